Background: an optimization exercise with open tools, aiming at small area. Do not read the settings as production practice. Where RTL was checked, it was by simulation tests only, not by an equivalence proof against the original. Runs are listed by start time; runs that overlapped did not see each other's results, and the first one shown may already differ from the original design. Not every run is shown, and edits may drop behaviour that the tests do not exercise. The RTL of run 1 was laid out without a check of its function. Power figures rest on the tool's default switching activity, not on a simulated workload. The flow treats the clock pin as an ideal source, which a real chip does not have.

`flow/config.mk`:
```
export PLATFORM = sky130hd
export DESIGN_NAME = sq_serial_parser
export DESIGN_NICKNAME = sq_serial_parser
export VERILOG_FILES = /design/flow/design.v
export SDC_FILE = /design/flow/constraint.sdc
export NUM_CORES = 4
export LEC_CHECK = 0
export CAP_MARGIN = 20
export CORE_MARGIN = 2
export CORE_UTILIZATION = 40
export PLACE_DENSITY = 0.6
export SLEW_MARGIN = 20
```
`flow/constraint.sdc`:
```
create_clock -name core_clock -period 5.0 [get_ports {clk}]
set_input_delay 1.0000 -clock core_clock [delete_from_list [all_inputs] [get_ports {clk}]]
set_output_delay 1.0000 -clock core_clock [all_outputs]
set_load 0.01 [all_outputs]
```
`flow/design.v`:
```
module sq_serial_parser (
    input  wire         clk,
    input  wire         rst,
    input  wire         in_valid,
    input  wire [7:0]   in_byte,
    input  wire         role_tx,
    input  wire         store_wr_ok,
    input  wire         store_rd_ok,
    input  wire [15:0]  store_rd_value,
    output reg          echo_valid,
    output reg  [7:0]   echo_byte,
    output reg  [4:0]   fired,
    output reg          store_wr,
    output reg  [9:0]   store_wr_value,
    output reg          store_rd,
    output reg          report_valid,
    output reg  [15:0]  report_value,
    output reg          diag_valid,
    output reg  [1:0]   diag_info,
    output reg  [15:0]  node_id,
    output reg  [9:0]   tid,
    output reg          tx_armed,
    output reg  [511:0] tx_bitmap
);
    localparam integer WLEN = 134;
    reg  [8*WLEN-1:0] win;
    wire [8*WLEN-1:0] w = {in_byte, win[8*WLEN-1:8]};
    function [7:0] wb;
        input [8*WLEN-1:0] v;
        input integer i;
        begin
            wb = v[8*i +: 8];
        end
    endfunction
    function is_digit;
        input [7:0] c;
        begin
            is_digit = (c >= 8'h30) && (c <= 8'h39);
        end
    endfunction
    function [9:0] dec3;
        input [7:0] p0, p1, p2;
        begin
            if (is_digit(p0) && is_digit(p1) && is_digit(p2))
                dec3 = (p0 - 8'h30) * 10'd100 + (p1 - 8'h30) * 10'd10 + (p2 - 8'h30);
            else
                dec3 = 10'd0;
        end
    endfunction
    function [4:0] hexval;
        input [7:0] c;
        begin
            if (c >= 8'h30 && c <= 8'h39)
                hexval = {1'b0, c[3:0]};
            else if (c >= 8'h41 && c <= 8'h46)
                hexval = {1'b0, c[3:0] + 4'd9};
            else if (c >= 8'h61 && c <= 8'h66)
                hexval = {1'b0, c[3:0] + 4'd9};
            else
                hexval = 5'h10;
        end
    endfunction
    function [7:0] hexpair;
        input [7:0] h, l;
        reg [4:0] vh, vl;
        begin
            vh = hexval(h);
            vl = hexval(l);
            if (vh[4] || vl[4])
                hexpair = 8'h00;
            else
                hexpair = {vh[3:0], vl[3:0]};
        end
    endfunction
    function [39:0] prefix;
        input [8*WLEN-1:0] v;
        input integer i;
        begin
            prefix = {wb(v, i), wb(v, i+1), wb(v, i+2), wb(v, i+3), wb(v, i+4)};
        end
    endfunction
    wire term  = (wb(w, 133) == 8'h3B);
    wire m_sid = term && (prefix(w, 125) == "#SID,");
    wire m_rid = term && (prefix(w, 128) == "#RID,");
    wire m_tid = term && (prefix(w, 125) == "#TID,");
    wire m_arm = term && (prefix(w, 127) == "#ARM,");
    wire m_det = term && (prefix(w, 0)   == "#DET,");
    wire [9:0] dec_val = dec3(wb(w, 130), wb(w, 131), wb(w, 132));
    wire       arm_val = (wb(w, 132) == 8'h31);
    reg  [511:0] det_val;
    integer k;
    always @* begin
        for (k = 0; k < 64; k = k + 1)
            det_val[8*k +: 8] = hexpair(wb(w, 5 + 2*k), wb(w, 6 + 2*k));
    end
    always @(posedge clk) begin
        if (rst) begin
            win            <= {8*WLEN{1'b0}};
            echo_valid     <= 1'b0;
            echo_byte      <= 8'h00;
            fired          <= 5'b0;
            store_wr       <= 1'b0;
            store_wr_value <= 10'd0;
            store_rd       <= 1'b0;
            report_valid   <= 1'b0;
            report_value   <= 16'h0000;
            diag_valid     <= 1'b0;
            diag_info      <= 2'd0;
            node_id        <= 16'hFFFF;
            tid            <= 10'd0;
            tx_armed       <= 1'b0;
            tx_bitmap      <= 512'd0;
        end else begin
            echo_valid   <= 1'b0;
            fired        <= 5'b0;
            store_wr     <= 1'b0;
            store_rd     <= 1'b0;
            report_valid <= 1'b0;
            diag_valid   <= 1'b0;
            if (in_valid) begin
                win        <= w;
                echo_valid <= 1'b1;
                echo_byte  <= in_byte;
                fired      <= {m_det, m_arm, m_tid, m_rid, m_sid};
                if (m_sid) begin
                    store_wr       <= 1'b1;
                    store_wr_value <= dec_val;
                    if (store_wr_ok) begin
                        node_id <= {6'd0, dec_val};
                    end else begin
                        diag_valid <= 1'b1;
                        diag_info  <= 2'd2;
                    end
                end
                if (m_rid) begin
                    store_rd <= 1'b1;
                    if (store_rd_ok) begin
                        node_id      <= store_rd_value;
                        report_valid <= 1'b1;
                        report_value <= store_rd_value;
                    end else begin
                        diag_valid <= 1'b1;
                        diag_info  <= 2'd1;
                    end
                end
                if (m_tid)
                    tid <= dec_val;
                if (m_arm && role_tx)
                    tx_armed <= arm_val;
                if (m_det && role_tx)
                    tx_bitmap <= det_val;
            end
        end
    end
endmodule
```
`flow/run.sh`:
```
#!/bin/bash
# synth_recipe.tcl (not shown) runs the flow's synth.tcl, then flattens the netlist and writes it again
# the make line also repeats each setting of config.mk as NAME=value (left out here)
make -C /OpenROAD-flow-scripts/flow DESIGN_CONFIG=/design/flow/config.mk WORK_HOME=/design/flow/orfs CLKGATE_MAP_FILE= SYNTH_SCRIPT=/design/flow/synth_recipe.tcl finish
```
==> results.toml, run 1 <==
[clock_tree]
cts_tree = "built"
clkSinkCount = 1639
cts.repair.resized = 0
ctsHoldBuffers = 0
htree_levels = 4
cts_root_buffer = "clkbuf_16"
cts_buffer_depth = 3
cts.clk_slew.worst_paths_ps = 60
worstSkewPairLatency_ps = 820
postCtsSetupRepairBufs = 0
cts_made_buffers = 181

[floorplan]
core_area_mm2 = 0.193
rows = 161
start_util_pct = 40.3
fp.dieH_um = 445
die-area_mm2 = 0.198
io-pin-count = 615
die_x_um = 445

[timing]
final.setup.tns_ps = 0
drv_slew = 0
slew_headroom_pct = 18.4
grt_setup_unrepaired = "no"
worst_pin_slew_ps = 1220
hold_viol = 0
max_freq_mhz = 227
setup_ws_ps = 595
setup_viol = 0
fin_skew_ps = 31.0
min_period_ps = 4400
period_share_pct = 88.1

[place]
gp_congestion = 0.897
pre_cts_slack_ps = 652
io_buffers = 614
hpwl_mm = 157

[global_routing]
grt_usage_pct = 21.3
antenna_found_initial = 1
grt_max_degree = 185
grt_first_pass_wirelength_mm = 339
grt_pass1_vias = 57793
overflow = 0

[worst_setup_path]
crit_path_end_kind = "flop"
crit_type = "flop to flop"
critPathMaxFanout = 7
critPathArrivalTime_ps = 5160
critPathLaunchType = "flop"
crit_path_max_incr_delay_ps = 490
path_cells = "inv_1 > ha_1 > ha_1 > fa_1 > ha_1 > xnor2_1 > fa_1 > xnor2_1 > xnor2_1 > xnor3_1 > xnor3_1 > xor2_1 > nand3_1 > a21oi_1"
crit_required_ps = 5760
slowest_stage = "dfxtp_1"

[synthesis]
syn_avg_cell_area_um2 = 9.17
synthXorXnorAreaFrac_pct = 4.35
synth-edff-count = 0
synth_comb_area_leader = "simple AND/OR/NAND/NOR gates"
synth.area.mux_share_pct = 15.3
synth_cell_types = 71
yosys_register_bits = 1639
synth-compound-area-share_pct = 9.76
yosys.area_share.adder_pct = 7.32
syn_inst = 8478
synth_simple_gate_area_share_pct = 17.1
synth_flop_cell = "dfxtp_1"
synth.yosys.seq_area_share_pct = 42.2
netlist_area_mm2 = 0.0777
async_flop_share_pct = 0
yosysWarnings = 1

[drt]
vias = 60299
ant_nets = 0
first_pass_iters = 5
drt_iter0_drc = 3103
wire_per_inst_um = 19.0
drc_errors = 0
viasPerCell = 5.22
routed_wirelength_mm = 219

[final_layout]
finalNetCount = 9357
drive_gt1_share_pct = 6.23
area_delta_synth_final_pct = 19.0

[pwr]
swShare_pct = 22.4
p_int_uw = 21300
p_per_area_mw_per_mm2 = 297
power_switching_uw = 6150
p_leak_uw = 0.0357
p_clk_share_pct = 49.0
pwr-share-seq_pct = 47.6
comb_power_share_pct = 3.4
irDropWorstVdd_mv = 0.305

[run]
maxCapViolations = 0

[status]
status = "timing/DRC/antenna clean"

[worst_hold_path]
hp-class = "flop to flop"
layer usage:
layer,wire length (um),track usage [%]
met2,104000,36.1
met3,8850,3.47
met1,95900,26.6
met4,9910,9.72
met5,0,0
placed cells by master, fill, tap and decap left out, types with 12 or more instances in the layout:
cell	n
a22oi_1	72
o22ai_1	53
o21bai_1	125
clkbuf_8	37
or3_1	14
a31oi_1	91
mux2i_1	1175
nor3b_1	58
or4b_2	60
mux2_2	15
xnor2_1	367
clkbuf_1	40
ha_1	437
buf_4	83
clkdlybuf4s50_1	612
nand2_1	266
clkinv_2	31
nor3_1	374
nand2b_1	48
xor2_1	14
nor2_1	1664
a21oi_1	480
clkbuf_16	187
a2111oi_1	42
inv_1	299
nand4_1	15
a2111oi_2	65
nor2b_1	163
nor4b_1	67
nand3_1	84
or3b_2	12
buf_12	21
a311oi_1	60
a2bb2oi_1	72
dfxtp_1	1639
o21ai_0	19
power by group through the flow:
| stage | registers [uW] | clock network, uW | logic, uW |
|---|---|---|---|
| finish | 13100 | 13500 | 931 |
| global route | 13100 | 14400 | 997 |
| CTS | 13100 | 13900 | 931 |
| detailed placement | 13400 | 0 | 927 |
| global placement | 13400 | 0 | 920 |
| floorplan | 13400 | 0 | 707 |
synth_stat cells (72+ instances only):
master	instances	area, um^2
a2111oi_1	104	1040
a21oi_1	480	2400
a22oi_1	72	541
a2bb2oi_1	72	631
a31oi_1	91	569
clkbuf_1	414	1550
dfxtp_1	1639	32800
ha_1	437	5470
inv_1	299	1120
mux2i_1	1175	11800
nand2_1	266	998
nand3_1	85	425
nor2_1	1664	6250
nor2b_1	163	1020
nor3_1	374	1870
o21bai_1	125	938
xnor2_1	367	3210
metrics by stage:
step           power, uW  util (%)  instance area, um^2  cells  hold WS, ps
2_1_floorplan      14100         -                77700   8478          451
5_1_grt            28500      48.0                92500  11551          472
3_3_place_gp       14300      44.7                86200  11221          441
4_1_cts            27900      47.8                92200  11548          455
3_5_place_dp       14300      44.7                86200  11221          447
6_report           27500      48.0                92500  11552          455
registers in the layout (all words and copies together) (netlist names):
| signal | count |
|---|---|
| diag_info | 2 |
| diag_valid | 1 |
| echo_byte | 8 |
| echo_valid | 1 |
| fired | 5 |
| node_id | 16 |
| report_valid | 1 |
| report_value | 16 |
| store_wr_value | 10 |
| tid | 10 |
| tx_armed | 1 |
| tx_bitmap | 512 |
| win | 1056 |
worst max-delay path: cells and delay by family, from the launching register on:
family	cells	cell delay, ps
DFF	1	490
xor gates and xnor gates	6	1520
and+or+nand+nor	1	110
buffers and inverters	1	190
AOI/OAI and AO/OA	1	150
adders and majority gates	5	1890
cell families after synthesis:
logic type | Yosys count
adders and majority gates | 448
buffers and inverters | 800
and+or+nand+nor | 2885
muxes | 1190
DFF | 1639
xor gates and xnor gates | 383
AOI/OAI and AO/OA | 1133
path summary, 6_finish.rpt:
kind	from	to	slack, ps	depth (start not counted)
worst max-delay path	win[1050]$_SDFFE_PP0P_	store_wr_value[9]$_SDFFE_PP0P_	600	14
worst max register to register	win[1050]$_SDFFE_PP0P_	store_wr_value[9]$_SDFFE_PP0P_	600	14
worst min register to register	diag_info[1]$_SDFFE_PP0P_	diag_info[1]$_SDFFE_PP0P_	450	2
worst min-delay path	diag_info[1]$_SDFFE_PP0P_	diag_info[1]$_SDFFE_PP0P_	450	2
final cells by class:
class | instances | area (um^2)
Antenna cell | 3 | 7.51
Clock buffer | 264 | 5340
Clock inverter | 63 | 679
Fill cell | 18028 | 100000
Inverter | 299 | 1120
Multi-Input combinational cell | 6039 | 42200
Sequential cell | 1639 | 32800
Tap cell | 2526 | 3160
Timing Repair Buffer | 719 | 7220
==> run 2, diff against run 1 <==
==> flow/design.v (replaced) <==
module sq_serial_parser (
    input  wire         clk,
    input  wire         rst,
    input  wire         in_valid,
    input  wire [7:0]   in_byte,
    input  wire         role_tx,
    input  wire         store_wr_ok,
    input  wire         store_rd_ok,
    input  wire [15:0]  store_rd_value,
    output reg          echo_valid,
    output reg  [7:0]   echo_byte,
    output reg  [4:0]   fired,
    output wire         store_wr,
    output reg  [9:0]   store_wr_value,
    output wire         store_rd,
    output wire         report_valid,
    output wire [15:0]  report_value,
    output wire         diag_valid,
    output wire [1:0]   diag_info,
    output reg  [15:0]  node_id,
    output reg  [9:0]   tid,
    output reg          tx_armed,
    output reg  [511:0] tx_bitmap
);
    localparam [4:0] C_PLAIN = 5'b10000;
    localparam [4:0] C_DET   = 5'b10001;
    localparam [4:0] C_SID   = 5'b10010;
    localparam [4:0] C_TID   = 5'b10100;
    localparam [4:0] C_ARM   = 5'b11000;
    localparam [4:0] C_RID   = 5'b10011;
    localparam [2:0] P_SID = 3'd0, P_TID = 3'd1, P_ARM = 3'd2, P_RID = 3'd3, P_DET = 3'd4;
    reg  [639:0] cw;           
    reg          det4;           
    reg  [2:0]   pt;             
    reg  [2:0]   pl;             
    reg  [7:0]   cnt;            
    reg          okr;            
    reg  [4:0] hexc;
    always @* begin
        if (in_byte >= 8'h30 && in_byte <= 8'h39)
            hexc = {1'b0, in_byte[3:0]};
        else if ((in_byte >= 8'h41 && in_byte <= 8'h46) ||
                 (in_byte >= 8'h61 && in_byte <= 8'h66))
            hexc = {1'b0, in_byte[3:0] + 4'd9};
        else
            hexc = C_PLAIN;
    end
    wire comma = (in_byte == 8'h2C);
    reg  [4:0] code;
    always @* begin
        code = hexc;
        if (comma && pl == 3'd4) begin
            case (pt)
                P_SID:   code = C_SID;
                P_TID:   code = C_TID;
                P_ARM:   code = C_ARM;
                P_RID:   code = C_RID;
                default: code = C_DET;
            endcase
        end
    end
    reg [2:0] pt_n, pl_n;
    always @* begin
        pt_n = pt;
        pl_n = 3'd0;
        if (in_byte == 8'h23) begin
            pl_n = 3'd1;
        end else begin
            case (pl)
                3'd1: begin
                    pl_n = 3'd2;
                    case (in_byte)
                        "S":     pt_n = P_SID;
                        "T":     pt_n = P_TID;
                        "A":     pt_n = P_ARM;
                        "R":     pt_n = P_RID;
                        "D":     pt_n = P_DET;
                        default: pl_n = 3'd0;
                    endcase
                end
                3'd2: begin
                    case (pt)
                        P_ARM:   pl_n = (in_byte == "R") ? 3'd3 : 3'd0;
                        P_DET:   pl_n = (in_byte == "E") ? 3'd3 : 3'd0;
                        default: pl_n = (in_byte == "I") ? 3'd3 : 3'd0;
                    endcase
                end
                3'd3: begin
                    case (pt)
                        P_ARM:   pl_n = (in_byte == "M") ? 3'd4 : 3'd0;
                        P_DET:   pl_n = (in_byte == "T") ? 3'd4 : 3'd0;
                        default: pl_n = (in_byte == "D") ? 3'd4 : 3'd0;
                    endcase
                end
                default: pl_n = 3'd0;
            endcase
        end
    end
    wire term = (in_byte == 8'h3B);
    wire g1   = |cnt;
    wire g2   = |cnt[7:1];
    wire g4   = |cnt[7:2];
    wire g129 = cnt[7] & cnt[0];
    wire m_sid = term && g4   && (cw[620 +: 5] == C_SID);
    wire m_tid = term && g4   && (cw[620 +: 5] == C_TID);
    wire m_arm = term && g2   && (cw[630 +: 5] == C_ARM);
    wire m_rid = term && g1   && (cw[635 +: 5] == C_RID);
    wire m_det = term && g129 && det4;
    function is_digit;
        input [4:0] c;
        begin
            is_digit = !c[4] && (c[3:0] <= 4'd9);
        end
    endfunction
    wire [4:0] p0 = cw[625 +: 5];
    wire [4:0] p1 = cw[630 +: 5];
    wire [4:0] p2 = cw[635 +: 5];
    wire [9:0] dec_val = (is_digit(p0) && is_digit(p1) && is_digit(p2)) ?
                         p0[3:0] * 10'd100 + p1[3:0] * 10'd10 + p2[3:0] : 10'd0;
    wire       arm_val = (p2 == 5'b00001);
    reg  [511:0] det_val;
    integer k;
    always @* begin
        for (k = 0; k < 64; k = k + 1)
            det_val[8*k +: 8] = (cw[5*(2*k) + 4] || cw[5*(2*k+1) + 4]) ? 8'h00 :
                                {cw[5*(2*k) +: 4], cw[5*(2*k+1) +: 4]};
    end
    assign store_wr     = fired[0];
    assign store_rd     = fired[1];
    assign report_valid = fired[1] & okr;
    assign report_value = node_id;
    assign diag_valid   = (fired[0] | fired[1]) & ~okr;
    assign diag_info    = {fired[0], fired[1]};
    always @(posedge clk) begin
        if (in_valid) begin
            cw   <= {code, cw[639:5]};
            det4 <= (cw[0 +: 5] == C_DET);
        end
    end
    always @(posedge clk) begin
        echo_byte      <= in_byte;
        store_wr_value <= dec_val;
        okr            <= m_sid ? store_wr_ok : store_rd_ok;
    end
    always @(posedge clk) begin
        if (rst) begin
            pt         <= P_SID;
            pl         <= 3'd0;
            cnt        <= 8'd0;
            echo_valid <= 1'b0;
            fired      <= 5'b0;
            node_id    <= 16'hFFFF;
            tid        <= 10'd0;
            tx_armed   <= 1'b0;
            tx_bitmap  <= 512'd0;
        end else begin
            echo_valid <= in_valid;
            fired      <= in_valid ? {m_det, m_arm, m_tid, m_rid, m_sid} : 5'b0;
            if (in_valid) begin
                pt <= pt_n;
                pl <= pl_n;
                if (!g129)
                    cnt <= cnt + 8'd1;
                if (m_sid && store_wr_ok)
                    node_id <= {6'd0, dec_val};
                if (m_rid && store_rd_ok)
                    node_id <= store_rd_value;
                if (m_tid)
                    tid <= dec_val;
                if (m_arm && role_tx)
                    tx_armed <= arm_val;
                if (m_det && role_tx)
                    tx_bitmap <= det_val;
            end
        end
    end
endmodule
==> results.toml, run 2 <==
[timing]
slew_headroom_pct = 28.6
min_period_ps = 3600
period_share_pct = 71.9
setup_viol = 0
worst_pin_slew_ps = 1070
holdWs_ps = 427
hold_viol = 0
grt_setup_unrepaired = "no"
fin_skew_ps = 20.7
max_freq_mhz = 278
final.setup.tns_ps = 0
drv_slew = 0
setup_ws_ps = 1400

[global_routing]
antenna_found_initial = 1
use_met2_pct = 31.2
grt_max_degree = 175
grt_usage_pct = 19.6
top_usage_layer = "met2"
grt.met3_usage_pct = 5.08
grt_pass1_vias = 26587
grt_first_pass_wirelength_mm = 162
overflow = 0
gr-usage-met1_pct = 26.4

[drt]
ant_nets = 0
first_pass_iters = 5
drt_iter0_drc = 2114
vias = 27407
viasPerCell = 5.10
wire_per_inst_um = 20.1
drc_errors = 0
routed_wirelength_mm = 108

[floorplan]
fp.dieH_um = 325
start_util_pct = 40.5
core_area_mm2 = 0.102
die-area_mm2 = 0.106
io-pin-count = 615
rows = 117
die_x_um = 325

[clock_tree]
cts_made_buffers = 119
clkSinkCount = 1219
cts_buffer_depth = 3
postCtsSetupRepairBufs = 0
cts_root_buffer = "clkbuf_16"
cts.repair.resized = 0
htree_levels = 3
cts_tree = "built"
cts.clk_slew.worst_paths_ps = 60
ctsHoldBuffers = 0
worstSkewPairLatency_ps = 710

[synthesis]
synth_cell_types = 61
synth_top_area_share_pct = 46.6
yosys_register_bits = 1219
async_flop_share_pct = 0
syn_inst = 3349
yosysMostFrequentCell = "edfxtp_1"
synth_area_leaders = "edfxtp_1, dfxtp_1, a21oi_1"
synth.yosys.seq_area_share_pct = 74.6
synth_area_leader_cell = "edfxtp_1"
synth_flop_cell = "edfxtp_1"
ys_top_cells_by_count = "edfxtp_1, dfxtp_1, a21oi_1"
synth-edff-count = 641
netlist_area_mm2 = 0.0413
yosysWarnings = 1
syn_avg_cell_area_um2 = 12.3

[status]
status = "timing/DRC/antenna clean"

[final_layout]
diodes = 0
largestRegisters = "cw: 640 flops, tx_bitmap: 512 flops, node_id: 16 flops"
fin_cells = 5378
final_common_cell = "edfxtp_1"
regMostFlops = "cw"
area_delta_synth_final_pct = 27.9
fillCellCount = 8982
drive_gt1_share_pct = 5.99
final_cell_mix = "edfxtp_1, clkdlybuf4s50_1, dfxtp_1"
largest_register_ffs = 640
utilization_pct = 51.7
finalNetCount = 3971

[pwr]
comb_power_share_pct = 2.4
p_int_uw = 16800
swShare_pct = 21.0
p_per_area_mw_per_mm2 = 402
irDropWorstVdd_mv = 0.294
p_leak_uw = 0.0174
pwr-share-seq_pct = 52.1
power_switching_uw = 4460
p_clk_share_pct = 45.6

[worst_setup_path]
crit_required_ps = 5630
crit_path_end_kind = "flop"
critPathLaunchType = "flop"
critPathMaxFanout = 5
crit_type = "flop to flop"
critPathArrivalTime_ps = 4220

[place]
gp_congestion = 0.828
pre_cts_slack_ps = 1110
io_buffers = 614
hpwl_mm = 70.1
place_inst = 5150

[run]
maxCapViolations = 0

[worst_hold_path]
hp-class = "flop to flop"
==> run 2: cell count changes after synthesis, sizes merged, moves of 361 or more <==
cell	before	now
mux2i	1175	14
nor3	381	17
ha	437	33
xnor2	367	6
nand3	86	522
edfxtp	0	641
nor2	1664	108
dfxtp	1639	578
==> run 2: layout make-up <==
cell class	instances	area, um^2	area share, %
clock buffers	149	3300	6.25
clock inverters	79	1000	1.90
inverters	23	86.3	0.163
multi-input cells	1901	9430	17.8
flip-flops and latches	1219	30800	58.3
well taps	1368	1710	3.24
repair buffers	639	6510	12.3
==> run 2: stage by stage <==
step	instance area, um^2	total power (uW)
2_1_floorplan	41300	11400
6_report	52900	21300
3_5_place_dp	48600	11800
5_1_grt	52900	21900
3_3_place_gp	48600	11800
4_1_cts	52900	21500
==> run 2: cell families after synthesis <==
group,Yosys count,share of synthesized area [%]
AND/OR/NAND/NOR,1241,13.4
multiplexers,14,0.339
XOR/XNOR,12,0.254
flip-flops,1219,74.6
AO/OA/AOI/OAI,596,7.55
buffers and inverters,229,2.65
adder cells (fa/ha/maj),38,1.24
==> run 2: worst max-delay path, cell delays in order (launching register included) <==
cell and delay, ps:
edfxtp_1 480, inv_1 160, ha_1 330, ha_1 180, inv_1 60, fa_1 470
inv_1 40, ha_1 270, ha_1 250, a2111o_1 410, o21ai_0 210, xnor2_1 160
or3_1 370, a21oi_1 140
==> run 2: final timing paths <==
check | cells past startpoint | startpoint | endpoint | slack [ps]
max | 13 | cw[626]$_DFFE_PP_ | tid[9]$_SDFFE_PP0P_ | 1400
min | 0 | cw[140]$_DFFE_PP_ | cw[135]$_DFFE_PP_ | 430
max reg2reg | 13 | cw[626]$_DFFE_PP_ | tid[9]$_SDFFE_PP0P_ | 1400
min reg2reg | 0 | cw[140]$_DFFE_PP_ | cw[135]$_DFFE_PP_ | 430
==> run 2: power groups by stage <==
stage	Sequential, uW	Clock (uW)	Combinational (uW)
3_5_place_dp	11300	0	509
2_1_floorplan	11200	0	258
4_1_cts	11100	9920	511
5_1_grt	11100	10300	556
3_3_place_gp	11300	0	505
6_report	11100	9690	505
==> run 2: layer usage <==
metal / wire length, um / vias up
met5: 0 / -
met4: 2300 / 0
met3: 7810 / 138
met2: 51200 / 759
met1: 47000 / 13456
li1: - / 13054
==> run 3, diff against run 2 <==
--- a/flow/design.v
+++ b/flow/design.v
@@ -122,7 +122,7 @@
     integer k;
     always @* begin
         for (k = 0; k < 64; k = k + 1)
-            det_val[8*k +: 8] = (cw[5*(2*k) + 4] || cw[5*(2*k+1) + 4]) ? 8'h00 :
+            det_val[8*k +: 8] = {8{~cw[5*(2*k) + 4] & ~cw[5*(2*k+1) + 4]}} &
                                 {cw[5*(2*k) +: 4], cw[5*(2*k+1) +: 4]};
     end
     assign store_wr     = fired[0];
@@ -137,6 +137,10 @@
             det4 <= (cw[0 +: 5] == C_DET);
         end
     end
+    wire ld = in_valid & ~rst & m_det & role_tx;
+    wire kp = ~(in_valid & m_det & role_tx) & ~rst;
+    always @(posedge clk)
+        tx_bitmap <= ({512{ld}} & det_val) | ({512{kp}} & tx_bitmap);
     always @(posedge clk) begin
         echo_byte      <= in_byte;
         store_wr_value <= dec_val;
@@ -152,7 +156,6 @@
             node_id    <= 16'hFFFF;
             tid        <= 10'd0;
             tx_armed   <= 1'b0;
-            tx_bitmap  <= 512'd0;
         end else begin
             echo_valid <= in_valid;
             fired      <= in_valid ? {m_det, m_arm, m_tid, m_rid, m_sid} : 5'b0;
@@ -169,8 +172,6 @@
                     tid <= dec_val;
                 if (m_arm && role_tx)
                     tx_armed <= arm_val;
-                if (m_det && role_tx)
-                    tx_bitmap <= det_val;
             end
         end
     end
==> flow/flow/run.sh (new file) <==
#!/bin/bash
set -euo pipefail
bash standard.sh \
  "BUFFER_PORTS_ARGS=-buffer_cell sky130_fd_sc_hd__buf_1" \
  finish > flow_make.log 2>&1
==> flow/standard.sh (new file) <==
#!/bin/bash
# synth_recipe.tcl (not shown) runs the flow's synth.tcl, then flattens the netlist and writes it again
# the make line also repeats each setting of config.mk as NAME=value (left out here)
make -C /OpenROAD-flow-scripts/flow DESIGN_CONFIG=/design/flow/config.mk WORK_HOME=/design/flow/orfs CLKGATE_MAP_FILE= SYNTH_SCRIPT=/design/flow/synth_recipe.tcl "${@:-finish}"
removed: flow/run.sh
==> results.toml, run 3 <==
[final_layout]
final_common_cell = "edfxtp_1"
finalNetCount = 2941
regMostFlops = "cw"
fillCellCount = 8271
largestRegisters = "cw: 640 flops, tx_bitmap: 512 flops, node_id: 16 flops"
multi_input_area_mm2 = 0.00770
drive_gt1_share_pct = 9.10
largest_register_ffs = 640
register_area_mm2 = 0.0308
final_cell_mix = "edfxtp_1, buf_1, dfxtp_1"
area_delta_synth_final_pct = 19.4

[clock_tree]
clkSinkCount = 1219
cts_buffer_depth = 3
cts_made_buffers = 119
cts.repair.resized = 0
worstSkewPairLatency_ps = 700
cts.clk_slew.worst_paths_ps = 60
ctsHoldBuffers = 0
htree_levels = 3
cts_tree = "built"
cts_root_buffer = "clkbuf_16"
postCtsSetupRepairBufs = 0

[synthesis]
synth_comb_area_leader = "compound AO/OA/AOI/OAI gates"
synth_top_area_share_pct = 49.2
synth_area_leaders = "edfxtp_1, dfxtp_1, a22o_1"
ys_top_cells_by_count = "edfxtp_1, dfxtp_1, a22o_1"
synthXorXnorAreaFrac_pct = 0.269
netlist_area_mm2 = 0.0391
yosysMostFrequentCell = "edfxtp_1"
synth-edff-count = 641
synth_flop_cell = "edfxtp_1"
yosys.area_share.adder_pct = 1.31
synth_cell_types = 65
synth_area_leader_cell = "edfxtp_1"
synth.yosys.seq_area_share_pct = 78.8
synth.area.mux_share_pct = 0.336
synth_simple_gate_area_share_pct = 4.77
yosys_register_bits = 1219
synth-compound-area-share_pct = 13.0
yosysWarnings = 1
syn_avg_cell_area_um2 = 17.7
async_flop_share_pct = 0
syn_inst = 2213

[worst_setup_path]
critPathLaunchType = "flop"
crit_type = "flop to flop"
critPathMostFrequentCell = "ha_1"
crit_path_max_incr_delay_ps = 550
crit_path_end_kind = "flop"
critPathMaxFanout = 7
path_cells = "inv_1 > ha_1 > ha_1 > inv_1 > fa_1 > inv_1 > ha_1 > ha_1 > o21ai_0 > nor2_1 > a2bb2oi_1 > xnor2_1 > nand2_1 > o31ai_1"
slowest_stage = "fa_1"
crit_required_ps = 5610
crit_start = "cw[625]$_DFFE_PP_"
reg2reg_from = "cw[625]$_DFFE_PP_"
critPathArrivalTime_ps = 4150

[pwr]
p_leak_uw = 0.0166
p_per_area_mw_per_mm2 = 435
total_power_uw = 20300
irDropWorstVdd_mv = 0.267

[timing]
hold_viol = 0
setup_viol = 0
final.setup.tns_ps = 0
drv_slew = 0
slew_headroom_pct = 24.0
worst_pin_slew_ps = 1140
min_period_ps = 3540
period_share_pct = 70.9
max_freq_mhz = 282
fin_skew_ps = 35.9
grt_setup_unrepaired = "no"

[drt]
viasPerCell = 5.19
wire_per_inst_um = 21.4
drc_errors = 0
routed_wirelength_mm = 91.2
first_pass_iters = 5
drt_iter0_drc = 1550
ant_nets = 0
vias = 22091

[floorplan]
start_util_pct = 40.4
fp.dieH_um = 317
io-pin-count = 615
die_x_um = 317
rows = 114
die-area_mm2 = 0.100
core_area_mm2 = 0.0969

[run]
maxCapViolations = 0

[status]
status = "timing/DRC/antenna clean"

[worst_hold_path]
hp-class = "flop to flop"
hold_start = "cw[583]$_DFFE_PP_"

[global_routing]
antenna_found_initial = 1
grt_pass1_vias = 22085
grt_max_degree = 181
grt_first_pass_wirelength_mm = 135
overflow = 0
grt_usage_pct = 17.4

[place]
gp_congestion = 0.854
hpwl_mm = 62.3
io_buffers = 614
-- run 3: cell count changes after synthesis, moves of 4 or more --
cell | before | now
nand2_1 | 533 | 17
nor3_4 | 0 | 60
o21ai_0 | 18 | 11
buf_2 | 33 | 24
nor2_1 | 107 | 37
nand3_1 | 521 | 11
clkbuf_1 | 121 | 44
buf_4 | 50 | 27
nand4_1 | 2 | 8
a21oi_1 | 536 | 29
and2_1 | 5 | 9
a22o_1 | 0 | 512
-- run 3: final timing paths --
kind | to | slack, ps | cells past startpoint
worst max-delay path | tid[9]$_SDFFE_PP0P_ | 1460 | 14
worst max register to register | tid[9]$_SDFFE_PP0P_ | 1460 | 14
worst min-delay path | cw[578]$_DFFE_PP_ | 430 | 0
worst min register to register | cw[578]$_DFFE_PP_ | 430 | 0
-- run 3: metal layers --
| layer | global-route usage [%] | vias up | part of all wire, % |
|---|---|---|---|
| li1 | - | 10078 | - |
| met1 | 22.0 | 11169 | 41 |
| met2 | 28.8 | 700 | 49 |
| met3 | 5.34 | 144 | 7.6 |
| met4 | 5.35 | 0 | 2.5 |
| met5 | 0 | - | 0 |
-- run 3: power by group --
part / total [uW] / internal [uW] / switching (uW)
clock: 8750 / 5020 / 3730
combinational: 439 / 121 / 318
sequential: 11100 / 10900 / 209
total: 20300 / 16000 / 4260
-- run 3: worst max-delay path: cells and delay by family (launching register included) --
family	cells	cell delay [ps]
AND/OR/NAND/NOR	2	190
adder cells (fa/ha/maj)	5	1640
flip-flops	1	540
AO/OA/AOI/OAI	3	570
buffers and inverters	3	210
XOR/XNOR	1	310
-- run 3: stage by stage --
| step | instances | util [%] | hold slack (ps) | instance area, um^2 | setup WS [ps] |
|---|---|---|---|---|---|
| final | 4254 | 48.2 | 431 | 46700 | 1460 |
| after floorplan | 2213 | - | 427 | 39100 | 1870 |
| after CTS | 4253 | 48.2 | 425 | 46700 | 1440 |
| after detailed placement | 4028 | 44.2 | 433 | 42800 | 1230 |
| after global placement | 4028 | 44.2 | 430 | 42800 | 1330 |
| after global routing | 4253 | 48.2 | 449 | 46700 | 1170 |
-- run 3: kinds of logic after synthesis --
kind of cell	count (synthesis)
simple gates	213
compound gates	598
fa+ha+maj	38
buf+inv	120
mux	13
xor+xnor	12
flops	1219
-- run 3: cell type report --
class                      instances  share of cell area (%)
clock inverter                    42                    1.00
timing repair buffer             637                    5.56
antenna                            1                 0.00536
inverter                          22                   0.177
tap                             1276                    3.42
clock buffer                     183                    7.31
sequential                      1219                    66.0
multi-input combinational        874                    16.5
==> run 4, diff against run 3 <==
==> flow/flow/run.sh (replaced) <==
#!/bin/bash
set -euo pipefail
bash standard.sh \
  "BUFFER_PORTS_ARGS=-buffer_cell sky130_fd_sc_hd__buf_1" \
  "RECOVER_POWER=100" \
  finish > flow_make.log 2>&1
--- a/flow/config.mk
+++ b/flow/config.mk
@@ -8,5 +8,6 @@
 export CAP_MARGIN = 20
 export CORE_MARGIN = 2
 export CORE_UTILIZATION = 40
+export CTS_BUF_LIST = sky130_fd_sc_hd__clkbuf_4
 export PLACE_DENSITY = 0.6
 export SLEW_MARGIN = 20
==> results.toml, run 4 <==
[status]
status = "finished with violations"
so_faults = "capacitance limit, slew limit"

[synthesis]
ys_top_cells_by_count = "edfxtp_1, dfxtp_1, a22o_1"
yosysMostFrequentCell = "edfxtp_1"
netlist_area_mm2 = 0.0391
synth_area_leader_cell = "edfxtp_1"
synth_top_area_share_pct = 49.2
syn_avg_cell_area_um2 = 17.7
synth_cell_types = 65
synth_flop_cell = "edfxtp_1"
synth-edff-count = 641
async_flop_share_pct = 0
synth_area_leaders = "edfxtp_1, dfxtp_1, a22o_1"
yosys_register_bits = 1219
syn_inst = 2213
yosysWarnings = 1
synth.yosys.seq_area_share_pct = 78.8

[drt]
drt_iter0_drc = 1604
ant_nets = 0
wire_per_inst_um = 20.3
routed_wirelength_mm = 93.9
first_pass_iters = 5
drc_errors = 0
viasPerCell = 5.06
vias = 23373

[timing]
setup_viol = 0
max_freq_mhz = 243
slew_headroom_pct = -132
grt_setup_unrepaired = "no"
holdWs_ps = 171
fin_skew_ps = 86.4
min_period_ps = 4120
final.setup.tns_ps = 0
period_share_pct = 82.4
worst_pin_slew_ps = 3480
drv_slew = 182
setup_ws_ps = 882
hold_viol = 0

[place]
gp_congestion = 0.854
pre_cts_slack_ps = 1230
place_inst = 4028
io_buffers = 614
hpwl_mm = 62.3

[worst_setup_path]
slowest_stage = "a41oi_1"
crit_path_max_incr_delay_ps = 1100
reg2reg_from = "cw[625]$_DFFE_PP_"
crit_path_end_kind = "flop"
critPathMaxFanout = 41
reg2reg_slack_ps = 1450
critPathArrivalTime_ps = 5150
path_buf_inv = 4
critPathLaunchType = "input port"
crit_family = "buffers and inverters"
rr_worst_depth = 14
crit_required_ps = 6030
path_cells = "dlygate4sd3_1 > clkbuf_1 > and4bb_1 > and3_1 > a41oi_1 > clkbuf_2 > buf_4 > a22o_1"
crit_type = "input port to flop"
r2r-end = "tid[9]$_SDFFE_PP0P_"

[global_routing]
antenna_found_initial = 3
overflow = 0
grt_pass1_vias = 23846
grt_usage_pct = 18.0
grt_max_degree = 181
grt_first_pass_wirelength_mm = 140

[final_layout]
largest_register_ffs = 640
final_common_cell = "edfxtp_1"
finalNetCount = 3157
area_delta_synth_final_pct = 18.7
final_cell_mix = "edfxtp_1, buf_1, dfxtp_1"
fillCellCount = 8503
largestRegisters = "cw: 640 flops, tx_bitmap: 512 flops, node_id: 16 flops"
drive_gt1_share_pct = 16.7
regMostFlops = "cw"
fin_cells = 4618

[worst_hold_path]
hold_start = "in_byte[5]"
hp-class = "input port to flop"
hold_end = "echo_byte[5]$_DFF_P_"
hold_depth = 1

[floorplan]
die-area_mm2 = 0.100
die_x_um = 317
io-pin-count = 615
rows = 114
core_area_mm2 = 0.0969
fp.dieH_um = 317
start_util_pct = 40.4

[pwr]
irDropWorstVdd_mv = 0.209
total_power_uw = 20300
p_per_area_mw_per_mm2 = 436
p_leak_uw = 0.0171

[clock_tree]
cts_made_buffers = 325
cts_buffer_depth = 4
htree_levels = 5
cts_root_buffer = "clkbuf_4"
postCtsSetupRepairBufs = 0
cts_tree = "built"
cts.clk_slew.worst_paths_ps = 60
worstSkewPairLatency_ps = 1150
clkSinkCount = 1219

[run]
maxCapViolations = 3
-- run 4: worst max path at each step --
stage / from / to / slack (ps) / depth (start not counted)
6_report: in_byte[6] / tx_bitmap[221]$_DFF_P_ / 880 / 8
5_1_grt: in_byte[6] / tx_bitmap[221]$_DFF_P_ / 730 / 8
4_1_cts: cw[626]$_DFFE_PP_ / tid[9]$_SDFFE_PP0P_ / 1420 / 14
3_5_place_dp: in_byte[4] / tx_bitmap[238]$_DFF_P_ / 1230 / 8
3_3_place_gp: in_byte[4] / tx_bitmap[230]$_DFF_P_ / 1330 / 8
2_1_floorplan: cw[631]$_DFFE_PP_ / node_id[8]$_SDFFE_PP1P_ / 1870 / 12
-- run 4: layout make-up --
class	count	area (um^2)	area share, %
Clock buffer	499	3750	8.07
Inverter	22	82.6	0.178
Tap cell	1276	1600	3.44
Clock inverter	71	444	0.957
Timing Repair Buffer	647	2660	5.72
Multi-Input combinational cell	874	7050	15.2
Antenna cell	10	25.0	0.0539
Sequential cell	1219	30800	66.4
-- run 4: logic make-up (layout without fill, tap and decap cells) --
group / Yosys count / in the layout / synth area share (%)
fa+ha+maj: 38 / 38 / 1.31
other cells: 0 / 10 / 0
buf+inv: 120 / 1239 / 1.53
flops: 1219 / 1219 / 78.8
xor+xnor: 12 / 12 / 0.269
mux: 13 / 13 / 0.336
simple gates: 213 / 213 / 4.77
compound gates: 598 / 598 / 13.0
-- run 4: timing repair --
item / in CTS / in global routing
resized for setup: 0 / 0
hold endpoints to repair: 10 / 0
hold buffers: 10 / 0
-- run 4: stage by stage --
stage	instance area [um^2]	utilization [%]
floorplan	39100	-
global placement	42800	44.2
detailed placement	42800	44.2
CTS	47100	48.6
global route	46400	47.9
finish	46400	47.9
-- run 4: power breakdown --
part	internal (uW)	switching, uW
clock network	4840	3910
logic	122	317
registers	10900	187
total	15800	4410
-- run 4: routing by layer --
| metal | part of all wire [%] | global-route usage (%) | vias to the layer above |
|---|---|---|---|
| met5 | 0 | 0 | - |
| met4 | 2.6 | 7.95 | 0 |
| met3 | 7.7 | 6.20 | 179 |
| met2 | 49 | 29.0 | 852 |
| met1 | 41 | 22.0 | 11644 |
| li1 | - | - | 10698 |
==> run 5, diff against run 4 <==
==> flow/flow/run.sh (replaced) <==
#!/bin/bash
set -euo pipefail
bash standard.sh \
  "BUFFER_PORTS_ARGS=-buffer_cell sky130_fd_sc_hd__buf_1" \
  "CTS_ARGS=-sink_clustering_enable -repair_clock_nets -buf_list sky130_fd_sc_hd__clkbuf_16 -sink_clustering_size 24 -sink_clustering_max_diameter 60 -dont_use_dummy_load" \
  finish > flow_make.log 2>&1
--- a/flow/config.mk
+++ b/flow/config.mk
@@ -8,6 +8,5 @@
 export CAP_MARGIN = 20
 export CORE_MARGIN = 2
 export CORE_UTILIZATION = 40
-export CTS_BUF_LIST = sky130_fd_sc_hd__clkbuf_4
 export PLACE_DENSITY = 0.6
 export SLEW_MARGIN = 20
==> results.toml, run 5 <==
[place]
io_buffers = 614
hpwl_mm = 62.3
gp_congestion = 0.854

[synthesis]
synth_cell_types = 65
synth-edff-count = 641
yosys_register_bits = 1219
async_flop_share_pct = 0
yosysMostFrequentCell = "edfxtp_1"
synth_flop_cell = "edfxtp_1"
synth.yosys.seq_area_share_pct = 78.8
yosysWarnings = 1
syn_inst = 2213
netlist_area_mm2 = 0.0391
synth_area_leader_cell = "edfxtp_1"
ys_top_cells_by_count = "edfxtp_1, dfxtp_1, a22o_1"
synth_top_area_share_pct = 49.2
synth_area_leaders = "edfxtp_1, dfxtp_1, a22o_1"
syn_avg_cell_area_um2 = 17.7

[timing]
setup_viol = 0
slew_headroom_pct = 16.5
grt_setup_unrepaired = "no"
period_share_pct = 70.8
hold_viol = 0
final.setup.tns_ps = 0
drv_slew = 0
worst_pin_slew_ps = 1250
max_freq_mhz = 282
fin_skew_ps = 61.1
min_period_ps = 3540

[global_routing]
antenna_found_initial = 1
grt_first_pass_wirelength_mm = 133
overflow = 0
grt_pass1_vias = 21543
grt_max_degree = 181
grt_usage_pct = 17.2

[floorplan]
io-pin-count = 615
core_area_mm2 = 0.0969
start_util_pct = 40.4
rows = 114
fp.dieH_um = 317
die_x_um = 317
die-area_mm2 = 0.100

[pwr]
comb_power_share_pct = 2.5
irDropWorstVdd_mv = 0.285
p_per_area_mw_per_mm2 = 392
p_clk_share_pct = 34.7
total_power_uw = 17600
p_leak_uw = 0.0158
swShare_pct = 20.5
p_int_uw = 14000
power_switching_uw = 3610
pwr-share-seq_pct = 62.8

[worst_hold_path]
hp-class = "flop to flop"
hold_start = "cw[591]$_DFFE_PP_"

[worst_setup_path]
crit_path_max_incr_delay_ps = 550
critPathArrivalTime_ps = 4070
crit_type = "flop to flop"
path_cells = "inv_1 > ha_1 > ha_1 > inv_1 > fa_1 > inv_1 > ha_1 > ha_1 > o21ai_0 > nor2_1 > a2bb2oi_1 > xnor2_1 > nand2_1 > o31ai_1"
crit_required_ps = 5530
reg2reg_slack_ps = 1460
crit_path_end_kind = "flop"
crit_start = "cw[625]$_DFFE_PP_"
slowest_stage = "edfxtp_1"
path_buf_inv = 3
critPathLaunchType = "flop"
crit_family = "adder cells"
reg2reg_from = "cw[625]$_DFFE_PP_"
critPathMaxFanout = 7
critPathMostFrequentCell = "ha_1"

[drt]
drc_errors = 0
wire_per_inst_um = 21.9
vias = 21669
first_pass_iters = 5
routed_wirelength_mm = 90.1
ant_nets = 0
viasPerCell = 5.27
drt_iter0_drc = 1620

[clock_tree]
cts_root_buffer = "clkbuf_16"
htree_levels = 3
cts_tree = "built"
worstSkewPairLatency_ps = 670
ctsHoldBuffers = 0
cts_buffer_depth = 3
clkSinkCount = 1219
cts.repair.resized = 0
cts_made_buffers = 86
postCtsSetupRepairBufs = 0
cts.clk_slew.worst_paths_ps = 90

[final_layout]
area_delta_synth_final_pct = 14.9
final_cell_mix = "edfxtp_1, buf_1, dfxtp_1"
diodes = 0
largestRegisters = "cw: 640 flops, tx_bitmap: 512 flops, node_id: 16 flops"
finalNetCount = 2908
drive_gt1_share_pct = 6.59
regMostFlops = "cw"
largest_register_ffs = 640
final_common_cell = "edfxtp_1"

[run]
maxCapViolations = 0

[status]
status = "timing/DRC/antenna clean"
## run 5: cell counts after synthesis
Identical to the previous run, type by type.
## run 5: layout make-up
class	instances	area, um^2
Timing Repair Buffer	637	2590
Tap cell	1276	1600
Multi-Input combinational cell	874	7700
Inverter	22	82.6
Clock buffer	86	2150
Fill cell	8408	51900
Sequential cell	1219	30800
## run 5: logic make-up after synthesis
family | synth area share, %
multiplexers | 0.336
AO/OA/AOI/OAI | 13.0
XOR/XNOR | 0.269
AND/OR/NAND/NOR | 4.77
buffers and inverters | 1.53
flip-flops | 78.8
adder cells (fa/ha/maj) | 1.31
## run 5: power by group through the flow
| stage | Clock (uW) | Combinational, uW | Sequential [uW] |
|---|---|---|---|
| final | 6110 | 438 | 11100 |
| after global routing | 6660 | 490 | 11100 |
| after CTS | 6300 | 444 | 11100 |
| after detailed placement | 0 | 442 | 11300 |
| after global placement | 0 | 425 | 11300 |
| after floorplan | 0 | 232 | 11200 |
## run 5: worst paths after layout
kind                    endpoint  cells past startpoint
min            cw[586]$_DFFE_PP_                      0
max reg2reg  tid[9]$_SDFFE_PP0P_                     14
max          tid[9]$_SDFFE_PP0P_                     14
min reg2reg    cw[586]$_DFFE_PP_                      0
## run 5: worst register-to-register path, stage by stage, from the launching register on
cell and delay [ps]:
edfxtp_1 550, inv_1 90, ha_1 280, ha_1 170
inv_1 70, fa_1 550, inv_1 50, ha_1 280
ha_1 360, o21ai_0 180, nor2_1 50, a2bb2oi_1 140
xnor2_1 310, nand2_1 140, o31ai_1 250
## run 5: metrics by stage
step	hold WS, ps	cells	setup slack, ps	util (%)	instance area [um^2]
floorplan	427	2213	1870	-	39100
global placement	430	4028	1330	44.2	42800
detailed placement	433	4028	1230	44.2	42800
CTS	412	4114	1440	46.4	44900
global route	423	4114	1200	46.4	44900
finish	411	4114	1460	46.4	44900
## run 5: per-layer routing
| layer | up-vias | global-route usage [%] | routed length [um] |
|---|---|---|---|
| li1 | 9901 | - | - |
| met1 | 10933 | 21.8 | 37100 |
| met2 | 695 | 28.4 | 43700 |
| met3 | 140 | 5.17 | 6960 |
| met4 | 0 | 5.29 | 2340 |
| met5 | - | 0 | 0 |
==> run 6, diff against run 5 <==
==> flow/flow/run.sh (replaced) <==
#!/bin/bash
set -euo pipefail
bash standard.sh \
  "BUFFER_PORTS_ARGS=-buffer_cell sky130_fd_sc_hd__buf_1" \
  "CTS_ARGS=-sink_clustering_enable -repair_clock_nets -buf_list sky130_fd_sc_hd__clkbuf_16 -sink_clustering_size 30 -sink_clustering_max_diameter 100 -dont_use_dummy_load" \
  finish > flow_make.log 2>&1
==> results.toml, run 6 <==
[synthesis]
syn_avg_cell_area_um2 = 17.7
synth_top_area_share_pct = 49.2
synth.yosys.seq_area_share_pct = 78.8
yosysMostFrequentCell = "edfxtp_1"
yosys_register_bits = 1219
syn_inst = 2213
async_flop_share_pct = 0
netlist_area_mm2 = 0.0391
synth_area_leaders = "edfxtp_1, dfxtp_1, a22o_1"
synth_cell_types = 65
synth_flop_cell = "edfxtp_1"
ys_top_cells_by_count = "edfxtp_1, dfxtp_1, a22o_1"
synth_area_leader_cell = "edfxtp_1"
synth-edff-count = 641
yosysWarnings = 1

[worst_setup_path]
critPathMostFrequentCell = "ha_1"
crit_type = "flop to flop"
path_cells = "inv_1 > ha_1 > ha_1 > inv_1 > fa_1 > inv_1 > ha_1 > ha_1 > o21ai_0 > nor2_1 > a2bb2oi_1 > xnor2_1 > nand2_1 > o31ai_1"
slowest_stage = "edfxtp_1"
crit_required_ps = 5540
critPathLaunchType = "flop"
crit_path_max_incr_delay_ps = 560
critPathArrivalTime_ps = 4100
critPathMaxFanout = 7
crit_path_end_kind = "flop"

[drt]
routed_wirelength_mm = 89.3
ant_nets = 0
drt_iter0_drc = 1546
viasPerCell = 5.27
wire_per_inst_um = 21.9
vias = 21502
drc_errors = 0
first_pass_iters = 6

[timing]
worst_pin_slew_ps = 1080
setup_viol = 0
min_period_ps = 3560
drv_slew = 0
hold_viol = 0
max_freq_mhz = 281
slew_headroom_pct = 27.8
grt_setup_unrepaired = "no"
final.setup.tns_ps = 0
fin_skew_ps = 91.8
period_share_pct = 71.2

[clock_tree]
worstSkewPairLatency_ps = 660
clkSinkCount = 1219
cts.repair.resized = 0
cts_tree = "built"
cts_buffer_depth = 3
ctsHoldBuffers = 0
postCtsSetupRepairBufs = 0
cts_made_buffers = 49
cts.clk_slew.worst_paths_ps = 110
cts_root_buffer = "clkbuf_16"
htree_levels = 2

[status]
status = "timing/DRC/antenna clean"

[pwr]
irDropWorstVdd_mv = 0.254
p_leak_uw = 0.0154
p_per_area_mw_per_mm2 = 366

[floorplan]
io-pin-count = 615
die_x_um = 317
die-area_mm2 = 0.100
rows = 114
fp.dieH_um = 317
core_area_mm2 = 0.0969
start_util_pct = 40.4

[final_layout]
finalNetCount = 2871
utilization_pct = 45.5
final_common_cell = "edfxtp_1"
drive_gt1_share_pct = 5.36
area_delta_synth_final_pct = 12.6
regMostFlops = "cw"
final_cell_mix = "edfxtp_1, buf_1, dfxtp_1"
largest_register_ffs = 640
fillCellCount = 8503
diodes = 0
largestRegisters = "cw: 640 flops, tx_bitmap: 512 flops, node_id: 16 flops"

[global_routing]
antenna_found_initial = 1
grt_pass1_vias = 21156
grt_first_pass_wirelength_mm = 132
overflow = 0
grt_max_degree = 181
grt_usage_pct = 17.0

[place]
gp_congestion = 0.854
hpwl_mm = 62.3
io_buffers = 614

[worst_hold_path]
hp-class = "flop to flop"

[run]
maxCapViolations = 0
[run 6: cell counts after synthesis]
Identical to the previous run, type by type.
[run 6: cell type report]
class,count,area (um^2),area share (%)
Clock buffer,49,1230,2.79
Inverter,22,82.6,0.188
Multi-Input combinational cell,874,7700,17.5
Sequential cell,1219,30800,70.0
Tap cell,1276,1600,3.63
Timing Repair Buffer,637,2590,5.89
[run 6: cells by family (layout without fill, tap and decap cells)]
group,Yosys count,after routing,share of synthesized area (%)
buf+inv,120,708,1.53
mux,13,13,0.336
flops,1219,1219,78.8
xor+xnor,12,12,0.269
fa+ha+maj,38,38,1.31
compound gates,598,598,13.0
simple gates,213,213,4.77
[run 6: worst paths after layout]
path                                        start                  end  slack (ps)  depth (start not counted)
worst max-delay path            cw[625]$_DFFE_PP_  tid[9]$_SDFFE_PP0P_        1440                         14
worst min register to register  cw[565]$_DFFE_PP_    cw[560]$_DFFE_PP_         410                          0
worst min-delay path            cw[565]$_DFFE_PP_    cw[560]$_DFFE_PP_         410                          0
worst max register to register  cw[625]$_DFFE_PP_  tid[9]$_SDFFE_PP0P_        1440                         14
[run 6: critical path: cells and delay by family (launching register included)]
family / cells / cell delay (ps)
adders and majority gates: 5 / 1640
and+or+nand+nor: 2 / 190
buffers and inverters: 3 / 210
AOI/OAI and AO/OA: 3 / 570
xor gates and xnor gates: 1 / 310
DFF: 1 / 560
[run 6: power by group]
group	total [uW]	internal (uW)	leakage, uW	switching [uW]
Combinational	439	121	0.00382	318
Clock	4590	1770	0.000604	2820
Sequential	11100	10900	0.0109	209
[run 6: per-layer routing]
metal	share of wire (%)	routed length, um	vias to the layer above	GRT usage (%)
li1	-	-	9819	-
met1	42	37300	10929	22.0
met2	49	43400	643	28.2
met3	7.0	6220	111	4.09
met4	2.6	2330	0	5.22
met5	0	0	-	0
[run 6: per-stage QoR]
stage	cell area, um^2	hold WS (ps)	std cells	setup WS (ps)	total power, uW
2_1_floorplan	39100	427	2213	1870	11500
3_3_place_gp	42800	430	4028	1330	11700
3_5_place_dp	42800	433	4028	1230	11700
4_1_cts	44000	413	4077	1430	16300
5_1_grt	44000	429	4077	1170	16700
6_report	44000	412	4077	1440	16100
==> run 7, diff against run 6 <==
==> flow/flow/run.sh (replaced) <==
#!/bin/bash
set -euo pipefail
ARGS=(
  "BUFFER_PORTS_ARGS=-buffer_cell sky130_fd_sc_hd__buf_1"
  "CTS_ARGS=-sink_clustering_enable -repair_clock_nets -buf_list sky130_fd_sc_hd__clkbuf_16 -sink_clustering_size 30 -sink_clustering_max_diameter 100 -dont_use_dummy_load"
)
RES=orfs/results/sky130hd/sq_serial_parser/base
bash standard.sh "${ARGS[@]}" synth > flow_synth.log 2>&1
python3 flow/downsize.py $RES/1_2_yosys.v \
  "$FLOW_HOME/platforms/sky130hd/lib/sky130_fd_sc_hd__tt_025C_1v80.lib" > flow_downsize.log 2>&1
touch $RES/1_2_yosys.v
bash standard.sh "${ARGS[@]}" finish > flow_make.log 2>&1
==> flow/flow/downsize.py (new file) <==
#!/usr/bin/env python3
"""Downsize the logic gates of a synthesised netlist in place.

Every combinational gate that the synthesis mapped to a stronger drive
(sky130_fd_sc_hd__<gate>_2/_4/...) is swapped for the weakest drive of the
same gate (same function, same pins). Buffers, inverters and sequential
cells are left alone. The layout's repair steps size up again where the
slew, capacitance or timing limits need it.

usage: downsize.py NETLIST LIBERTY
"""
import re
import sys

netlist, liberty = sys.argv[1], sys.argv[2]

cells = set()
for line in open(liberty):
    m = re.match(r'\s*cell\s*\(\s*"?(sky130_fd_sc_hd__\w+?)"?\s*\)', line)
    if m:
        cells.add(m.group(1))

keep = re.compile(r'sky130_fd_sc_hd__(buf|clkbuf|inv|clkinv|bufinv|dfxtp|edfxtp|dfxbp|'
                  r'dfrtp|dfstp|sdf|dl|conb|fa|ha|maj3|xor|xnor|mux)')

text = open(netlist).read()
counts = {}


def swap(m):
    name, base, size = m.group(0), m.group(1), m.group(2)
    if keep.match(name) or size in ('0', '1'):
        return name
    for small in ('1', '0'):
        cand = f'{base}_{small}'
        if cand in cells:
            counts[name] = counts.get(name, 0) + 1
            return cand
    return name


text = re.sub(r'\b(sky130_fd_sc_hd__[a-z0-9]+)_(\d+)\b(?=\s+[\\\w])', swap, text)
open(netlist, 'w').write(text)
for k, v in sorted(counts.items()):
    print(f'{v:5d} {k}')
==> results.toml, run 7 <==
[drt]
first_pass_iters = 5
ant_nets = 0
vias = 21319
viasPerCell = 5.23
drt_iter0_drc = 1657
drc_errors = 0
routed_wirelength_mm = 87.8
wire_per_inst_um = 21.5

[worst_setup_path]
crit_family = "adder cells"
critPathLaunchType = "flop"
crit_path_end_kind = "flop"
critPathMaxFanout = 7
slowest_stage = "edfxtp_1"
path_cells = "ha_1 > ha_1 > fa_1 > xor2_1 > ha_1 > ha_1 > o21ai_0 > o21bai_1 > mux2i_1 > o31a_1 > a211oi_1 > o21ai_1"
crit_required_ps = 5490
crit_type = "flop to flop"
path_buf_inv = 0
crit_path_max_incr_delay_ps = 540
critPathMostFrequentCell = "ha_1"
critPathArrivalTime_ps = 4010

[worst_hold_path]
hp-class = "flop to flop"

[global_routing]
grt_first_pass_wirelength_mm = 131
overflow = 0
grt_usage_pct = 17.1
antenna_found_initial = 0
grt_pass1_vias = 21045
grt_max_degree = 155

[final_layout]
finalNetCount = 2882
final_common_cell = "edfxtp_1"
diodes = 0
drive_gt1_share_pct = 3.13
area_delta_synth_final_pct = 13.0
largestRegisters = "cw: 640 flops, tx_bitmap: 512 flops, node_id: 16 flops"
regMostFlops = "cw"
final_cell_mix = "edfxtp_1, buf_1, dfxtp_1"
utilization_pct = 45.6
fillCellCount = 8442
largest_register_ffs = 640

[pwr]
p_int_uw = 12800
swShare_pct = 20.6
irDropWorstVdd_mv = 0.268
p_per_area_mw_per_mm2 = 371
p_leak_uw = 0.0152
pwr-share-seq_pct = 68.8
power_switching_uw = 3320
total_power_uw = 16100
comb_power_share_pct = 2.6
p_clk_share_pct = 28.6

[timing]
fin_skew_ps = 92.3
setup_viol = 0
final.setup.tns_ps = 0
slew_headroom_pct = 34.0
period_share_pct = 70.4
drv_slew = 0
min_period_ps = 3520
grt_setup_unrepaired = "no"
hold_viol = 0
setup_ws_ps = 1480
max_freq_mhz = 284
worst_pin_slew_ps = 983

[clock_tree]
cts_tree = "built"
worstSkewPairLatency_ps = 670
clkSinkCount = 1219
cts_buffer_depth = 3
cts.repair.resized = 0
cts_made_buffers = 49
cts_root_buffer = "clkbuf_16"
postCtsSetupRepairBufs = 0
htree_levels = 2
ctsHoldBuffers = 0
cts.clk_slew.worst_paths_ps = 110

[place]
gp_congestion = 0.816
pre_cts_slack_ps = 1220
io_buffers = 614
hpwl_mm = 60.7

[synthesis]
yosysWarnings = 1
netlist_area_mm2 = 0.0383
syn_avg_cell_area_um2 = 17.3
syn_inst = 2213

[floorplan]
die_x_um = 314
die-area_mm2 = 0.0983
core_area_mm2 = 0.0950
io-pin-count = 615
rows = 113
start_util_pct = 40.4
fp.dieH_um = 314

[run]
maxCapViolations = 0

[status]
status = "timing/DRC/antenna clean"
==> run 7: per-layer routing <==
| layer | GRT usage [%] | share of wire, % |
|---|---|---|
| met1 | 22.4 | 42 |
| met2 | 27.5 | 47 |
| met3 | 5.11 | 8.6 |
| met4 | 4.83 | 2.5 |
| met5 | 0 | 0 |
==> run 7: worst register-to-register path: stages, from the launching register on <==
cell and delay (ps):
edfxtp_1 540, ha_1 330, ha_1 220, fa_1 410, xor2_1 170, ha_1 290, ha_1 350, o21ai_0 130
o21bai_1 190, mux2i_1 100, o31a_1 360, a211oi_1 200, o21ai_1 90
==> run 7: metrics by stage <==
stage,area (um^2),cells,hold slack [ps]
final,43300,4077,403
after global routing,43300,4077,414
after CTS,43300,4077,413
after detailed placement,42100,4028,432
after global placement,42100,4028,431
after floorplan,38300,2213,427
==> run 7: cell type report <==
class / count / area, um^2 / share of cell area (%)
multi-input cells: 874 / 6950 / 16.0
well taps: 1265 / 1580 / 3.65
inverters: 22 / 82.6 / 0.191
clock buffers: 49 / 1230 / 2.83
repair buffers: 648 / 2680 / 6.19
flip-flops and latches: 1219 / 30800 / 71.1
==> run 7: path summary, 6_finish.rpt <==
path	slack [ps]	endpoint	cells past startpoint	startpoint
max reg2reg	1480	node_id[8]$_SDFFE_PP1P_	12	cw[633]$_DFFE_PP_
max	1480	node_id[8]$_SDFFE_PP1P_	12	cw[633]$_DFFE_PP_
min	400	cw[316]$_DFFE_PP_	0	cw[321]$_DFFE_PP_
min reg2reg	400	cw[316]$_DFFE_PP_	0	cw[321]$_DFFE_PP_
==> run 7: power by group through the flow <==
stage | Clock, uW | Sequential, uW | Combinational, uW
2_1_floorplan | 0 | 11200 | 230
3_3_place_gp | 0 | 11300 | 409
3_5_place_dp | 0 | 11300 | 428
4_1_cts | 4760 | 11100 | 428
5_1_grt | 5070 | 11100 | 472
6_report | 4590 | 11100 | 424
==> run 8, diff against run 7 <==
--- a/flow/flow/run.sh
+++ b/flow/flow/run.sh
@@ -1,6 +1,7 @@
 #!/bin/bash
 set -euo pipefail
 ARGS=(
+  "REMOVE_ABC_BUFFERS=1"
   "BUFFER_PORTS_ARGS=-buffer_cell sky130_fd_sc_hd__buf_1"
   "CTS_ARGS=-sink_clustering_enable -repair_clock_nets -buf_list sky130_fd_sc_hd__clkbuf_16 -sink_clustering_size 30 -sink_clustering_max_diameter 100 -dont_use_dummy_load"
 )
==> results.toml, run 8 <==
[timing]
min_period_ps = 3500
grt_setup_unrepaired = "no"
setup_ws_ps = 1500
hold_viol = 0
setup_viol = 0
max_freq_mhz = 286
fin_skew_ps = 85.9
final.setup.tns_ps = 0
worst_pin_slew_ps = 1090
slew_headroom_pct = 27.5
drv_slew = 0
period_share_pct = 70.0

[pwr]
p_per_area_mw_per_mm2 = 371
total_power_uw = 16100
p_leak_uw = 0.0152
irDropWorstVdd_mv = 0.245

[final_layout]
regMostFlops = "cw"
finalNetCount = 2880
diodes = 0
largestRegisters = "cw: 640 flops, tx_bitmap: 512 flops, node_id: 16 flops"
largest_register_ffs = 640
final_cell_mix = "edfxtp_1, buf_1, dfxtp_1"
drive_gt1_share_pct = 3.02
final_common_cell = "edfxtp_1"
area_delta_synth_final_pct = 13.0
final_area_mm2 = 0.0433

[synthesis]
syn_inst = 2213
syn_avg_cell_area_um2 = 17.3
yosysWarnings = 1
netlist_area_mm2 = 0.0383

[worst_setup_path]
critPathLaunchType = "flop"
crit_required_ps = 5510
reg2reg_slack_ps = 1500
crit_path_end_kind = "flop"
critPathArrivalTime_ps = 4010
critPathMaxFanout = 6
crit_type = "flop to flop"

[global_routing]
grt_pass1_vias = 21062
grt_max_degree = 191
grt_usage_pct = 16.9
antenna_found_initial = 4
grt_first_pass_wirelength_mm = 131
overflow = 0

[floorplan]
die_x_um = 314
die-area_mm2 = 0.0983
core_area_mm2 = 0.0950
rows = 113
fp.dieH_um = 314
io-pin-count = 615
start_util_pct = 40.4

[drt]
drc_errors = 0
drt_iter0_drc = 1937
vias = 21341
ant_nets = 0
wire_per_inst_um = 21.4
viasPerCell = 5.24
routed_wirelength_mm = 87.3
first_pass_iters = 5

[clock_tree]
cts_made_buffers = 49
cts_root_buffer = "clkbuf_16"
ctsHoldBuffers = 0
postCtsSetupRepairBufs = 0
htree_levels = 2
cts_buffer_depth = 3
cts.repair.resized = 0
clkSinkCount = 1219
cts_tree = "built"
cts.clk_slew.worst_paths_ps = 110
worstSkewPairLatency_ps = 670

[place]
gp_congestion = 0.843
hpwl_mm = 59.8
io_buffers = 614
pre_cts_slack_ps = 960
placed_cell_area_mm2 = 0.0421

[status]
status = "timing/DRC/antenna clean"

[run]
maxCapViolations = 0

[worst_hold_path]
hp-class = "flop to flop"
-- run 8: worst paths after layout --
check / from / depth (start not counted) / end
max: cw[631]$_DFFE_PP_ / 12 / node_id[8]$_SDFFE_PP1P_
min reg2reg: cw[466]$_DFFE_PP_ / 0 / cw[461]$_DFFE_PP_
max reg2reg: cw[631]$_DFFE_PP_ / 12 / node_id[8]$_SDFFE_PP1P_
min: cw[466]$_DFFE_PP_ / 0 / cw[461]$_DFFE_PP_
-- run 8: final cells by class --
cell class,count,area (um^2)
inverter,22,82.6
fill,8391,51700
sequential,1219,30800
multi-input combinational,874,6940
clock buffer,49,1230
timing repair buffer,646,2670
tap,1265,1580
-- run 8: critical path, stage by stage (launching register included) --
cell,delay [ps]
edfxtp_1,520
ha_1,340
ha_1,210
fa_1,410
xor2_1,170
ha_1,290
ha_1,360
o21ai_0,150
o21bai_1,190
mux2i_1,110
o31a_1,350
a211oi_1,210
o21ai_1,80
-- run 8: per-layer routing --
layer	vias to the layer above	global-route usage [%]	routed length [um]
met5	-	0	0
li1	9804	-	-
met3	105	4.88	6970
met1	10757	22.2	37100
met2	675	27.4	41100
met4	0	4.70	2090
-- run 8: stage by stage --
step	hold slack (ps)	instances	utilization [%]
detailed placement	432	4025	44.3
global placement	430	4025	44.3
finish	382	4075	45.6
global route	378	4075	45.6
CTS	384	4074	45.6
floorplan	427	2115	-
-- run 8: report_power, final --
part	internal, uW	switching [uW]	leakage (uW)	total [uW]
sequential	10900	186	0.0109	11100
combinational	122	314	0.00362	436
clock	1760	2810	0.000604	4580
==> run 9, diff against run 8 <==
--- a/flow/design.v
+++ b/flow/design.v
@@ -22,26 +22,25 @@
     output reg          tx_armed,
     output reg  [511:0] tx_bitmap
 );
-    localparam [4:0] C_PLAIN = 5'b10000;
-    localparam [4:0] C_DET   = 5'b10001;
-    localparam [4:0] C_SID   = 5'b10010;
-    localparam [4:0] C_TID   = 5'b10100;
-    localparam [4:0] C_ARM   = 5'b11000;
-    localparam [4:0] C_RID   = 5'b10011;
+    localparam [4:0] C_PLAIN = 5'b00000;
+    localparam [4:0] C_DET   = 5'b00001;
+    localparam [4:0] C_SID   = 5'b00010;
+    localparam [4:0] C_TID   = 5'b00100;
+    localparam [4:0] C_ARM   = 5'b01000;
+    localparam [4:0] C_RID   = 5'b00011;
     localparam [2:0] P_SID = 3'd0, P_TID = 3'd1, P_ARM = 3'd2, P_RID = 3'd3, P_DET = 3'd4;
     reg  [639:0] cw;           
     reg          det4;           
     reg  [2:0]   pt;             
     reg  [2:0]   pl;             
-    reg  [7:0]   cnt;            
     reg          okr;            
     reg  [4:0] hexc;
     always @* begin
         if (in_byte >= 8'h30 && in_byte <= 8'h39)
-            hexc = {1'b0, in_byte[3:0]};
+            hexc = {1'b1, in_byte[3:0]};
         else if ((in_byte >= 8'h41 && in_byte <= 8'h46) ||
                  (in_byte >= 8'h61 && in_byte <= 8'h66))
-            hexc = {1'b0, in_byte[3:0] + 4'd9};
+            hexc = {1'b1, in_byte[3:0] + 4'd9};
         else
             hexc = C_PLAIN;
     end
@@ -97,19 +96,15 @@
         end
     end
     wire term = (in_byte == 8'h3B);
-    wire g1   = |cnt;
-    wire g2   = |cnt[7:1];
-    wire g4   = |cnt[7:2];
-    wire g129 = cnt[7] & cnt[0];
-    wire m_sid = term && g4   && (cw[620 +: 5] == C_SID);
-    wire m_tid = term && g4   && (cw[620 +: 5] == C_TID);
-    wire m_arm = term && g2   && (cw[630 +: 5] == C_ARM);
-    wire m_rid = term && g1   && (cw[635 +: 5] == C_RID);
-    wire m_det = term && g129 && det4;
+    wire m_sid = term && (cw[620 +: 5] == C_SID);
+    wire m_tid = term && (cw[620 +: 5] == C_TID);
+    wire m_arm = term && (cw[630 +: 5] == C_ARM);
+    wire m_rid = term && (cw[635 +: 5] == C_RID);
+    wire m_det = term && det4;
     function is_digit;
         input [4:0] c;
         begin
-            is_digit = !c[4] && (c[3:0] <= 4'd9);
+            is_digit = c[4] && (c[3:0] <= 4'd9);
         end
     endfunction
     wire [4:0] p0 = cw[625 +: 5];
@@ -117,12 +112,12 @@
     wire [4:0] p2 = cw[635 +: 5];
     wire [9:0] dec_val = (is_digit(p0) && is_digit(p1) && is_digit(p2)) ?
                          p0[3:0] * 10'd100 + p1[3:0] * 10'd10 + p2[3:0] : 10'd0;
-    wire       arm_val = (p2 == 5'b00001);
+    wire       arm_val = (p2 == 5'b10001);
     reg  [511:0] det_val;
     integer k;
     always @* begin
         for (k = 0; k < 64; k = k + 1)
-            det_val[8*k +: 8] = {8{~cw[5*(2*k) + 4] & ~cw[5*(2*k+1) + 4]}} &
+            det_val[8*k +: 8] = {8{cw[5*(2*k) + 4] & cw[5*(2*k+1) + 4]}} &
                                 {cw[5*(2*k) +: 4], cw[5*(2*k+1) +: 4]};
     end
     assign store_wr     = fired[0];
@@ -131,16 +126,15 @@
     assign report_value = node_id;
     assign diag_valid   = (fired[0] | fired[1]) & ~okr;
     assign diag_info    = {fired[0], fired[1]};
+    wire sh = in_valid & ~rst;                           
+    wire hd = ~in_valid & ~rst;                          
+    wire ld = in_valid & ~rst & m_det & role_tx;         
+    wire kp = ~(in_valid & m_det & role_tx) & ~rst;      
     always @(posedge clk) begin
-        if (in_valid) begin
-            cw   <= {code, cw[639:5]};
-            det4 <= (cw[0 +: 5] == C_DET);
-        end
+        cw        <= ({640{sh}} & {code, cw[639:5]}) | ({640{hd}} & cw);
+        det4      <= (sh & (cw[0 +: 5] == C_DET)) | (hd & det4);
+        tx_bitmap <= ({512{ld}} & det_val) | ({512{kp}} & tx_bitmap);
     end
-    wire ld = in_valid & ~rst & m_det & role_tx;
-    wire kp = ~(in_valid & m_det & role_tx) & ~rst;
-    always @(posedge clk)
-        tx_bitmap <= ({512{ld}} & det_val) | ({512{kp}} & tx_bitmap);
     always @(posedge clk) begin
         echo_byte      <= in_byte;
         store_wr_value <= dec_val;
@@ -150,7 +144,6 @@
         if (rst) begin
             pt         <= P_SID;
             pl         <= 3'd0;
-            cnt        <= 8'd0;
             echo_valid <= 1'b0;
             fired      <= 5'b0;
             node_id    <= 16'hFFFF;
@@ -162,8 +155,6 @@
             if (in_valid) begin
                 pt <= pt_n;
                 pl <= pl_n;
-                if (!g129)
-                    cnt <= cnt + 8'd1;
                 if (m_sid && store_wr_ok)
                     node_id <= {6'd0, dec_val};
                 if (m_rid && store_rd_ok)
==> flow/flow/run.sh (replaced) <==
#!/bin/bash
set -euo pipefail
ARGS=(
  "BUFFER_PORTS_ARGS=-buffer_cell sky130_fd_sc_hd__buf_1"
  "CTS_ARGS=-sink_clustering_enable -repair_clock_nets -buf_list sky130_fd_sc_hd__clkbuf_16 -sink_clustering_size 30 -sink_clustering_max_diameter 100 -dont_use_dummy_load"
)
RES=orfs/results/sky130hd/sq_serial_parser/base
bash standard.sh "${ARGS[@]}" synth > flow_synth.log 2>&1
cp $RES/1_2_yosys.v flow_standard_synth.v
python3 flow/chainmap.py $RES/1_2_yosys.v > flow_chainmap.log 2>&1
python3 flow/downsize.py $RES/1_2_yosys.v \
  "$FLOW_HOME/platforms/sky130hd/lib/sky130_fd_sc_hd__tt_025C_1v80.lib" > flow_downsize.log 2>&1
touch $RES/1_2_yosys.v
bash standard.sh "${ARGS[@]}" finish > flow_make.log 2>&1
==> flow/flow/chainmap.py (new file) <==
#!/usr/bin/env python3
"""Remap the next-state logic of the command-window registers.

Each window register cw[i] (i < 635) takes the next code bit cw[i+5] when a
byte is shifted in, keeps its value while no byte is taken, and clears on
reset:  D = (sh & cw[i+5]) | (hd & cw[i])  with  sh = in_valid & ~rst  and
hd = ~in_valid & ~rst.  The synthesis maps this as a mux and a reset gate per
bit; here each bit gets one sky130_fd_sc_hd__a22o_1 fed by two shared signals
sh and hd instead. The registers themselves (names, cells) are unchanged.
Logic left without loads afterwards is removed.

usage: chainmap.py NETLIST
"""
import re
import sys

path = sys.argv[1]
text = open(path).read()

m = re.search(r'^module\s+(\w+)\s*\((.*?)\);', text, re.S | re.M)
body_start = m.end()
endm = text.rindex('endmodule')
head, body, tail = text[:body_start], text[body_start:endm], text[endm:]

inst_re = re.compile(r'^\s*(sky130_fd_sc_hd__\w+)\s+(\\\S+|\w+)\s*\((.*?)\);\s*$', re.S | re.M)
pin_re = re.compile(r'\.(\w+)\(\s*(.*?)\s*\)\s*(?:,|$)', re.S)
OUT = {'X', 'Y', 'Q', 'Q_N', 'SUM', 'COUT', 'HI', 'LO'}

insts = []          # [cell, name, {pin: net}, span]
for mm in inst_re.finditer(body):
    pins = {p: n.strip() for p, n in pin_re.findall(mm.group(3))}
    insts.append([mm.group(1), mm.group(2), pins, mm.span()])

other = inst_re.sub('', body)   # declarations and assigns

outputs = set()
for mm in re.finditer(r'^\s*output\s+(?:\[(\d+):(\d+)\]\s+)?(\w+)\s*;', other, re.M):
    outputs.add(mm.group(3))


def norm(n):
    return n.strip()


flops = {}
for ins in insts:
    mm = re.match(r'\\cw\[(\d+)\]\$_DFF_P_$', ins[1])
    if mm and ins[0].startswith('sky130_fd_sc_hd__dfxtp'):
        flops[int(mm.group(1))] = ins
if len(flops) != 640:
    sys.exit(f'expected 640 window registers, found {len(flops)}')

qnet = {i: norm(f[2]['Q']) for i, f in flops.items()}
new = []
new.append('  sky130_fd_sc_hd__inv_1 cwmap_ivn ( .A(in_valid), .Y(cwmap_ivn_y) );')
new.append('  sky130_fd_sc_hd__nor2_1 cwmap_sh ( .A(cwmap_ivn_y), .B(rst), .Y(cwmap_sh_y) );')
new.append('  sky130_fd_sc_hd__nor2_1 cwmap_hd ( .A(in_valid), .B(rst), .Y(cwmap_hd_y) );')
decl = ['  wire cwmap_ivn_y;', '  wire cwmap_sh_y;', '  wire cwmap_hd_y;']
for i in range(635):
    d = f'cwmap_d{i}'
    decl.append(f'  wire {d};')
    new.append(f'  sky130_fd_sc_hd__a22o_1 cwmap_a{i} ( .A1(cwmap_sh_y), .A2({qnet[i + 5]} ), '
               f'.B1(cwmap_hd_y), .B2({qnet[i]} ), .X({d}) );')
    flops[i][2]['D'] = d

# remove logic left without loads
def used_nets():
    used = set()
    for ins in insts:
        for p, n in ins[2].items():
            if p not in OUT:
                used.add(n)
    for line in new:
        for p, n in pin_re.findall(line[line.index('(') + 1:line.rindex(')')]):
            if p not in OUT:
                used.add(n.strip())
    for mm in re.finditer(r'assign\s+(.*?)\s*=\s*(.*?);', other, re.S):
        for tok in re.findall(r'\\\S+|[\w\[\]:]+', mm.group(2)):
            used.add(tok.strip())
    return used

removed = 0
while True:
    used = used_nets()
    keep = []
    for ins in insts:
        outs = [n for p, n in ins[2].items() if p in OUT]
        is_seq = 'df' in ins[0]
        live = is_seq or any(
            n in used or re.sub(r'\[.*', '', n) in outputs for n in outs)
        if live:
            keep.append(ins)
        else:
            removed += 1
    if len(keep) == len(insts):
        break
    insts = keep

lines = []
for cell, name, pins, _ in insts:
    conn = ',\n'.join(f'    .{p}({n}{" " if n.startswith(chr(92)) else ""})' for p, n in pins.items())
    lines.append(f'  {cell} {name} (\n{conn}\n  );')
out = head + '\n'.join(decl) + '\n' + other.rstrip() + '\n' + '\n'.join(lines) + '\n' + '\n'.join(new) + '\n' + tail
open(path, 'w').write(out)
print(f'remapped 635 window registers, removed {removed} cells')
==> results.toml, run 9 <==
[run]
maxCapViolations = 0

[pwr]
p_clk_share_pct = 31.2
swShare_pct = 21.5
total_power_uw = 14600
p_per_area_mw_per_mm2 = 342
pwr-share-seq_pct = 66.3
comb_power_share_pct = 2.5
power_switching_uw = 3130
p_leak_uw = 0.0159
p_int_uw = 11400
irDropWorstVdd_mv = 0.269

[final_layout]
fin_cells = 4753
largest_register_ffs = 640
register_area_mm2 = 0.0242
finalNetCount = 3567
multi_input_area_mm2 = 0.0126
final_cell_mix = "dfxtp_1, a22o_1, buf_1"
final_common_cell = "dfxtp_1"
regMostFlops = "cw"
diodes = 0
drive_gt1_share_pct = 2.60
utilization_pct = 45.7
fillCellCount = 8734
area_delta_synth_final_pct = 13.6
final_area_mm2 = 0.0425
largestRegisters = "cw: 640 flops, tx_bitmap: 512 flops, node_id: 16 flops"

[clock_tree]
cts_made_buffers = 47
worstSkewPairLatency_ps = 640
cts_tree = "built"
cts_root_buffer = "clkbuf_16"
postCtsSetupRepairBufs = 0
cts.clk_slew.worst_paths_ps = 110
ctsHoldBuffers = 0
htree_levels = 2
cts_buffer_depth = 3
clkSinkCount = 1211
cts.repair.resized = 0

[synthesis]
netlist_area_mm2 = 0.0374
yosysWarnings = 1
syn_avg_cell_area_um2 = 12.9
syn_inst = 2902

[worst_hold_path]
hp-class = "flop to flop"

[place]
place_inst = 4706
placed_cell_area_mm2 = 0.0413
io_buffers = 614
pre_cts_slack_ps = 1520
gp_congestion = 0.811
hpwl_mm = 61.7

[worst_setup_path]
critPathLaunchType = "flop"
reg2reg_from = "cw[633]$_DFF_P_"
endpoint = "tid[9]$_SDFFE_PP0P_"
reg2reg_slack_ps = 1490
crit_required_ps = 5540
critPathArrivalTime_ps = 4050
crit_start = "cw[633]$_DFF_P_"
crit_path_end_kind = "flop"
r2r-end = "tid[9]$_SDFFE_PP0P_"
critPathMaxFanout = 8
rr_worst_depth = 11
crit_type = "flop to flop"

[timing]
drv_slew = 0
worst_pin_slew_ps = 848
min_period_ps = 3510
period_share_pct = 70.3
setup_ws_ps = 1490
setup_viol = 0
grt_setup_unrepaired = "no"
fin_skew_ps = 51.4
slew_headroom_pct = 43.4
hold_viol = 0
max_freq_mhz = 285

[status]
status = "timing/DRC/antenna clean"

[drt]
drt_iter0_drc = 1996
routed_wirelength_mm = 93.6
dr_wl_met2_mm = 43.0
vias = 25750
first_pass_iters = 5
wire_per_inst_um = 19.7
viasPerCell = 5.42
wl_met3_mm = 5.73
drc_errors = 0
drt-met1-wl_mm = 42.6
highest_layer = "met4"
ant_nets = 0

[global_routing]
grt_first_pass_wirelength_mm = 143
overflow = 0
antenna_found_initial = 0
grt_max_degree = 158
grt_usage_pct = 18.4
grt_pass1_vias = 23946

[floorplan]
fp.dieH_um = 310
rows = 112
io-pin-count = 615
core_area_mm2 = 0.0930
die-area_mm2 = 0.0960
die_x_um = 310
start_util_pct = 40.2
run 9: worst min-delay path by stage:
stage	from	endpoint	cells after the start
2_1_floorplan	cw[4]$_DFF_P_	cw[4]$_DFF_P_	1
3_3_place_gp	tid[5]$_SDFFE_PP0P_	tid[5]$_SDFFE_PP0P_	2
3_5_place_dp	tid[4]$_SDFFE_PP0P_	tid[4]$_SDFFE_PP0P_	2
4_1_cts	tid[4]$_SDFFE_PP0P_	tid[4]$_SDFFE_PP0P_	2
5_1_grt	tid[6]$_SDFFE_PP0P_	tid[6]$_SDFFE_PP0P_	2
6_report	cw[616]$_DFF_P_	tx_bitmap[489]$_DFF_P_	1
run 9: area by class of cell:
class	count	share of cell area (%)
clock buffers	47	2.77
inverters	35	0.309
multi-input cells	1555	29.6
flip-flops and latches	1211	57.1
well taps	1254	3.69
repair buffers	651	6.61
run 9: per-stage QoR:
| step | setup TNS (ps) | hold WS [ps] |
|---|---|---|
| 6_report | 0 | 455 |
| 5_1_grt | 0 | 477 |
| 4_1_cts | 0 | 462 |
| 3_5_place_dp | 0 | 446 |
| 3_3_place_gp | 0 | 443 |
| 2_1_floorplan | -2091030 | 465 |
run 9: worst max-delay path, cell delays in order, from the launching register on:
cell and delay (ps):
dfxtp_1 520, ha_1 300, ha_1 220, fa_1 410, xor2_1 190, ha_1 300
ha_1 340, a21o_1 200, a21o_1 170, a221oi_1 330, mux2i_1 320, o21ai_0 120
run 9: layer usage:
layer  track usage [%]  up-vias
li1                  -    12471
met1              25.1    12687
met2              28.8      498
met3              4.41       94
met4              5.47        0
met5                 0        -
run 9: power groups by stage:
| stage | clock [uW] | sequential [uW] | combinational (uW) |
|---|---|---|---|
| floorplan | 0 | 9870 | 222 |
| global placement | 0 | 9870 | 360 |
| detailed placement | 0 | 9870 | 361 |
| CTS | 4710 | 9650 | 361 |
| global route | 5030 | 9660 | 391 |
| finish | 4540 | 9650 | 360 |
==> run 10, diff against run 9 <==
--- a/flow/flow/run.sh
+++ b/flow/flow/run.sh
@@ -2,7 +2,7 @@
 set -euo pipefail
 ARGS=(
   "BUFFER_PORTS_ARGS=-buffer_cell sky130_fd_sc_hd__buf_1"
-  "CTS_ARGS=-sink_clustering_enable -repair_clock_nets -buf_list sky130_fd_sc_hd__clkbuf_16 -sink_clustering_size 30 -sink_clustering_max_diameter 100 -dont_use_dummy_load"
+  "CTS_ARGS=-sink_clustering_enable -repair_clock_nets -buf_list sky130_fd_sc_hd__clkbuf_8 -sink_clustering_size 16 -sink_clustering_max_diameter 60 -dont_use_dummy_load"
 )
 RES=orfs/results/sky130hd/sq_serial_parser/base
 bash standard.sh "${ARGS[@]}" synth > flow_synth.log 2>&1
==> results.toml, run 10 <==
[floorplan]
fp.dieH_um = 310
io-pin-count = 615
die_x_um = 310
core_area_mm2 = 0.0930
die-area_mm2 = 0.0960
rows = 112
start_util_pct = 40.2

[place]
io_buffers = 614
hpwl_mm = 61.7
gp_congestion = 0.811

[clock_tree]
cts.repair.resized = 0
cts.clk_slew.worst_paths_ps = 90
cts_tree = "built"
htree_levels = 3
clkSinkCount = 1211
cts_buffer_depth = 3
cts_root_buffer = "clkbuf_8"
cts_made_buffers = 95
worstSkewPairLatency_ps = 740
postCtsSetupRepairBufs = 0
ctsHoldBuffers = 0

[status]
status = "timing/DRC/antenna clean"

[final_layout]
largestRegisters = "cw: 640 flops, tx_bitmap: 512 flops, node_id: 16 flops"
largest_register_ffs = 640
drive_gt1_share_pct = 3.92
final_cell_mix = "dfxtp_1, a22o_1, buf_1"
area_delta_synth_final_pct = 13.9
finalNetCount = 3615
fillCellCount = 8766
regMostFlops = "cw"
final_common_cell = "dfxtp_1"

[drt]
ant_nets = 0
viasPerCell = 5.41
routed_wirelength_mm = 94.4
drc_errors = 0
wire_per_inst_um = 19.7
drt_iter0_drc = 1890
vias = 25972
first_pass_iters = 5

[worst_setup_path]
critPathArrivalTime_ps = 4120
crit_type = "flop to flop"
path_cells = "ha_1 > ha_1 > fa_1 > xor2_1 > ha_1 > ha_1 > a21o_1 > a21o_1 > a221oi_1 > mux2i_1 > o21ai_0"
critPathLaunchType = "flop"
critPathMaxFanout = 8
crit_required_ps = 5610
crit_path_end_kind = "flop"
crit_path_max_incr_delay_ps = 510
slowest_stage = "dfxtp_1"
critPathMostFrequentCell = "ha_1"

[global_routing]
grt_pass1_vias = 24498
use_met2_pct = 28.9
gr-usage-met1_pct = 25.0
grt.met3_usage_pct = 5.06
overflow = 0
grt_max_degree = 158
top_usage_layer = "met2"
grt_first_pass_wirelength_mm = 145
antenna_found_initial = 1
grt_usage_pct = 18.6

[synthesis]
yosysWarnings = 1
netlist_area_mm2 = 0.0374
syn_inst = 2902
syn_avg_cell_area_um2 = 12.9

[timing]
grt_setup_unrepaired = "no"
min_period_ps = 3510
slew_headroom_pct = 41.4
period_share_pct = 70.1
final.setup.tns_ps = 0
max_freq_mhz = 285
setup_viol = 0
hold_viol = 0
holdWs_ps = 452
fin_skew_ps = 91.6
drv_slew = 0
worst_pin_slew_ps = 878

[pwr]
total_power_uw = 14600
p_per_area_mw_per_mm2 = 343
p_leak_uw = 0.0160
irDropWorstVdd_mv = 0.277

[worst_hold_path]
hp-class = "flop to flop"

[run]
maxCapViolations = 0
## run 10: cell type report
cell class	instances	area, um^2	share of cell area, %
flip-flops and latches	1211	24200	56.9
multi-input cells	1555	12600	29.5
repair buffers	651	2810	6.59
well taps	1254	1570	3.68
clock buffers	95	1310	3.07
inverters	35	131	0.308
diodes	1	2.50	0.00587
## run 10: worst paths after layout
path | startpoint | end | slack (ps) | cells after the start
min | cw[134]$_DFF_P_ | cw[129]$_DFF_P_ | 450 | 1
min reg2reg | cw[134]$_DFF_P_ | cw[129]$_DFF_P_ | 450 | 1
max | cw[633]$_DFF_P_ | tid[9]$_SDFFE_PP0P_ | 1490 | 11
max reg2reg | cw[633]$_DFF_P_ | tid[9]$_SDFFE_PP0P_ | 1490 | 11
## run 10: metrics by stage
step / area (um^2) / utilization, % / instances / setup WS [ps]
after floorplan: 37400 / - / 2902 / -3290
after global placement: 41300 / 44.4 / 4706 / 1570
after detailed placement: 41300 / 44.4 / 4706 / 1520
after CTS: 42600 / 45.8 / 4801 / 1500
after global routing: 42600 / 45.8 / 4802 / 1220
final: 42600 / 45.8 / 4802 / 1490
## run 10: worst max-delay path: cells and delay by family (launching register included)
family / cells / cell delay [ps]
adder cells (fa/ha/maj): 5 / 1570
AO/OA/AOI/OAI: 4 / 830
flip-flops: 1 / 510
multiplexers: 1 / 320
XOR/XNOR: 1 / 190
## run 10: power breakdown
group | internal [uW] | leakage (uW) | switching [uW]
combinational | 71.4 | 0.00560 | 289
clock | 1700 | 0.000683 | 2930
sequential | 9640 | 0.00975 | 5.50
total | 11400 | 0.0160 | 3230
## run 10: routing by layer
layer	routed length, um	vias up
met5	0	-
met4	2470	0
met3	6370	119
met2	43100	600
met1	42500	12696
li1	-	12557

[separate check: timing with driven ports]
Ports are ideal in the flow. The routed layouts listed here were re-timed in OpenROAD.
Step 1, drivers: a clkbuf_16 drives clk and a buf_2 each remaining input, both assumed.
Step 2 also shifts input and output timing later by t, the mid clock arrival at the registers, as if the neighbouring blocks saw the same clock.
Three values: ideal ports, drivers, drivers and shift; two values: the first two.
run	t, ns	setup WS [ns]	cell pins on the clock port's net
run 1	0.900	0.595 / 0.595 / 0.595	1
run 2	0.767	1.404 / 1.404 / 0.954	1
run 3	0.746	1.457 / 1.457 / 1.233	1
run 4	1.169	0.882 / 0.931 / -0.238	1
run 5	0.699	1.459 / 1.459 / 1.186	1
run 6	0.679	1.441 / 1.441 / 1.225	1
run 7	0.693	1.480 / 1.480 / 1.199	1
run 8	0.689	1.500 / 1.500 / 0.994	1
run 9	0.694	1.485 / 1.485 / 1.485	1
run 10	0.766	1.493 / 1.493 / 1.493	1
For run 4, which loses most, drivers alone change the setup slack by +0.049 ns; drivers and shift together by -1.120 ns.
